This design comes from an exercise in tuning for a short achievable clock period and few clock cycles on the open sky130 flow, not from production work. In this exercise RTL edits were held to simulation tests only and were not proved equivalent to the original. Runs are listed by start time; runs that overlapped did not see each other's results, and the first one shown may already differ from the original design. Some runs may be left out. An edit can pass the tests and still lose a function that they never use.

==> design.v <==
module qcore #(
  parameter N = 4
) (
  input              clk,
  input              RESET,       
  input      [15:0]  CMD,
  input      [31:0]  DIN,
  input              CMD_VALID,
  output             READY,
  output reg [31:0]  DOUT,
  output reg         FAULT,
  output reg [3:0]   ERRCODE,
  output reg [15:0]  ERRCMD,
  output     [127:0] MOUT
);
  function [15:0] sat16(input signed [17:0] x);
    if (x > 18'sd32767)       sat16 = 16'h7FFF;
    else if (x < -18'sd32768) sat16 = 16'h8000;
    else                      sat16 = x[15:0];
  endfunction
  function [15:0] q_add(input [15:0] a, input [15:0] b);
    q_add = sat16($signed({{2{a[15]}}, a}) + $signed({{2{b[15]}}, b}));
  endfunction
  function [15:0] q_sub(input [15:0] a, input [15:0] b);
    q_sub = sat16($signed({{2{a[15]}}, a}) - $signed({{2{b[15]}}, b}));
  endfunction
  function [15:0] q_neg(input [15:0] a);
    q_neg = sat16(-$signed({{2{a[15]}}, a}));
  endfunction
  function [15:0] q_mul(input [15:0] a, input [15:0] b);
    reg signed [31:0] p;
    begin
      p = $signed(a) * $signed(b);
      q_mul = sat16({p[31], p[31:15]});
    end
  endfunction
  function [31:0] c_add(input [31:0] x, input [31:0] y);
    c_add = {q_add(x[31:16], y[31:16]), q_add(x[15:0], y[15:0])};
  endfunction
  function [31:0] c_mul(input [31:0] x, input [31:0] y);
    c_mul = {q_sub(q_mul(x[31:16], y[31:16]), q_mul(x[15:0], y[15:0])),
             q_add(q_mul(x[31:16], y[15:0]),  q_mul(x[15:0], y[31:16]))};
  endfunction
  function [16:0] sq15(input [15:0] a);
    reg signed [31:0] p;
    begin
      p = $signed(a) * $signed(a);
      sq15 = p[31:15];
    end
  endfunction
  function [15:0] m7(input [15:0] x);        
    if (x == 16'h8000)   m7 = 16'h8001;
    else if (!x[15] && x != 16'h0000) m7 = x - 16'd1;
    else                 m7 = x;
  endfunction
  function [15:0] ng(input [15:0] x);        
    ng = (x == 16'h8000) ? 16'h7FFF : (16'h0000 - x);
  endfunction
  function [15:0] fixm(input [15:0] x);      
    fixm = (x == 16'h8000) ? 16'h8001 : x;
  endfunction
  function [16:0] hp(input [15:0] x);        
    reg [30:0] e, q;
    begin
      e  = {{15{x[15]}}, x};
      q  = (e << 14) + (e << 12) + (e << 11) + (e << 9) + (e << 7) + (e << 1);
      hp = {q[30], q[30:15]};
    end
  endfunction
  function [16:0] hn(input [15:0] x);        
    hn = ~hp(x) + {16'd0, x[13:0] == 14'd0};
  endfunction
  function [16:0] hf(input [15:0] x);        
    hf = {x[15], x[15], x[15:1]};
  endfunction
  function [16:0] hg(input [15:0] x);        
    reg [16:0] nx;
    begin
      nx = 17'd0 - {x[15], x};
      hg = {nx[16], nx[16:1]};
    end
  endfunction
  function [15:0] s17(input [16:0] x);       
    s17 = (x[16] == x[15]) ? x[15:0] : (x[16] ? 16'h8000 : 16'h7FFF);
  endfunction
  function gate_ok(input [3:0] g);
    gate_ok = (g == 4'd0) || (g == 4'd1) || (g == 4'd2) ||
              (g == 4'd5) || (g == 4'd6) || (g == 4'd7);
  endfunction
  function [31:0] gate_entry(input [3:0] g, input r, input c);
    case (g)
      4'd0: gate_entry = (r != c) ? 32'h7FFF0000 : 32'h00000000;                
      4'd1: gate_entry = (r != c) ? 32'h00000000 :
                         (r ? 32'h80000000 : 32'h7FFF0000);                      
      4'd2: gate_entry = (r & c) ? 32'hA57E0000 : 32'h5A820000;                  
      4'd5: gate_entry = (r == c) ? 32'h00000000 :
                         (r ? 32'h00007FFF : 32'h00008000);                      
      4'd6: gate_entry = (r == c) ? 32'h40004000 : 32'h4000C000;                 
      4'd7: gate_entry = (r == c) ? 32'h4000C000 : 32'h40004000;                 
      default: gate_entry = 32'h00000000;
    endcase
  endfunction
  function [15:0] nm7(input [15:0] x);       
    if (x == 16'h8000)                nm7 = 16'h7FFF;
    else if (!x[15] && x != 16'h0000) nm7 = 16'h0001 - x;
    else                              nm7 = 16'h0000 - x;
  endfunction
  function [15:0] s18(input [17:0] x);       
    if (!x[17] && x[16:15] != 2'b00)     s18 = 16'h7FFF;
    else if (x[17] && x[16:15] != 2'b11) s18 = 16'h8000;
    else                                 s18 = x[15:0];
  endfunction
  function [17:0] h18(input [15:0] x);       
    h18 = {{3{x[15]}}, x[15:1]};
  endfunction
  function [15:0] qm(input [31:0] p);        
    qm = sat16({p[31], p[31:15]});
  endfunction
  reg [31:0] amp [0:15];
  reg [31:0] ca, cb;
  reg [15:0] zp [0:3];
  reg [15:0] op [0:3];
  reg        pend_g;                
  reg        ph;                    
  reg        pend_z;                
  reg [15:0] pend_w;                
  reg [31:0] wdata;
  reg [15:0] pmask;                 
  reg [5:0]  pg [0:15];             
  reg [3:0]  pt [0:15];             
  reg [15:0] pside;                 
  reg        rdy;                   
  reg [1:0]  rc;                    
  reg        cst;                   
  reg        cst_mag;               
  reg        rdst;                  
  reg [3:0]  rd_i;
  reg        ca_new, cb_new;        
  reg [33:0] hp_r [0:15];           
  reg [33:0] sq_r [0:15];           
  reg [31:0] cm_s [0:3];            
  reg [31:0] cm_c [0:3];
  reg [31:0] cg_s [0:1];            
  reg [31:0] cg_c [0:1];
  assign READY = rdy;
  genvar gk;
  generate
    for (gk = 0; gk < 4; gk = gk + 1) begin : g_mout
      assign MOUT[32*gk +: 32] = {zp[gk], op[gk]};
    end
  endgenerate
  wire [3:0] opc = CMD[15:12];
  wire [3:0] f2  = CMD[11:8];
  wire [3:0] f1  = CMD[7:4];
  wire [3:0] f0  = CMD[3:0];
  reg [3:0] dec_code;
  always @* begin
    dec_code = 4'd0;
    if (opc == 4'hF)
      dec_code = 4'd1;
    else if (((opc == 4'h0 || opc == 4'h1 || opc == 4'h4 || opc == 4'h8 || opc == 4'h9 ||
               opc == 4'hA || opc == 4'hB || opc == 4'hC || opc == 4'hD) && CMD[11:0] != 12'd0) ||
             (opc == 4'h2 && f1 != 4'd0) ||
             ((opc == 4'h5 || opc == 4'h6 || opc == 4'h7) && CMD[11:4] != 8'd0) ||
             (opc == 4'hE && (f1 != 4'd0 || f0[3:2] != 2'd0)))
      dec_code = 4'd2;
    else if ((opc == 4'h2 || opc == 4'h3 || opc == 4'hE) && !gate_ok(f2))
      dec_code = 4'd3;
    else if (((opc == 4'h2 || opc == 4'h3 || opc == 4'h5) && f0 >= 4) ||
             (opc == 4'h3 && f1 >= 4))
      dec_code = 4'd4;
    else if (opc == 4'h3 && f1 == f0)
      dec_code = 4'd5;
  end
  reg legal;
  always @* begin
    case (opc)
      4'h2:    legal = f1 == 4'd0 && gate_ok(f2) && f0[3:2] == 2'd0;
      4'h3:    legal = gate_ok(f2) && f0[3:2] == 2'd0 && f1[3:2] == 2'd0 && f1[1:0] != f0[1:0];
      4'h5:    legal = CMD[11:4] == 8'd0 && f0[3:2] == 2'd0;
      4'h6,
      4'h7:    legal = CMD[11:4] == 8'd0;
      4'hE:    legal = f1 == 4'd0 && f0[3:2] == 2'd0 && gate_ok(f2);
      4'hF:    legal = 1'b0;
      default: legal = CMD[11:0] == 12'd0;
    endcase
  end
  wire acc_raw = CMD_VALID && rdy;                    
  wire exec    = acc_raw && !RESET && !FAULT && legal;
  wire is_gate = opc[3:1] == 3'b001;
  wire amp_wr  = (pend_g && !ph) || pend_z || (pend_w != 16'd0);    
  wire [31:0] a_m7  [0:15];
  wire [31:0] a_ng  [0:15];
  wire [1:0]  a_z   [0:15];         
  wire [31:0] res   [0:15];
  genvar gi;
  generate
    for (gi = 0; gi < 16; gi = gi + 1) begin : g_pre
      wire [15:0] r = amp[gi][31:16], m = amp[gi][15:0];
      assign a_m7[gi]  = {m7(r), m7(m)};
      assign a_ng[gi]  = {ng(r), ng(m)};
      assign a_z[gi]   = {r[13:0] == 14'd0, m[13:0] == 14'd0};
    end
    for (gi = 0; gi < 16; gi = gi + 1) begin : g_app
      localparam integer P0 = gi ^ 1, P1 = gi ^ 2, P2 = gi ^ 4, P3 = gi ^ 8;
      wire        side  = pside[gi];
      wire [3:0]  t     = pt[gi];
      wire [5:0]  g     = pg[gi];
      wire [31:0] p_a   = t[0] ? amp[P0]   : t[1] ? amp[P1]   : t[2] ? amp[P2]   : amp[P3];
      wire [31:0] p_m7  = {m7(p_a[31:16]), m7(p_a[15:0])};
      wire [31:0] p_nm7 = {nm7(p_a[31:16]), nm7(p_a[15:0])};
      wire [31:0] p_ng  = {ng(p_a[31:16]), ng(p_a[15:0])};
      wire [33:0] p_hp  = t[0] ? hp_r[P0]  : t[1] ? hp_r[P1]  : t[2] ? hp_r[P2]  : hp_r[P3];
      wire [15:0] sr = amp[gi][31:16], si = amp[gi][15:0];
      wire [15:0] pr = p_a[31:16],     pi = p_a[15:0];
      wire [33:0] h_s   = side ? ~hp_r[gi] : hp_r[gi];
      wire [16:0] h_r   = h_s[33:17] + p_hp[33:17] + {16'd0, side & a_z[gi][1]};
      wire [16:0] h_i   = h_s[16:0]  + p_hp[16:0]  + {16'd0, side & a_z[gi][0]};
      wire [17:0] sx_r  = h18(sr) + ~h18(si) + h18(pr) + h18(pi) + {16'd0, 1'b0, pi[0]} + 18'd1;
      wire [17:0] sx_i  = h18(sr) + h18(si) + h18(pi) + ~h18(pr) + {17'd0, !pr[0]};
      wire [17:0] sxd_r = h18(sr) + h18(si) + h18(pr) + ~h18(pi) + {17'd0, si[0]} + 18'd1;
      wire [17:0] sxd_i = h18(si) + ~h18(sr) + h18(pr) + h18(pi) + {17'd0, !sr[0]};
      wire [31:0] v_h   = {s17(h_r), s17(h_i)};
      wire [31:0] v_sx  = {s18(sx_r), s18(sx_i)};
      wire [31:0] v_sxd = {s18(sxd_r), s18(sxd_i)};
      wire [31:0] v_y   = side ? {p_nm7[15:0], p_m7[31:16]} : {fixm(pi), p_ng[31:16]};
      wire [31:0] v_z   = side ? a_ng[gi] : a_m7[gi];
      assign res[gi] = ({32{g[0]}} & p_m7) | ({32{g[1]}} & v_z) | ({32{g[2]}} & v_h) |
                       ({32{g[3]}} & v_y)  | ({32{g[4]}} & v_sx) | ({32{g[5]}} & v_sxd);
    end
  endgenerate
  wire [31:0] sq_s [0:31];
  wire [31:0] sq_c [0:31];
  wire [31:0] mu_s [0:3];
  wire [31:0] mu_c [0:3];
  wire [31:0] gq_s [0:1];
  wire [31:0] gq_c [0:1];
  generate
    for (gi = 0; gi < 16; gi = gi + 1) begin : g_sq
      sq16_cs u_r (.x(amp[gi][31:16]), .s(sq_s[2*gi]),   .c(sq_c[2*gi]));
      sq16_cs u_i (.x(amp[gi][15:0]),  .s(sq_s[2*gi+1]), .c(sq_c[2*gi+1]));
    end
  endgenerate
  mul16_cs u_m0 (.x(ca[31:16]), .y(cb[31:16]), .s(mu_s[0]), .c(mu_c[0]));
  mul16_cs u_m1 (.x(ca[15:0]),  .y(cb[15:0]),  .s(mu_s[1]), .c(mu_c[1]));
  mul16_cs u_m2 (.x(ca[31:16]), .y(cb[15:0]),  .s(mu_s[2]), .c(mu_c[2]));
  mul16_cs u_m3 (.x(ca[15:0]),  .y(cb[31:16]), .s(mu_s[3]), .c(mu_c[3]));
  sq16_cs  u_g0 (.x(ca[31:16]), .s(gq_s[0]), .c(gq_c[0]));
  sq16_cs  u_g1 (.x(ca[15:0]),  .s(gq_s[1]), .c(gq_c[1]));
  wire [31:0] pm0 = cm_s[0] + cm_c[0];
  wire [31:0] pm1 = cm_s[1] + cm_c[1];
  wire [31:0] pm2 = cm_s[2] + cm_c[2];
  wire [31:0] pm3 = cm_s[3] + cm_c[3];
  wire [31:0] pq0 = cg_s[0] + cg_c[0];
  wire [31:0] pq1 = cg_s[1] + cg_c[1];
  wire [31:0] cmul_v = {q_sub(qm(pm0), qm(pm1)), q_add(qm(pm2), qm(pm3))};
  wire [31:0] cmag_v = {q_add(qm(pq0), qm(pq1)), 16'h0000};
  wire [19:0] zs [0:3];
  wire [19:0] os [0:3];
  generate
    for (gk = 0; gk < 4; gk = gk + 1) begin : g_red
      wire [271:0] zv, ov;
      wire [20:0]  z_s, z_c, o_s, o_c;
      genvar gj;
      for (gj = 0; gj < 8; gj = gj + 1) begin : g_sel
        localparam integer IZ = ((gj >> gk) << (gk + 1)) | (gj & ((1 << gk) - 1));
        localparam integer IO = IZ | (1 << gk);
        assign zv[34*gj +: 34] = sq_r[IZ];
        assign ov[34*gj +: 34] = sq_r[IO];
      end
      sum16_cs u_z (.v(zv), .s(z_s), .c(z_c));
      sum16_cs u_o (.v(ov), .s(o_s), .c(o_c));
      wire [20:0] zt = z_s + z_c;
      wire [20:0] ot = o_s + o_c;
      assign zs[gk] = zt[19:0];
      assign os[gk] = ot[19:0];
    end
  endgenerate
  function [15:0] cap(input [19:0] x);
    cap = (x > 20'd32767) ? 16'h7FFF : x[15:0];
  endfunction
  reg [31:0] dout_v;
  reg        dout_en;
  always @* begin
    case (opc)
      4'h5:    dout_v = (f0[1:0] == 2'd0) ? {zp[0], op[0]} : (f0[1:0] == 2'd1) ? {zp[1], op[1]} :
                        (f0[1:0] == 2'd2) ? {zp[2], op[2]} : {zp[3], op[3]};
      4'h6:    dout_v = amp[f0];
      4'hA:    dout_v = c_add(ca, cb);
      4'hB:    dout_v = cmul_v;
      4'hC:    dout_v = {ca[31:16], q_neg(ca[15:0])};
      4'hD:    dout_v = cmag_v;
      default: dout_v = gate_entry(f2, f0[1], f0[0]);
    endcase
    case (opc)
      4'h5, 4'hA, 4'hC, 4'hE: dout_en = 1'b1;
      4'h6:    dout_en = !amp_wr;
      4'hB:    dout_en = !(ca_new || cb_new);
      4'hD:    dout_en = !ca_new;
      default: dout_en = 1'b0;
    endcase
  end
  wire [5:0] g_hot = {f2 == 4'd7, f2 == 4'd6, f2 == 4'd5, f2 == 4'd2, f2 == 4'd1, f2 == 4'd0};
  wire [3:0] t_hot = {f0[1:0] == 2'd3, f0[1:0] == 2'd2, f0[1:0] == 2'd1, f0[1:0] == 2'd0};
  reg [31:0] t0, t1;
  reg [1:0]  rc_n;
  reg        cst_n, ph_n, rdst_n;
  integer k, i;
  always @* begin
    rc_n   = (rc != 2'd0) ? rc - 2'd1 : (exec && opc == 4'h4) ? (amp_wr ? 2'd2 : 2'd1) : 2'd0;
    cst_n  = exec && ((opc == 4'hB && (ca_new || cb_new)) || (opc == 4'hD && ca_new));
    ph_n   = exec && is_gate && f2 == 4'd2 && amp_wr;
    rdst_n = exec && opc == 4'h6 && amp_wr;
    if (RESET) begin
      rc_n = 2'd0; cst_n = 1'b0; ph_n = 1'b0; rdst_n = 1'b0;
    end
  end
  always @(posedge clk) begin
    for (i = 0; i < 16; i = i + 1) begin
      hp_r[i] <= {hp(amp[i][31:16]), hp(amp[i][15:0])};
      t0 = sq_s[2*i]   + sq_c[2*i];
      t1 = sq_s[2*i+1] + sq_c[2*i+1];
      sq_r[i] <= {t0[31:15], t1[31:15]};
    end
    for (i = 0; i < 4; i = i + 1) begin
      cm_s[i] <= mu_s[i];
      cm_c[i] <= mu_c[i];
    end
    for (i = 0; i < 2; i = i + 1) begin
      cg_s[i] <= gq_s[i];
      cg_c[i] <= gq_c[i];
    end
    for (i = 0; i < 16; i = i + 1) begin
      if (pend_z)
        amp[i] <= (i == 0) ? 32'h7FFF0000 : 32'h00000000;
      else if (pend_w[i])
        amp[i] <= wdata;
      else if (pend_g && !ph && pmask[i])
        amp[i] <= res[i];
    end
    pend_z <= acc_raw && opc == 4'h1;
    for (i = 0; i < 16; i = i + 1)
      pend_w[i] <= acc_raw && opc == 4'h7 && f0 == i;
    wdata <= DIN;
    if (acc_raw && is_gate) begin
      pend_g <= 1'b1;
      for (i = 0; i < 16; i = i + 1) begin
        pmask[i] <= !opc[0] || i[f1[1:0]];
        pg[i]    <= (!opc[0] || i[f1[1:0]]) ? g_hot : 6'd0;
        pt[i]    <= (!opc[0] || i[f1[1:0]]) ? t_hot : 4'd0;
        pside[i] <= i[f0[1:0]];
      end
    end else if (!ph)
      pend_g <= 1'b0;
    ph <= ph_n;
    ca_new <= acc_raw && opc == 4'h8;
    cb_new <= acc_raw && opc == 4'h9;
    if (acc_raw && opc == 4'h8) ca <= DIN;
    if (acc_raw && opc == 4'h9) cb <= DIN;
    if (exec && dout_en) DOUT <= dout_v;
    if (cst)  DOUT <= cst_mag ? cmag_v : cmul_v;
    if (rdst) DOUT <= amp[rd_i];
    rc      <= rc_n;
    cst     <= cst_n;
    rdst    <= rdst_n;
    rdy     <= !(rc_n != 2'd0 || cst_n || ph_n || rdst_n);
    rd_i    <= f0;
    cst_mag <= opc == 4'hD;
    if (rc == 2'd1)
      for (k = 0; k < 4; k = k + 1) begin
        zp[k] <= cap(zs[k]);
        op[k] <= cap(os[k]);
      end
    if (RESET) begin
      pend_g  <= 1'b0;
      pend_z  <= 1'b0;
      pend_w  <= 16'd0;
      ca_new  <= 1'b1;
      cb_new  <= 1'b1;
      FAULT   <= 1'b0;
      ERRCODE <= 4'd0;
      ERRCMD  <= 16'd0;
    end else if (acc_raw && !FAULT && !legal) begin
      FAULT   <= 1'b1;
      ERRCODE <= dec_code;
      ERRCMD  <= CMD;
    end
  end
endmodule
module sq16_cs (input [15:0] x, output [31:0] s, output [31:0] c);
  wire w0 = x[0] & x[1];
  wire w1 = x[0] & x[2];
  wire w2 = x[0] & x[3];
  wire w3 = x[0] & x[4];
  wire w4 = x[0] & x[5];
  wire w5 = x[0] & x[6];
  wire w6 = x[0] & x[7];
  wire w7 = x[0] & x[8];
  wire w8 = x[0] & x[9];
  wire w9 = x[0] & x[10];
  wire w10 = x[0] & x[11];
  wire w11 = x[0] & x[12];
  wire w12 = x[0] & x[13];
  wire w13 = x[0] & x[14];
  wire w14 = ~(x[0] & x[15]);
  wire w15 = x[1] & x[2];
  wire w16 = x[1] & x[3];
  wire w17 = x[1] & x[4];
  wire w18 = x[1] & x[5];
  wire w19 = x[1] & x[6];
  wire w20 = x[1] & x[7];
  wire w21 = x[1] & x[8];
  wire w22 = x[1] & x[9];
  wire w23 = x[1] & x[10];
  wire w24 = x[1] & x[11];
  wire w25 = x[1] & x[12];
  wire w26 = x[1] & x[13];
  wire w27 = x[1] & x[14];
  wire w28 = ~(x[1] & x[15]);
  wire w29 = x[2] & x[3];
  wire w30 = x[2] & x[4];
  wire w31 = x[2] & x[5];
  wire w32 = x[2] & x[6];
  wire w33 = x[2] & x[7];
  wire w34 = x[2] & x[8];
  wire w35 = x[2] & x[9];
  wire w36 = x[2] & x[10];
  wire w37 = x[2] & x[11];
  wire w38 = x[2] & x[12];
  wire w39 = x[2] & x[13];
  wire w40 = x[2] & x[14];
  wire w41 = ~(x[2] & x[15]);
  wire w42 = x[3] & x[4];
  wire w43 = x[3] & x[5];
  wire w44 = x[3] & x[6];
  wire w45 = x[3] & x[7];
  wire w46 = x[3] & x[8];
  wire w47 = x[3] & x[9];
  wire w48 = x[3] & x[10];
  wire w49 = x[3] & x[11];
  wire w50 = x[3] & x[12];
  wire w51 = x[3] & x[13];
  wire w52 = x[3] & x[14];
  wire w53 = ~(x[3] & x[15]);
  wire w54 = x[4] & x[5];
  wire w55 = x[4] & x[6];
  wire w56 = x[4] & x[7];
  wire w57 = x[4] & x[8];
  wire w58 = x[4] & x[9];
  wire w59 = x[4] & x[10];
  wire w60 = x[4] & x[11];
  wire w61 = x[4] & x[12];
  wire w62 = x[4] & x[13];
  wire w63 = x[4] & x[14];
  wire w64 = ~(x[4] & x[15]);
  wire w65 = x[5] & x[6];
  wire w66 = x[5] & x[7];
  wire w67 = x[5] & x[8];
  wire w68 = x[5] & x[9];
  wire w69 = x[5] & x[10];
  wire w70 = x[5] & x[11];
  wire w71 = x[5] & x[12];
  wire w72 = x[5] & x[13];
  wire w73 = x[5] & x[14];
  wire w74 = ~(x[5] & x[15]);
  wire w75 = x[6] & x[7];
  wire w76 = x[6] & x[8];
  wire w77 = x[6] & x[9];
  wire w78 = x[6] & x[10];
  wire w79 = x[6] & x[11];
  wire w80 = x[6] & x[12];
  wire w81 = x[6] & x[13];
  wire w82 = x[6] & x[14];
  wire w83 = ~(x[6] & x[15]);
  wire w84 = x[7] & x[8];
  wire w85 = x[7] & x[9];
  wire w86 = x[7] & x[10];
  wire w87 = x[7] & x[11];
  wire w88 = x[7] & x[12];
  wire w89 = x[7] & x[13];
  wire w90 = x[7] & x[14];
  wire w91 = ~(x[7] & x[15]);
  wire w92 = x[8] & x[9];
  wire w93 = x[8] & x[10];
  wire w94 = x[8] & x[11];
  wire w95 = x[8] & x[12];
  wire w96 = x[8] & x[13];
  wire w97 = x[8] & x[14];
  wire w98 = ~(x[8] & x[15]);
  wire w99 = x[9] & x[10];
  wire w100 = x[9] & x[11];
  wire w101 = x[9] & x[12];
  wire w102 = x[9] & x[13];
  wire w103 = x[9] & x[14];
  wire w104 = ~(x[9] & x[15]);
  wire w105 = x[10] & x[11];
  wire w106 = x[10] & x[12];
  wire w107 = x[10] & x[13];
  wire w108 = x[10] & x[14];
  wire w109 = ~(x[10] & x[15]);
  wire w110 = x[11] & x[12];
  wire w111 = x[11] & x[13];
  wire w112 = x[11] & x[14];
  wire w113 = ~(x[11] & x[15]);
  wire w114 = x[12] & x[13];
  wire w115 = x[12] & x[14];
  wire w116 = ~(x[12] & x[15]);
  wire w117 = x[13] & x[14];
  wire w118 = ~(x[13] & x[15]);
  wire w119 = ~(x[14] & x[15]);
  wire w120 = w14 ^ w27;
  wire w121 = w14 & w27;
  wire w122 = w10 ^ w23;
  wire w123 = w10 & w23;
  wire w124 = w11 ^ w24;
  wire w125 = w11 & w24;
  wire w126 = w12 ^ w25 ^ w37;
  wire w127 = (w12 & w25) | (w12 & w37) | (w25 & w37);
  wire w128 = w48 ^ w58;
  wire w129 = w48 & w58;
  wire w130 = w13 ^ w26 ^ w38;
  wire w131 = (w13 & w26) | (w13 & w38) | (w26 & w38);
  wire w132 = w49 ^ w59;
  wire w133 = w49 & w59;
  wire w134 = w120 ^ w39 ^ w50;
  wire w135 = (w120 & w39) | (w120 & w50) | (w39 & w50);
  wire w136 = w60 ^ w69 ^ w77;
  wire w137 = (w60 & w69) | (w60 & w77) | (w69 & w77);
  wire w138 = w84 ^ x[8];
  wire w139 = w84 & x[8];
  wire w140 = w121 ^ w28 ^ w40;
  wire w141 = (w121 & w28) | (w121 & w40) | (w28 & w40);
  wire w142 = w51 ^ w61 ^ w70;
  wire w143 = (w51 & w61) | (w51 & w70) | (w61 & w70);
  wire w144 = w78 ^ w85;
  wire w145 = w78 & w85;
  wire w146 = w41 ^ w52 ^ w62;
  wire w147 = (w41 & w52) | (w41 & w62) | (w52 & w62);
  wire w148 = w71 ^ w79 ^ w86;
  wire w149 = (w71 & w79) | (w71 & w86) | (w79 & w86);
  wire w150 = w92 ^ x[9];
  wire w151 = w92 & x[9];
  wire w152 = w53 ^ w63 ^ w72;
  wire w153 = (w53 & w63) | (w53 & w72) | (w63 & w72);
  wire w154 = w80 ^ w87;
  wire w155 = w80 & w87;
  wire w156 = w64 ^ w73 ^ w81;
  wire w157 = (w64 & w73) | (w64 & w81) | (w73 & w81);
  wire w158 = w88 ^ w94;
  wire w159 = w88 & w94;
  wire w160 = w74 ^ w82;
  wire w161 = w74 & w82;
  wire w162 = w83 ^ w90;
  wire w163 = w83 & w90;
  wire w164 = w6 ^ w19;
  wire w165 = w6 & w19;
  wire w166 = w7 ^ w20;
  wire w167 = w7 & w20;
  wire w168 = w8 ^ w21 ^ w33;
  wire w169 = (w8 & w21) | (w8 & w33) | (w21 & w33);
  wire w170 = w44 ^ w54;
  wire w171 = w44 & w54;
  wire w172 = w9 ^ w22 ^ w34;
  wire w173 = (w9 & w22) | (w9 & w34) | (w22 & w34);
  wire w174 = w45 ^ w55;
  wire w175 = w45 & w55;
  wire w176 = w122 ^ w35 ^ w46;
  wire w177 = (w122 & w35) | (w122 & w46) | (w35 & w46);
  wire w178 = w56 ^ w65 ^ x[6];
  wire w179 = (w56 & w65) | (w56 & x[6]) | (w65 & x[6]);
  wire w180 = w123 ^ w124 ^ w36;
  wire w181 = (w123 & w124) | (w123 & w36) | (w124 & w36);
  wire w182 = w47 ^ w57 ^ w66;
  wire w183 = (w47 & w57) | (w47 & w66) | (w57 & w66);
  wire w184 = w125 ^ w126 ^ w128;
  wire w185 = (w125 & w126) | (w125 & w128) | (w126 & w128);
  wire w186 = w67 ^ w75 ^ x[7];
  wire w187 = (w67 & w75) | (w67 & x[7]) | (w75 & x[7]);
  wire w188 = w127 ^ w129 ^ w130;
  wire w189 = (w127 & w129) | (w127 & w130) | (w129 & w130);
  wire w190 = w132 ^ w68 ^ w76;
  wire w191 = (w132 & w68) | (w132 & w76) | (w68 & w76);
  wire w192 = w131 ^ w133 ^ w134;
  wire w193 = (w131 & w133) | (w131 & w134) | (w133 & w134);
  wire w194 = w136 ^ w138 ^ 1'b1;
  wire w195 = (w136 & w138) | (w136 & 1'b1) | (w138 & 1'b1);
  wire w196 = w135 ^ w137 ^ w139;
  wire w197 = (w135 & w137) | (w135 & w139) | (w137 & w139);
  wire w198 = w140 ^ w142 ^ w144;
  wire w199 = (w140 & w142) | (w140 & w144) | (w142 & w144);
  wire w200 = w141 ^ w143 ^ w145;
  wire w201 = (w141 & w143) | (w141 & w145) | (w143 & w145);
  wire w202 = w146 ^ w148 ^ w150;
  wire w203 = (w146 & w148) | (w146 & w150) | (w148 & w150);
  wire w204 = w147 ^ w149 ^ w151;
  wire w205 = (w147 & w149) | (w147 & w151) | (w149 & w151);
  wire w206 = w152 ^ w154 ^ w93;
  wire w207 = (w152 & w154) | (w152 & w93) | (w154 & w93);
  wire w208 = w153 ^ w155 ^ w156;
  wire w209 = (w153 & w155) | (w153 & w156) | (w155 & w156);
  wire w210 = w158 ^ w99 ^ x[10];
  wire w211 = (w158 & w99) | (w158 & x[10]) | (w99 & x[10]);
  wire w212 = w157 ^ w159 ^ w160;
  wire w213 = (w157 & w159) | (w157 & w160) | (w159 & w160);
  wire w214 = w89 ^ w95 ^ w100;
  wire w215 = (w89 & w95) | (w89 & w100) | (w95 & w100);
  wire w216 = w161 ^ w162 ^ w96;
  wire w217 = (w161 & w162) | (w161 & w96) | (w162 & w96);
  wire w218 = w101 ^ w105 ^ x[11];
  wire w219 = (w101 & w105) | (w101 & x[11]) | (w105 & x[11]);
  wire w220 = w163 ^ w91 ^ w97;
  wire w221 = (w163 & w91) | (w163 & w97) | (w91 & w97);
  wire w222 = w102 ^ w106;
  wire w223 = w102 & w106;
  wire w224 = w98 ^ w103 ^ w107;
  wire w225 = (w98 & w103) | (w98 & w107) | (w103 & w107);
  wire w226 = w110 ^ x[12];
  wire w227 = w110 & x[12];
  wire w228 = w104 ^ w108;
  wire w229 = w104 & w108;
  wire w230 = w109 ^ w112;
  wire w231 = w109 & w112;
  wire w232 = w4 ^ w17;
  wire w233 = w4 & w17;
  wire w234 = w5 ^ w18;
  wire w235 = w5 & w18;
  wire w236 = w164 ^ w31 ^ w42;
  wire w237 = (w164 & w31) | (w164 & w42) | (w31 & w42);
  wire w238 = w165 ^ w166 ^ w32;
  wire w239 = (w165 & w166) | (w165 & w32) | (w166 & w32);
  wire w240 = w167 ^ w168 ^ w170;
  wire w241 = (w167 & w168) | (w167 & w170) | (w168 & w170);
  wire w242 = w169 ^ w171 ^ w172;
  wire w243 = (w169 & w171) | (w169 & w172) | (w171 & w172);
  wire w244 = w173 ^ w175 ^ w176;
  wire w245 = (w173 & w175) | (w173 & w176) | (w175 & w176);
  wire w246 = w177 ^ w179 ^ w180;
  wire w247 = (w177 & w179) | (w177 & w180) | (w179 & w180);
  wire w248 = w181 ^ w183 ^ w184;
  wire w249 = (w181 & w183) | (w181 & w184) | (w183 & w184);
  wire w250 = w185 ^ w187 ^ w188;
  wire w251 = (w185 & w187) | (w185 & w188) | (w187 & w188);
  wire w252 = w189 ^ w191 ^ w192;
  wire w253 = (w189 & w191) | (w189 & w192) | (w191 & w192);
  wire w254 = w193 ^ w195 ^ w196;
  wire w255 = (w193 & w195) | (w193 & w196) | (w195 & w196);
  wire w256 = w197 ^ w199 ^ w200;
  wire w257 = (w197 & w199) | (w197 & w200) | (w199 & w200);
  wire w258 = w201 ^ w203 ^ w204;
  wire w259 = (w201 & w203) | (w201 & w204) | (w203 & w204);
  wire w260 = w205 ^ w207 ^ w208;
  wire w261 = (w205 & w207) | (w205 & w208) | (w207 & w208);
  wire w262 = w209 ^ w211 ^ w212;
  wire w263 = (w209 & w211) | (w209 & w212) | (w211 & w212);
  wire w264 = w213 ^ w215 ^ w216;
  wire w265 = (w213 & w215) | (w213 & w216) | (w215 & w216);
  wire w266 = w217 ^ w219 ^ w220;
  wire w267 = (w217 & w219) | (w217 & w220) | (w219 & w220);
  wire w268 = w221 ^ w223 ^ w224;
  wire w269 = (w221 & w223) | (w221 & w224) | (w223 & w224);
  wire w270 = w225 ^ w227 ^ w228;
  wire w271 = (w225 & w227) | (w225 & w228) | (w227 & w228);
  wire w272 = w229 ^ w230 ^ w114;
  wire w273 = (w229 & w230) | (w229 & w114) | (w230 & w114);
  wire w274 = w231 ^ w113;
  wire w275 = w231 & w113;
  wire w276 = w116 ^ w117;
  wire w277 = w116 & w117;
  wire w278 = w2 ^ w15;
  wire w279 = w2 & w15;
  wire w280 = w3 ^ w16;
  wire w281 = w3 & w16;
  wire w282 = w232 ^ w29 ^ x[3];
  wire w283 = (w232 & w29) | (w232 & x[3]) | (w29 & x[3]);
  wire w284 = w233 ^ w234 ^ w30;
  wire w285 = (w233 & w234) | (w233 & w30) | (w234 & w30);
  wire w286 = w235 ^ w236 ^ x[4];
  wire w287 = (w235 & w236) | (w235 & x[4]) | (w236 & x[4]);
  wire w288 = w237 ^ w238 ^ w43;
  wire w289 = (w237 & w238) | (w237 & w43) | (w238 & w43);
  wire w290 = w239 ^ w240 ^ x[5];
  wire w291 = (w239 & w240) | (w239 & x[5]) | (w240 & x[5]);
  wire w292 = w241 ^ w242 ^ w174;
  wire w293 = (w241 & w242) | (w241 & w174) | (w242 & w174);
  wire w294 = w243 ^ w244 ^ w178;
  wire w295 = (w243 & w244) | (w243 & w178) | (w244 & w178);
  wire w296 = w245 ^ w246 ^ w182;
  wire w297 = (w245 & w246) | (w245 & w182) | (w246 & w182);
  wire w298 = w247 ^ w248 ^ w186;
  wire w299 = (w247 & w248) | (w247 & w186) | (w248 & w186);
  wire w300 = w249 ^ w250 ^ w190;
  wire w301 = (w249 & w250) | (w249 & w190) | (w250 & w190);
  wire w302 = w251 ^ w252 ^ w194;
  wire w303 = (w251 & w252) | (w251 & w194) | (w252 & w194);
  wire w304 = w253 ^ w254 ^ w198;
  wire w305 = (w253 & w254) | (w253 & w198) | (w254 & w198);
  wire w306 = w255 ^ w256 ^ w202;
  wire w307 = (w255 & w256) | (w255 & w202) | (w256 & w202);
  wire w308 = w257 ^ w258 ^ w206;
  wire w309 = (w257 & w258) | (w257 & w206) | (w258 & w206);
  wire w310 = w259 ^ w260 ^ w210;
  wire w311 = (w259 & w260) | (w259 & w210) | (w260 & w210);
  wire w312 = w261 ^ w262 ^ w214;
  wire w313 = (w261 & w262) | (w261 & w214) | (w262 & w214);
  wire w314 = w263 ^ w264 ^ w218;
  wire w315 = (w263 & w264) | (w263 & w218) | (w264 & w218);
  wire w316 = w265 ^ w266 ^ w222;
  wire w317 = (w265 & w266) | (w265 & w222) | (w266 & w222);
  wire w318 = w267 ^ w268 ^ w226;
  wire w319 = (w267 & w268) | (w267 & w226) | (w268 & w226);
  wire w320 = w269 ^ w270 ^ w111;
  wire w321 = (w269 & w270) | (w269 & w111) | (w270 & w111);
  wire w322 = w271 ^ w272 ^ x[13];
  wire w323 = (w271 & w272) | (w271 & x[13]) | (w272 & x[13]);
  wire w324 = w273 ^ w274 ^ w115;
  wire w325 = (w273 & w274) | (w273 & w115) | (w274 & w115);
  wire w326 = w275 ^ w276 ^ x[14];
  wire w327 = (w275 & w276) | (w275 & x[14]) | (w276 & x[14]);
  wire w328 = w277 ^ w118;
  wire w329 = w277 & w118;
  wire w330 = w119 ^ x[15];
  wire w331 = w119 & x[15];
  assign s[0] = x[0];
  assign c[0] = 1'b0;
  assign s[1] = 1'b0;
  assign c[1] = 1'b0;
  assign s[2] = w0;
  assign c[2] = x[1];
  assign s[3] = w1;
  assign c[3] = 1'b0;
  assign s[4] = w278;
  assign c[4] = x[2];
  assign s[5] = w279;
  assign c[5] = w280;
  assign s[6] = w281;
  assign c[6] = w282;
  assign s[7] = w283;
  assign c[7] = w284;
  assign s[8] = w285;
  assign c[8] = w286;
  assign s[9] = w287;
  assign c[9] = w288;
  assign s[10] = w289;
  assign c[10] = w290;
  assign s[11] = w291;
  assign c[11] = w292;
  assign s[12] = w293;
  assign c[12] = w294;
  assign s[13] = w295;
  assign c[13] = w296;
  assign s[14] = w297;
  assign c[14] = w298;
  assign s[15] = w299;
  assign c[15] = w300;
  assign s[16] = w301;
  assign c[16] = w302;
  assign s[17] = w303;
  assign c[17] = w304;
  assign s[18] = w305;
  assign c[18] = w306;
  assign s[19] = w307;
  assign c[19] = w308;
  assign s[20] = w309;
  assign c[20] = w310;
  assign s[21] = w311;
  assign c[21] = w312;
  assign s[22] = w313;
  assign c[22] = w314;
  assign s[23] = w315;
  assign c[23] = w316;
  assign s[24] = w317;
  assign c[24] = w318;
  assign s[25] = w319;
  assign c[25] = w320;
  assign s[26] = w321;
  assign c[26] = w322;
  assign s[27] = w323;
  assign c[27] = w324;
  assign s[28] = w325;
  assign c[28] = w326;
  assign s[29] = w327;
  assign c[29] = w328;
  assign s[30] = w329;
  assign c[30] = w330;
  assign s[31] = w331;
  assign c[31] = 1'b1;
endmodule
module mul16_cs (input [15:0] x, input [15:0] y, output [31:0] s, output [31:0] c);
  wire w0 = x[0] & y[0];
  wire w1 = x[0] & y[1];
  wire w2 = x[0] & y[2];
  wire w3 = x[0] & y[3];
  wire w4 = x[0] & y[4];
  wire w5 = x[0] & y[5];
  wire w6 = x[0] & y[6];
  wire w7 = x[0] & y[7];
  wire w8 = x[0] & y[8];
  wire w9 = x[0] & y[9];
  wire w10 = x[0] & y[10];
  wire w11 = x[0] & y[11];
  wire w12 = x[0] & y[12];
  wire w13 = x[0] & y[13];
  wire w14 = x[0] & y[14];
  wire w15 = ~(x[0] & y[15]);
  wire w16 = x[1] & y[0];
  wire w17 = x[1] & y[1];
  wire w18 = x[1] & y[2];
  wire w19 = x[1] & y[3];
  wire w20 = x[1] & y[4];
  wire w21 = x[1] & y[5];
  wire w22 = x[1] & y[6];
  wire w23 = x[1] & y[7];
  wire w24 = x[1] & y[8];
  wire w25 = x[1] & y[9];
  wire w26 = x[1] & y[10];
  wire w27 = x[1] & y[11];
  wire w28 = x[1] & y[12];
  wire w29 = x[1] & y[13];
  wire w30 = x[1] & y[14];
  wire w31 = ~(x[1] & y[15]);
  wire w32 = x[2] & y[0];
  wire w33 = x[2] & y[1];
  wire w34 = x[2] & y[2];
  wire w35 = x[2] & y[3];
  wire w36 = x[2] & y[4];
  wire w37 = x[2] & y[5];
  wire w38 = x[2] & y[6];
  wire w39 = x[2] & y[7];
  wire w40 = x[2] & y[8];
  wire w41 = x[2] & y[9];
  wire w42 = x[2] & y[10];
  wire w43 = x[2] & y[11];
  wire w44 = x[2] & y[12];
  wire w45 = x[2] & y[13];
  wire w46 = x[2] & y[14];
  wire w47 = ~(x[2] & y[15]);
  wire w48 = x[3] & y[0];
  wire w49 = x[3] & y[1];
  wire w50 = x[3] & y[2];
  wire w51 = x[3] & y[3];
  wire w52 = x[3] & y[4];
  wire w53 = x[3] & y[5];
  wire w54 = x[3] & y[6];
  wire w55 = x[3] & y[7];
  wire w56 = x[3] & y[8];
  wire w57 = x[3] & y[9];
  wire w58 = x[3] & y[10];
  wire w59 = x[3] & y[11];
  wire w60 = x[3] & y[12];
  wire w61 = x[3] & y[13];
  wire w62 = x[3] & y[14];
  wire w63 = ~(x[3] & y[15]);
  wire w64 = x[4] & y[0];
  wire w65 = x[4] & y[1];
  wire w66 = x[4] & y[2];
  wire w67 = x[4] & y[3];
  wire w68 = x[4] & y[4];
  wire w69 = x[4] & y[5];
  wire w70 = x[4] & y[6];
  wire w71 = x[4] & y[7];
  wire w72 = x[4] & y[8];
  wire w73 = x[4] & y[9];
  wire w74 = x[4] & y[10];
  wire w75 = x[4] & y[11];
  wire w76 = x[4] & y[12];
  wire w77 = x[4] & y[13];
  wire w78 = x[4] & y[14];
  wire w79 = ~(x[4] & y[15]);
  wire w80 = x[5] & y[0];
  wire w81 = x[5] & y[1];
  wire w82 = x[5] & y[2];
  wire w83 = x[5] & y[3];
  wire w84 = x[5] & y[4];
  wire w85 = x[5] & y[5];
  wire w86 = x[5] & y[6];
  wire w87 = x[5] & y[7];
  wire w88 = x[5] & y[8];
  wire w89 = x[5] & y[9];
  wire w90 = x[5] & y[10];
  wire w91 = x[5] & y[11];
  wire w92 = x[5] & y[12];
  wire w93 = x[5] & y[13];
  wire w94 = x[5] & y[14];
  wire w95 = ~(x[5] & y[15]);
  wire w96 = x[6] & y[0];
  wire w97 = x[6] & y[1];
  wire w98 = x[6] & y[2];
  wire w99 = x[6] & y[3];
  wire w100 = x[6] & y[4];
  wire w101 = x[6] & y[5];
  wire w102 = x[6] & y[6];
  wire w103 = x[6] & y[7];
  wire w104 = x[6] & y[8];
  wire w105 = x[6] & y[9];
  wire w106 = x[6] & y[10];
  wire w107 = x[6] & y[11];
  wire w108 = x[6] & y[12];
  wire w109 = x[6] & y[13];
  wire w110 = x[6] & y[14];
  wire w111 = ~(x[6] & y[15]);
  wire w112 = x[7] & y[0];
  wire w113 = x[7] & y[1];
  wire w114 = x[7] & y[2];
  wire w115 = x[7] & y[3];
  wire w116 = x[7] & y[4];
  wire w117 = x[7] & y[5];
  wire w118 = x[7] & y[6];
  wire w119 = x[7] & y[7];
  wire w120 = x[7] & y[8];
  wire w121 = x[7] & y[9];
  wire w122 = x[7] & y[10];
  wire w123 = x[7] & y[11];
  wire w124 = x[7] & y[12];
  wire w125 = x[7] & y[13];
  wire w126 = x[7] & y[14];
  wire w127 = ~(x[7] & y[15]);
  wire w128 = x[8] & y[0];
  wire w129 = x[8] & y[1];
  wire w130 = x[8] & y[2];
  wire w131 = x[8] & y[3];
  wire w132 = x[8] & y[4];
  wire w133 = x[8] & y[5];
  wire w134 = x[8] & y[6];
  wire w135 = x[8] & y[7];
  wire w136 = x[8] & y[8];
  wire w137 = x[8] & y[9];
  wire w138 = x[8] & y[10];
  wire w139 = x[8] & y[11];
  wire w140 = x[8] & y[12];
  wire w141 = x[8] & y[13];
  wire w142 = x[8] & y[14];
  wire w143 = ~(x[8] & y[15]);
  wire w144 = x[9] & y[0];
  wire w145 = x[9] & y[1];
  wire w146 = x[9] & y[2];
  wire w147 = x[9] & y[3];
  wire w148 = x[9] & y[4];
  wire w149 = x[9] & y[5];
  wire w150 = x[9] & y[6];
  wire w151 = x[9] & y[7];
  wire w152 = x[9] & y[8];
  wire w153 = x[9] & y[9];
  wire w154 = x[9] & y[10];
  wire w155 = x[9] & y[11];
  wire w156 = x[9] & y[12];
  wire w157 = x[9] & y[13];
  wire w158 = x[9] & y[14];
  wire w159 = ~(x[9] & y[15]);
  wire w160 = x[10] & y[0];
  wire w161 = x[10] & y[1];
  wire w162 = x[10] & y[2];
  wire w163 = x[10] & y[3];
  wire w164 = x[10] & y[4];
  wire w165 = x[10] & y[5];
  wire w166 = x[10] & y[6];
  wire w167 = x[10] & y[7];
  wire w168 = x[10] & y[8];
  wire w169 = x[10] & y[9];
  wire w170 = x[10] & y[10];
  wire w171 = x[10] & y[11];
  wire w172 = x[10] & y[12];
  wire w173 = x[10] & y[13];
  wire w174 = x[10] & y[14];
  wire w175 = ~(x[10] & y[15]);
  wire w176 = x[11] & y[0];
  wire w177 = x[11] & y[1];
  wire w178 = x[11] & y[2];
  wire w179 = x[11] & y[3];
  wire w180 = x[11] & y[4];
  wire w181 = x[11] & y[5];
  wire w182 = x[11] & y[6];
  wire w183 = x[11] & y[7];
  wire w184 = x[11] & y[8];
  wire w185 = x[11] & y[9];
  wire w186 = x[11] & y[10];
  wire w187 = x[11] & y[11];
  wire w188 = x[11] & y[12];
  wire w189 = x[11] & y[13];
  wire w190 = x[11] & y[14];
  wire w191 = ~(x[11] & y[15]);
  wire w192 = x[12] & y[0];
  wire w193 = x[12] & y[1];
  wire w194 = x[12] & y[2];
  wire w195 = x[12] & y[3];
  wire w196 = x[12] & y[4];
  wire w197 = x[12] & y[5];
  wire w198 = x[12] & y[6];
  wire w199 = x[12] & y[7];
  wire w200 = x[12] & y[8];
  wire w201 = x[12] & y[9];
  wire w202 = x[12] & y[10];
  wire w203 = x[12] & y[11];
  wire w204 = x[12] & y[12];
  wire w205 = x[12] & y[13];
  wire w206 = x[12] & y[14];
  wire w207 = ~(x[12] & y[15]);
  wire w208 = x[13] & y[0];
  wire w209 = x[13] & y[1];
  wire w210 = x[13] & y[2];
  wire w211 = x[13] & y[3];
  wire w212 = x[13] & y[4];
  wire w213 = x[13] & y[5];
  wire w214 = x[13] & y[6];
  wire w215 = x[13] & y[7];
  wire w216 = x[13] & y[8];
  wire w217 = x[13] & y[9];
  wire w218 = x[13] & y[10];
  wire w219 = x[13] & y[11];
  wire w220 = x[13] & y[12];
  wire w221 = x[13] & y[13];
  wire w222 = x[13] & y[14];
  wire w223 = ~(x[13] & y[15]);
  wire w224 = x[14] & y[0];
  wire w225 = x[14] & y[1];
  wire w226 = x[14] & y[2];
  wire w227 = x[14] & y[3];
  wire w228 = x[14] & y[4];
  wire w229 = x[14] & y[5];
  wire w230 = x[14] & y[6];
  wire w231 = x[14] & y[7];
  wire w232 = x[14] & y[8];
  wire w233 = x[14] & y[9];
  wire w234 = x[14] & y[10];
  wire w235 = x[14] & y[11];
  wire w236 = x[14] & y[12];
  wire w237 = x[14] & y[13];
  wire w238 = x[14] & y[14];
  wire w239 = ~(x[14] & y[15]);
  wire w240 = ~(x[15] & y[0]);
  wire w241 = ~(x[15] & y[1]);
  wire w242 = ~(x[15] & y[2]);
  wire w243 = ~(x[15] & y[3]);
  wire w244 = ~(x[15] & y[4]);
  wire w245 = ~(x[15] & y[5]);
  wire w246 = ~(x[15] & y[6]);
  wire w247 = ~(x[15] & y[7]);
  wire w248 = ~(x[15] & y[8]);
  wire w249 = ~(x[15] & y[9]);
  wire w250 = ~(x[15] & y[10]);
  wire w251 = ~(x[15] & y[11]);
  wire w252 = ~(x[15] & y[12]);
  wire w253 = ~(x[15] & y[13]);
  wire w254 = ~(x[15] & y[14]);
  wire w255 = x[15] & y[15];
  wire w256 = w13 ^ w28;
  wire w257 = w13 & w28;
  wire w258 = w14 ^ w29 ^ w44;
  wire w259 = (w14 & w29) | (w14 & w44) | (w29 & w44);
  wire w260 = w59 ^ w74;
  wire w261 = w59 & w74;
  wire w262 = w15 ^ w30 ^ w45;
  wire w263 = (w15 & w30) | (w15 & w45) | (w30 & w45);
  wire w264 = w60 ^ w75 ^ w90;
  wire w265 = (w60 & w75) | (w60 & w90) | (w75 & w90);
  wire w266 = w105 ^ w120;
  wire w267 = w105 & w120;
  wire w268 = w31 ^ w46 ^ w61;
  wire w269 = (w31 & w46) | (w31 & w61) | (w46 & w61);
  wire w270 = w76 ^ w91 ^ w106;
  wire w271 = (w76 & w91) | (w76 & w106) | (w91 & w106);
  wire w272 = w121 ^ w136 ^ w151;
  wire w273 = (w121 & w136) | (w121 & w151) | (w136 & w151);
  wire w274 = w47 ^ w62 ^ w77;
  wire w275 = (w47 & w62) | (w47 & w77) | (w62 & w77);
  wire w276 = w92 ^ w107 ^ w122;
  wire w277 = (w92 & w107) | (w92 & w122) | (w107 & w122);
  wire w278 = w63 ^ w78 ^ w93;
  wire w279 = (w63 & w78) | (w63 & w93) | (w78 & w93);
  wire w280 = w9 ^ w24;
  wire w281 = w9 & w24;
  wire w282 = w10 ^ w25 ^ w40;
  wire w283 = (w10 & w25) | (w10 & w40) | (w25 & w40);
  wire w284 = w55 ^ w70;
  wire w285 = w55 & w70;
  wire w286 = w11 ^ w26 ^ w41;
  wire w287 = (w11 & w26) | (w11 & w41) | (w26 & w41);
  wire w288 = w56 ^ w71 ^ w86;
  wire w289 = (w56 & w71) | (w56 & w86) | (w71 & w86);
  wire w290 = w101 ^ w116;
  wire w291 = w101 & w116;
  wire w292 = w12 ^ w27 ^ w42;
  wire w293 = (w12 & w27) | (w12 & w42) | (w27 & w42);
  wire w294 = w57 ^ w72 ^ w87;
  wire w295 = (w57 & w72) | (w57 & w87) | (w72 & w87);
  wire w296 = w102 ^ w117 ^ w132;
  wire w297 = (w102 & w117) | (w102 & w132) | (w117 & w132);
  wire w298 = w147 ^ w162;
  wire w299 = w147 & w162;
  wire w300 = w256 ^ w43 ^ w58;
  wire w301 = (w256 & w43) | (w256 & w58) | (w43 & w58);
  wire w302 = w73 ^ w88 ^ w103;
  wire w303 = (w73 & w88) | (w73 & w103) | (w88 & w103);
  wire w304 = w118 ^ w133 ^ w148;
  wire w305 = (w118 & w133) | (w118 & w148) | (w133 & w148);
  wire w306 = w163 ^ w178 ^ w193;
  wire w307 = (w163 & w178) | (w163 & w193) | (w178 & w193);
  wire w308 = w257 ^ w258 ^ w260;
  wire w309 = (w257 & w258) | (w257 & w260) | (w258 & w260);
  wire w310 = w89 ^ w104 ^ w119;
  wire w311 = (w89 & w104) | (w89 & w119) | (w104 & w119);
  wire w312 = w134 ^ w149 ^ w164;
  wire w313 = (w134 & w149) | (w134 & w164) | (w149 & w164);
  wire w314 = w179 ^ w194 ^ w209;
  wire w315 = (w179 & w194) | (w179 & w209) | (w194 & w209);
  wire w316 = w259 ^ w261 ^ w262;
  wire w317 = (w259 & w261) | (w259 & w262) | (w261 & w262);
  wire w318 = w264 ^ w266 ^ w135;
  wire w319 = (w264 & w266) | (w264 & w135) | (w266 & w135);
  wire w320 = w150 ^ w165 ^ w180;
  wire w321 = (w150 & w165) | (w150 & w180) | (w165 & w180);
  wire w322 = w195 ^ w210 ^ w225;
  wire w323 = (w195 & w210) | (w195 & w225) | (w210 & w225);
  wire w324 = w263 ^ w265 ^ w267;
  wire w325 = (w263 & w265) | (w263 & w267) | (w265 & w267);
  wire w326 = w268 ^ w270 ^ w272;
  wire w327 = (w268 & w270) | (w268 & w272) | (w270 & w272);
  wire w328 = w166 ^ w181 ^ w196;
  wire w329 = (w166 & w181) | (w166 & w196) | (w181 & w196);
  wire w330 = w211 ^ w226 ^ w241;
  wire w331 = (w211 & w226) | (w211 & w241) | (w226 & w241);
  wire w332 = w269 ^ w271 ^ w273;
  wire w333 = (w269 & w271) | (w269 & w273) | (w271 & w273);
  wire w334 = w274 ^ w276 ^ w137;
  wire w335 = (w274 & w276) | (w274 & w137) | (w276 & w137);
  wire w336 = w152 ^ w167 ^ w182;
  wire w337 = (w152 & w167) | (w152 & w182) | (w167 & w182);
  wire w338 = w197 ^ w212 ^ w227;
  wire w339 = (w197 & w212) | (w197 & w227) | (w212 & w227);
  wire w340 = w275 ^ w277 ^ w278;
  wire w341 = (w275 & w277) | (w275 & w278) | (w277 & w278);
  wire w342 = w108 ^ w123 ^ w138;
  wire w343 = (w108 & w123) | (w108 & w138) | (w123 & w138);
  wire w344 = w153 ^ w168 ^ w183;
  wire w345 = (w153 & w168) | (w153 & w183) | (w168 & w183);
  wire w346 = w198 ^ w213 ^ w228;
  wire w347 = (w198 & w213) | (w198 & w228) | (w213 & w228);
  wire w348 = w279 ^ w79 ^ w94;
  wire w349 = (w279 & w79) | (w279 & w94) | (w79 & w94);
  wire w350 = w109 ^ w124 ^ w139;
  wire w351 = (w109 & w124) | (w109 & w139) | (w124 & w139);
  wire w352 = w154 ^ w169 ^ w184;
  wire w353 = (w154 & w169) | (w154 & w184) | (w169 & w184);
  wire w354 = w199 ^ w214 ^ w229;
  wire w355 = (w199 & w214) | (w199 & w229) | (w214 & w229);
  wire w356 = w95 ^ w110 ^ w125;
  wire w357 = (w95 & w110) | (w95 & w125) | (w110 & w125);
  wire w358 = w140 ^ w155 ^ w170;
  wire w359 = (w140 & w155) | (w140 & w170) | (w155 & w170);
  wire w360 = w185 ^ w200 ^ w215;
  wire w361 = (w185 & w200) | (w185 & w215) | (w200 & w215);
  wire w362 = w111 ^ w126 ^ w141;
  wire w363 = (w111 & w126) | (w111 & w141) | (w126 & w141);
  wire w364 = w156 ^ w171 ^ w186;
  wire w365 = (w156 & w171) | (w156 & w186) | (w171 & w186);
  wire w366 = w127 ^ w142 ^ w157;
  wire w367 = (w127 & w142) | (w127 & w157) | (w142 & w157);
  wire w368 = w6 ^ w21;
  wire w369 = w6 & w21;
  wire w370 = w7 ^ w22 ^ w37;
  wire w371 = (w7 & w22) | (w7 & w37) | (w22 & w37);
  wire w372 = w52 ^ w67;
  wire w373 = w52 & w67;
  wire w374 = w8 ^ w23 ^ w38;
  wire w375 = (w8 & w23) | (w8 & w38) | (w23 & w38);
  wire w376 = w53 ^ w68 ^ w83;
  wire w377 = (w53 & w68) | (w53 & w83) | (w68 & w83);
  wire w378 = w98 ^ w113;
  wire w379 = w98 & w113;
  wire w380 = w280 ^ w39 ^ w54;
  wire w381 = (w280 & w39) | (w280 & w54) | (w39 & w54);
  wire w382 = w69 ^ w84 ^ w99;
  wire w383 = (w69 & w84) | (w69 & w99) | (w84 & w99);
  wire w384 = w114 ^ w129 ^ w144;
  wire w385 = (w114 & w129) | (w114 & w144) | (w129 & w144);
  wire w386 = w281 ^ w282 ^ w284;
  wire w387 = (w281 & w282) | (w281 & w284) | (w282 & w284);
  wire w388 = w85 ^ w100 ^ w115;
  wire w389 = (w85 & w100) | (w85 & w115) | (w100 & w115);
  wire w390 = w130 ^ w145 ^ w160;
  wire w391 = (w130 & w145) | (w130 & w160) | (w145 & w160);
  wire w392 = w283 ^ w285 ^ w286;
  wire w393 = (w283 & w285) | (w283 & w286) | (w285 & w286);
  wire w394 = w288 ^ w290 ^ w131;
  wire w395 = (w288 & w290) | (w288 & w131) | (w290 & w131);
  wire w396 = w146 ^ w161 ^ w176;
  wire w397 = (w146 & w161) | (w146 & w176) | (w161 & w176);
  wire w398 = w287 ^ w289 ^ w291;
  wire w399 = (w287 & w289) | (w287 & w291) | (w289 & w291);
  wire w400 = w292 ^ w294 ^ w296;
  wire w401 = (w292 & w294) | (w292 & w296) | (w294 & w296);
  wire w402 = w298 ^ w177 ^ w192;
  wire w403 = (w298 & w177) | (w298 & w192) | (w177 & w192);
  wire w404 = w293 ^ w295 ^ w297;
  wire w405 = (w293 & w295) | (w293 & w297) | (w295 & w297);
  wire w406 = w299 ^ w300 ^ w302;
  wire w407 = (w299 & w300) | (w299 & w302) | (w300 & w302);
  wire w408 = w304 ^ w306 ^ w208;
  wire w409 = (w304 & w306) | (w304 & w208) | (w306 & w208);
  wire w410 = w301 ^ w303 ^ w305;
  wire w411 = (w301 & w303) | (w301 & w305) | (w303 & w305);
  wire w412 = w307 ^ w308 ^ w310;
  wire w413 = (w307 & w308) | (w307 & w310) | (w308 & w310);
  wire w414 = w312 ^ w314 ^ w224;
  wire w415 = (w312 & w314) | (w312 & w224) | (w314 & w224);
  wire w416 = w309 ^ w311 ^ w313;
  wire w417 = (w309 & w311) | (w309 & w313) | (w311 & w313);
  wire w418 = w315 ^ w316 ^ w318;
  wire w419 = (w315 & w316) | (w315 & w318) | (w316 & w318);
  wire w420 = w320 ^ w322 ^ w240;
  wire w421 = (w320 & w322) | (w320 & w240) | (w322 & w240);
  wire w422 = w317 ^ w319 ^ w321;
  wire w423 = (w317 & w319) | (w317 & w321) | (w319 & w321);
  wire w424 = w323 ^ w324 ^ w326;
  wire w425 = (w323 & w324) | (w323 & w326) | (w324 & w326);
  wire w426 = w328 ^ w330 ^ 1'b1;
  wire w427 = (w328 & w330) | (w328 & 1'b1) | (w330 & 1'b1);
  wire w428 = w325 ^ w327 ^ w329;
  wire w429 = (w325 & w327) | (w325 & w329) | (w327 & w329);
  wire w430 = w331 ^ w332 ^ w334;
  wire w431 = (w331 & w332) | (w331 & w334) | (w332 & w334);
  wire w432 = w336 ^ w338 ^ w242;
  wire w433 = (w336 & w338) | (w336 & w242) | (w338 & w242);
  wire w434 = w333 ^ w335 ^ w337;
  wire w435 = (w333 & w335) | (w333 & w337) | (w335 & w337);
  wire w436 = w339 ^ w340 ^ w342;
  wire w437 = (w339 & w340) | (w339 & w342) | (w340 & w342);
  wire w438 = w344 ^ w346 ^ w243;
  wire w439 = (w344 & w346) | (w344 & w243) | (w346 & w243);
  wire w440 = w341 ^ w343 ^ w345;
  wire w441 = (w341 & w343) | (w341 & w345) | (w343 & w345);
  wire w442 = w347 ^ w348 ^ w350;
  wire w443 = (w347 & w348) | (w347 & w350) | (w348 & w350);
  wire w444 = w352 ^ w354 ^ w244;
  wire w445 = (w352 & w354) | (w352 & w244) | (w354 & w244);
  wire w446 = w349 ^ w351 ^ w353;
  wire w447 = (w349 & w351) | (w349 & w353) | (w351 & w353);
  wire w448 = w355 ^ w356 ^ w358;
  wire w449 = (w355 & w356) | (w355 & w358) | (w356 & w358);
  wire w450 = w360 ^ w230 ^ w245;
  wire w451 = (w360 & w230) | (w360 & w245) | (w230 & w245);
  wire w452 = w357 ^ w359 ^ w361;
  wire w453 = (w357 & w359) | (w357 & w361) | (w359 & w361);
  wire w454 = w362 ^ w364 ^ w201;
  wire w455 = (w362 & w364) | (w362 & w201) | (w364 & w201);
  wire w456 = w216 ^ w231 ^ w246;
  wire w457 = (w216 & w231) | (w216 & w246) | (w231 & w246);
  wire w458 = w363 ^ w365 ^ w366;
  wire w459 = (w363 & w365) | (w363 & w366) | (w365 & w366);
  wire w460 = w172 ^ w187 ^ w202;
  wire w461 = (w172 & w187) | (w172 & w202) | (w187 & w202);
  wire w462 = w217 ^ w232 ^ w247;
  wire w463 = (w217 & w232) | (w217 & w247) | (w232 & w247);
  wire w464 = w367 ^ w143 ^ w158;
  wire w465 = (w367 & w143) | (w367 & w158) | (w143 & w158);
  wire w466 = w173 ^ w188 ^ w203;
  wire w467 = (w173 & w188) | (w173 & w203) | (w188 & w203);
  wire w468 = w218 ^ w233 ^ w248;
  wire w469 = (w218 & w233) | (w218 & w248) | (w233 & w248);
  wire w470 = w159 ^ w174 ^ w189;
  wire w471 = (w159 & w174) | (w159 & w189) | (w174 & w189);
  wire w472 = w204 ^ w219 ^ w234;
  wire w473 = (w204 & w219) | (w204 & w234) | (w219 & w234);
  wire w474 = w175 ^ w190 ^ w205;
  wire w475 = (w175 & w190) | (w175 & w205) | (w190 & w205);
  wire w476 = w4 ^ w19;
  wire w477 = w4 & w19;
  wire w478 = w5 ^ w20 ^ w35;
  wire w479 = (w5 & w20) | (w5 & w35) | (w20 & w35);
  wire w480 = w50 ^ w65;
  wire w481 = w50 & w65;
  wire w482 = w368 ^ w36 ^ w51;
  wire w483 = (w368 & w36) | (w368 & w51) | (w36 & w51);
  wire w484 = w66 ^ w81 ^ w96;
  wire w485 = (w66 & w81) | (w66 & w96) | (w81 & w96);
  wire w486 = w369 ^ w370 ^ w372;
  wire w487 = (w369 & w370) | (w369 & w372) | (w370 & w372);
  wire w488 = w82 ^ w97 ^ w112;
  wire w489 = (w82 & w97) | (w82 & w112) | (w97 & w112);
  wire w490 = w371 ^ w373 ^ w374;
  wire w491 = (w371 & w373) | (w371 & w374) | (w373 & w374);
  wire w492 = w376 ^ w378 ^ w128;
  wire w493 = (w376 & w378) | (w376 & w128) | (w378 & w128);
  wire w494 = w375 ^ w377 ^ w379;
  wire w495 = (w375 & w377) | (w375 & w379) | (w377 & w379);
  wire w496 = w380 ^ w382 ^ w384;
  wire w497 = (w380 & w382) | (w380 & w384) | (w382 & w384);
  wire w498 = w381 ^ w383 ^ w385;
  wire w499 = (w381 & w383) | (w381 & w385) | (w383 & w385);
  wire w500 = w386 ^ w388 ^ w390;
  wire w501 = (w386 & w388) | (w386 & w390) | (w388 & w390);
  wire w502 = w387 ^ w389 ^ w391;
  wire w503 = (w387 & w389) | (w387 & w391) | (w389 & w391);
  wire w504 = w392 ^ w394 ^ w396;
  wire w505 = (w392 & w394) | (w392 & w396) | (w394 & w396);
  wire w506 = w393 ^ w395 ^ w397;
  wire w507 = (w393 & w395) | (w393 & w397) | (w395 & w397);
  wire w508 = w398 ^ w400 ^ w402;
  wire w509 = (w398 & w400) | (w398 & w402) | (w400 & w402);
  wire w510 = w399 ^ w401 ^ w403;
  wire w511 = (w399 & w401) | (w399 & w403) | (w401 & w403);
  wire w512 = w404 ^ w406 ^ w408;
  wire w513 = (w404 & w406) | (w404 & w408) | (w406 & w408);
  wire w514 = w405 ^ w407 ^ w409;
  wire w515 = (w405 & w407) | (w405 & w409) | (w407 & w409);
  wire w516 = w410 ^ w412 ^ w414;
  wire w517 = (w410 & w412) | (w410 & w414) | (w412 & w414);
  wire w518 = w411 ^ w413 ^ w415;
  wire w519 = (w411 & w413) | (w411 & w415) | (w413 & w415);
  wire w520 = w416 ^ w418 ^ w420;
  wire w521 = (w416 & w418) | (w416 & w420) | (w418 & w420);
  wire w522 = w417 ^ w419 ^ w421;
  wire w523 = (w417 & w419) | (w417 & w421) | (w419 & w421);
  wire w524 = w422 ^ w424 ^ w426;
  wire w525 = (w422 & w424) | (w422 & w426) | (w424 & w426);
  wire w526 = w423 ^ w425 ^ w427;
  wire w527 = (w423 & w425) | (w423 & w427) | (w425 & w427);
  wire w528 = w428 ^ w430 ^ w432;
  wire w529 = (w428 & w430) | (w428 & w432) | (w430 & w432);
  wire w530 = w429 ^ w431 ^ w433;
  wire w531 = (w429 & w431) | (w429 & w433) | (w431 & w433);
  wire w532 = w434 ^ w436 ^ w438;
  wire w533 = (w434 & w436) | (w434 & w438) | (w436 & w438);
  wire w534 = w435 ^ w437 ^ w439;
  wire w535 = (w435 & w437) | (w435 & w439) | (w437 & w439);
  wire w536 = w440 ^ w442 ^ w444;
  wire w537 = (w440 & w442) | (w440 & w444) | (w442 & w444);
  wire w538 = w441 ^ w443 ^ w445;
  wire w539 = (w441 & w443) | (w441 & w445) | (w443 & w445);
  wire w540 = w446 ^ w448 ^ w450;
  wire w541 = (w446 & w448) | (w446 & w450) | (w448 & w450);
  wire w542 = w447 ^ w449 ^ w451;
  wire w543 = (w447 & w449) | (w447 & w451) | (w449 & w451);
  wire w544 = w452 ^ w454 ^ w456;
  wire w545 = (w452 & w454) | (w452 & w456) | (w454 & w456);
  wire w546 = w453 ^ w455 ^ w457;
  wire w547 = (w453 & w455) | (w453 & w457) | (w455 & w457);
  wire w548 = w458 ^ w460 ^ w462;
  wire w549 = (w458 & w460) | (w458 & w462) | (w460 & w462);
  wire w550 = w459 ^ w461 ^ w463;
  wire w551 = (w459 & w461) | (w459 & w463) | (w461 & w463);
  wire w552 = w464 ^ w466 ^ w468;
  wire w553 = (w464 & w466) | (w464 & w468) | (w466 & w468);
  wire w554 = w465 ^ w467 ^ w469;
  wire w555 = (w465 & w467) | (w465 & w469) | (w467 & w469);
  wire w556 = w470 ^ w472 ^ w249;
  wire w557 = (w470 & w472) | (w470 & w249) | (w472 & w249);
  wire w558 = w471 ^ w473 ^ w474;
  wire w559 = (w471 & w473) | (w471 & w474) | (w473 & w474);
  wire w560 = w220 ^ w235 ^ w250;
  wire w561 = (w220 & w235) | (w220 & w250) | (w235 & w250);
  wire w562 = w475 ^ w191 ^ w206;
  wire w563 = (w475 & w191) | (w475 & w206) | (w191 & w206);
  wire w564 = w221 ^ w236 ^ w251;
  wire w565 = (w221 & w236) | (w221 & w251) | (w236 & w251);
  wire w566 = w207 ^ w222 ^ w237;
  wire w567 = (w207 & w222) | (w207 & w237) | (w222 & w237);
  wire w568 = w3 ^ w18;
  wire w569 = w3 & w18;
  wire w570 = w476 ^ w34 ^ w49;
  wire w571 = (w476 & w34) | (w476 & w49) | (w34 & w49);
  wire w572 = w477 ^ w478 ^ w480;
  wire w573 = (w477 & w478) | (w477 & w480) | (w478 & w480);
  wire w574 = w479 ^ w481 ^ w482;
  wire w575 = (w479 & w481) | (w479 & w482) | (w481 & w482);
  wire w576 = w483 ^ w485 ^ w486;
  wire w577 = (w483 & w485) | (w483 & w486) | (w485 & w486);
  wire w578 = w487 ^ w489 ^ w490;
  wire w579 = (w487 & w489) | (w487 & w490) | (w489 & w490);
  wire w580 = w491 ^ w493 ^ w494;
  wire w581 = (w491 & w493) | (w491 & w494) | (w493 & w494);
  wire w582 = w495 ^ w497 ^ w498;
  wire w583 = (w495 & w497) | (w495 & w498) | (w497 & w498);
  wire w584 = w499 ^ w501 ^ w502;
  wire w585 = (w499 & w501) | (w499 & w502) | (w501 & w502);
  wire w586 = w503 ^ w505 ^ w506;
  wire w587 = (w503 & w505) | (w503 & w506) | (w505 & w506);
  wire w588 = w507 ^ w509 ^ w510;
  wire w589 = (w507 & w509) | (w507 & w510) | (w509 & w510);
  wire w590 = w511 ^ w513 ^ w514;
  wire w591 = (w511 & w513) | (w511 & w514) | (w513 & w514);
  wire w592 = w515 ^ w517 ^ w518;
  wire w593 = (w515 & w517) | (w515 & w518) | (w517 & w518);
  wire w594 = w519 ^ w521 ^ w522;
  wire w595 = (w519 & w521) | (w519 & w522) | (w521 & w522);
  wire w596 = w523 ^ w525 ^ w526;
  wire w597 = (w523 & w525) | (w523 & w526) | (w525 & w526);
  wire w598 = w527 ^ w529 ^ w530;
  wire w599 = (w527 & w529) | (w527 & w530) | (w529 & w530);
  wire w600 = w531 ^ w533 ^ w534;
  wire w601 = (w531 & w533) | (w531 & w534) | (w533 & w534);
  wire w602 = w535 ^ w537 ^ w538;
  wire w603 = (w535 & w537) | (w535 & w538) | (w537 & w538);
  wire w604 = w539 ^ w541 ^ w542;
  wire w605 = (w539 & w541) | (w539 & w542) | (w541 & w542);
  wire w606 = w543 ^ w545 ^ w546;
  wire w607 = (w543 & w545) | (w543 & w546) | (w545 & w546);
  wire w608 = w547 ^ w549 ^ w550;
  wire w609 = (w547 & w549) | (w547 & w550) | (w549 & w550);
  wire w610 = w551 ^ w553 ^ w554;
  wire w611 = (w551 & w553) | (w551 & w554) | (w553 & w554);
  wire w612 = w555 ^ w557 ^ w558;
  wire w613 = (w555 & w557) | (w555 & w558) | (w557 & w558);
  wire w614 = w559 ^ w561 ^ w562;
  wire w615 = (w559 & w561) | (w559 & w562) | (w561 & w562);
  wire w616 = w563 ^ w565 ^ w566;
  wire w617 = (w563 & w565) | (w563 & w566) | (w565 & w566);
  wire w618 = w567 ^ w223 ^ w238;
  wire w619 = (w567 & w223) | (w567 & w238) | (w223 & w238);
  wire w620 = w2 ^ w17;
  wire w621 = w2 & w17;
  wire w622 = w568 ^ w33 ^ w48;
  wire w623 = (w568 & w33) | (w568 & w48) | (w33 & w48);
  wire w624 = w569 ^ w570 ^ w64;
  wire w625 = (w569 & w570) | (w569 & w64) | (w570 & w64);
  wire w626 = w571 ^ w572 ^ w80;
  wire w627 = (w571 & w572) | (w571 & w80) | (w572 & w80);
  wire w628 = w573 ^ w574 ^ w484;
  wire w629 = (w573 & w574) | (w573 & w484) | (w574 & w484);
  wire w630 = w575 ^ w576 ^ w488;
  wire w631 = (w575 & w576) | (w575 & w488) | (w576 & w488);
  wire w632 = w577 ^ w578 ^ w492;
  wire w633 = (w577 & w578) | (w577 & w492) | (w578 & w492);
  wire w634 = w579 ^ w580 ^ w496;
  wire w635 = (w579 & w580) | (w579 & w496) | (w580 & w496);
  wire w636 = w581 ^ w582 ^ w500;
  wire w637 = (w581 & w582) | (w581 & w500) | (w582 & w500);
  wire w638 = w583 ^ w584 ^ w504;
  wire w639 = (w583 & w584) | (w583 & w504) | (w584 & w504);
  wire w640 = w585 ^ w586 ^ w508;
  wire w641 = (w585 & w586) | (w585 & w508) | (w586 & w508);
  wire w642 = w587 ^ w588 ^ w512;
  wire w643 = (w587 & w588) | (w587 & w512) | (w588 & w512);
  wire w644 = w589 ^ w590 ^ w516;
  wire w645 = (w589 & w590) | (w589 & w516) | (w590 & w516);
  wire w646 = w591 ^ w592 ^ w520;
  wire w647 = (w591 & w592) | (w591 & w520) | (w592 & w520);
  wire w648 = w593 ^ w594 ^ w524;
  wire w649 = (w593 & w594) | (w593 & w524) | (w594 & w524);
  wire w650 = w595 ^ w596 ^ w528;
  wire w651 = (w595 & w596) | (w595 & w528) | (w596 & w528);
  wire w652 = w597 ^ w598 ^ w532;
  wire w653 = (w597 & w598) | (w597 & w532) | (w598 & w532);
  wire w654 = w599 ^ w600 ^ w536;
  wire w655 = (w599 & w600) | (w599 & w536) | (w600 & w536);
  wire w656 = w601 ^ w602 ^ w540;
  wire w657 = (w601 & w602) | (w601 & w540) | (w602 & w540);
  wire w658 = w603 ^ w604 ^ w544;
  wire w659 = (w603 & w604) | (w603 & w544) | (w604 & w544);
  wire w660 = w605 ^ w606 ^ w548;
  wire w661 = (w605 & w606) | (w605 & w548) | (w606 & w548);
  wire w662 = w607 ^ w608 ^ w552;
  wire w663 = (w607 & w608) | (w607 & w552) | (w608 & w552);
  wire w664 = w609 ^ w610 ^ w556;
  wire w665 = (w609 & w610) | (w609 & w556) | (w610 & w556);
  wire w666 = w611 ^ w612 ^ w560;
  wire w667 = (w611 & w612) | (w611 & w560) | (w612 & w560);
  wire w668 = w613 ^ w614 ^ w564;
  wire w669 = (w613 & w614) | (w613 & w564) | (w614 & w564);
  wire w670 = w615 ^ w616 ^ w252;
  wire w671 = (w615 & w616) | (w615 & w252) | (w616 & w252);
  wire w672 = w617 ^ w618 ^ w253;
  wire w673 = (w617 & w618) | (w617 & w253) | (w618 & w253);
  wire w674 = w619 ^ w239 ^ w254;
  wire w675 = (w619 & w239) | (w619 & w254) | (w239 & w254);
  assign s[0] = w0;
  assign c[0] = 1'b0;
  assign s[1] = w1;
  assign c[1] = w16;
  assign s[2] = w620;
  assign c[2] = w32;
  assign s[3] = w621;
  assign c[3] = w622;
  assign s[4] = w623;
  assign c[4] = w624;
  assign s[5] = w625;
  assign c[5] = w626;
  assign s[6] = w627;
  assign c[6] = w628;
  assign s[7] = w629;
  assign c[7] = w630;
  assign s[8] = w631;
  assign c[8] = w632;
  assign s[9] = w633;
  assign c[9] = w634;
  assign s[10] = w635;
  assign c[10] = w636;
  assign s[11] = w637;
  assign c[11] = w638;
  assign s[12] = w639;
  assign c[12] = w640;
  assign s[13] = w641;
  assign c[13] = w642;
  assign s[14] = w643;
  assign c[14] = w644;
  assign s[15] = w645;
  assign c[15] = w646;
  assign s[16] = w647;
  assign c[16] = w648;
  assign s[17] = w649;
  assign c[17] = w650;
  assign s[18] = w651;
  assign c[18] = w652;
  assign s[19] = w653;
  assign c[19] = w654;
  assign s[20] = w655;
  assign c[20] = w656;
  assign s[21] = w657;
  assign c[21] = w658;
  assign s[22] = w659;
  assign c[22] = w660;
  assign s[23] = w661;
  assign c[23] = w662;
  assign s[24] = w663;
  assign c[24] = w664;
  assign s[25] = w665;
  assign c[25] = w666;
  assign s[26] = w667;
  assign c[26] = w668;
  assign s[27] = w669;
  assign c[27] = w670;
  assign s[28] = w671;
  assign c[28] = w672;
  assign s[29] = w673;
  assign c[29] = w674;
  assign s[30] = w675;
  assign c[30] = w255;
  assign s[31] = 1'b1;
  assign c[31] = 1'b0;
endmodule
module sum16_cs (input [271:0] v, output [20:0] s, output [20:0] c);
  wire w0 = v[0] ^ v[17] ^ v[34];
  wire w1 = (v[0] & v[17]) | (v[0] & v[34]) | (v[17] & v[34]);
  wire w2 = v[51] ^ v[68];
  wire w3 = v[51] & v[68];
  wire w4 = v[1] ^ v[18] ^ v[35];
  wire w5 = (v[1] & v[18]) | (v[1] & v[35]) | (v[18] & v[35]);
  wire w6 = v[52] ^ v[69] ^ v[86];
  wire w7 = (v[52] & v[69]) | (v[52] & v[86]) | (v[69] & v[86]);
  wire w8 = v[103] ^ v[120];
  wire w9 = v[103] & v[120];
  wire w10 = v[2] ^ v[19] ^ v[36];
  wire w11 = (v[2] & v[19]) | (v[2] & v[36]) | (v[19] & v[36]);
  wire w12 = v[53] ^ v[70] ^ v[87];
  wire w13 = (v[53] & v[70]) | (v[53] & v[87]) | (v[70] & v[87]);
  wire w14 = v[104] ^ v[121] ^ v[138];
  wire w15 = (v[104] & v[121]) | (v[104] & v[138]) | (v[121] & v[138]);
  wire w16 = v[3] ^ v[20] ^ v[37];
  wire w17 = (v[3] & v[20]) | (v[3] & v[37]) | (v[20] & v[37]);
  wire w18 = v[54] ^ v[71] ^ v[88];
  wire w19 = (v[54] & v[71]) | (v[54] & v[88]) | (v[71] & v[88]);
  wire w20 = v[105] ^ v[122] ^ v[139];
  wire w21 = (v[105] & v[122]) | (v[105] & v[139]) | (v[122] & v[139]);
  wire w22 = v[4] ^ v[21] ^ v[38];
  wire w23 = (v[4] & v[21]) | (v[4] & v[38]) | (v[21] & v[38]);
  wire w24 = v[55] ^ v[72] ^ v[89];
  wire w25 = (v[55] & v[72]) | (v[55] & v[89]) | (v[72] & v[89]);
  wire w26 = v[106] ^ v[123] ^ v[140];
  wire w27 = (v[106] & v[123]) | (v[106] & v[140]) | (v[123] & v[140]);
  wire w28 = v[5] ^ v[22] ^ v[39];
  wire w29 = (v[5] & v[22]) | (v[5] & v[39]) | (v[22] & v[39]);
  wire w30 = v[56] ^ v[73] ^ v[90];
  wire w31 = (v[56] & v[73]) | (v[56] & v[90]) | (v[73] & v[90]);
  wire w32 = v[107] ^ v[124] ^ v[141];
  wire w33 = (v[107] & v[124]) | (v[107] & v[141]) | (v[124] & v[141]);
  wire w34 = v[6] ^ v[23] ^ v[40];
  wire w35 = (v[6] & v[23]) | (v[6] & v[40]) | (v[23] & v[40]);
  wire w36 = v[57] ^ v[74] ^ v[91];
  wire w37 = (v[57] & v[74]) | (v[57] & v[91]) | (v[74] & v[91]);
  wire w38 = v[108] ^ v[125] ^ v[142];
  wire w39 = (v[108] & v[125]) | (v[108] & v[142]) | (v[125] & v[142]);
  wire w40 = v[7] ^ v[24] ^ v[41];
  wire w41 = (v[7] & v[24]) | (v[7] & v[41]) | (v[24] & v[41]);
  wire w42 = v[58] ^ v[75] ^ v[92];
  wire w43 = (v[58] & v[75]) | (v[58] & v[92]) | (v[75] & v[92]);
  wire w44 = v[109] ^ v[126] ^ v[143];
  wire w45 = (v[109] & v[126]) | (v[109] & v[143]) | (v[126] & v[143]);
  wire w46 = v[8] ^ v[25] ^ v[42];
  wire w47 = (v[8] & v[25]) | (v[8] & v[42]) | (v[25] & v[42]);
  wire w48 = v[59] ^ v[76] ^ v[93];
  wire w49 = (v[59] & v[76]) | (v[59] & v[93]) | (v[76] & v[93]);
  wire w50 = v[110] ^ v[127] ^ v[144];
  wire w51 = (v[110] & v[127]) | (v[110] & v[144]) | (v[127] & v[144]);
  wire w52 = v[9] ^ v[26] ^ v[43];
  wire w53 = (v[9] & v[26]) | (v[9] & v[43]) | (v[26] & v[43]);
  wire w54 = v[60] ^ v[77] ^ v[94];
  wire w55 = (v[60] & v[77]) | (v[60] & v[94]) | (v[77] & v[94]);
  wire w56 = v[111] ^ v[128] ^ v[145];
  wire w57 = (v[111] & v[128]) | (v[111] & v[145]) | (v[128] & v[145]);
  wire w58 = v[10] ^ v[27] ^ v[44];
  wire w59 = (v[10] & v[27]) | (v[10] & v[44]) | (v[27] & v[44]);
  wire w60 = v[61] ^ v[78] ^ v[95];
  wire w61 = (v[61] & v[78]) | (v[61] & v[95]) | (v[78] & v[95]);
  wire w62 = v[112] ^ v[129] ^ v[146];
  wire w63 = (v[112] & v[129]) | (v[112] & v[146]) | (v[129] & v[146]);
  wire w64 = v[11] ^ v[28] ^ v[45];
  wire w65 = (v[11] & v[28]) | (v[11] & v[45]) | (v[28] & v[45]);
  wire w66 = v[62] ^ v[79] ^ v[96];
  wire w67 = (v[62] & v[79]) | (v[62] & v[96]) | (v[79] & v[96]);
  wire w68 = v[113] ^ v[130] ^ v[147];
  wire w69 = (v[113] & v[130]) | (v[113] & v[147]) | (v[130] & v[147]);
  wire w70 = v[12] ^ v[29] ^ v[46];
  wire w71 = (v[12] & v[29]) | (v[12] & v[46]) | (v[29] & v[46]);
  wire w72 = v[63] ^ v[80] ^ v[97];
  wire w73 = (v[63] & v[80]) | (v[63] & v[97]) | (v[80] & v[97]);
  wire w74 = v[114] ^ v[131] ^ v[148];
  wire w75 = (v[114] & v[131]) | (v[114] & v[148]) | (v[131] & v[148]);
  wire w76 = v[13] ^ v[30] ^ v[47];
  wire w77 = (v[13] & v[30]) | (v[13] & v[47]) | (v[30] & v[47]);
  wire w78 = v[64] ^ v[81] ^ v[98];
  wire w79 = (v[64] & v[81]) | (v[64] & v[98]) | (v[81] & v[98]);
  wire w80 = v[115] ^ v[132] ^ v[149];
  wire w81 = (v[115] & v[132]) | (v[115] & v[149]) | (v[132] & v[149]);
  wire w82 = v[14] ^ v[31] ^ v[48];
  wire w83 = (v[14] & v[31]) | (v[14] & v[48]) | (v[31] & v[48]);
  wire w84 = v[65] ^ v[82] ^ v[99];
  wire w85 = (v[65] & v[82]) | (v[65] & v[99]) | (v[82] & v[99]);
  wire w86 = v[116] ^ v[133] ^ v[150];
  wire w87 = (v[116] & v[133]) | (v[116] & v[150]) | (v[133] & v[150]);
  wire w88 = v[15] ^ v[32] ^ v[49];
  wire w89 = (v[15] & v[32]) | (v[15] & v[49]) | (v[32] & v[49]);
  wire w90 = v[66] ^ v[83] ^ v[100];
  wire w91 = (v[66] & v[83]) | (v[66] & v[100]) | (v[83] & v[100]);
  wire w92 = v[117] ^ v[134] ^ v[151];
  wire w93 = (v[117] & v[134]) | (v[117] & v[151]) | (v[134] & v[151]);
  wire w94 = v[16] ^ v[33] ^ v[50];
  wire w95 = (v[16] & v[33]) | (v[16] & v[50]) | (v[33] & v[50]);
  wire w96 = v[67] ^ v[84] ^ v[101];
  wire w97 = (v[67] & v[84]) | (v[67] & v[101]) | (v[84] & v[101]);
  wire w98 = v[118] ^ v[135] ^ v[152];
  wire w99 = (v[118] & v[135]) | (v[118] & v[152]) | (v[135] & v[152]);
  wire w100 = w0 ^ w2 ^ v[85];
  wire w101 = (w0 & w2) | (w0 & v[85]) | (w2 & v[85]);
  wire w102 = v[102] ^ v[119] ^ v[136];
  wire w103 = (v[102] & v[119]) | (v[102] & v[136]) | (v[119] & v[136]);
  wire w104 = w1 ^ w3 ^ w4;
  wire w105 = (w1 & w3) | (w1 & w4) | (w3 & w4);
  wire w106 = w6 ^ w8 ^ v[137];
  wire w107 = (w6 & w8) | (w6 & v[137]) | (w8 & v[137]);
  wire w108 = v[154] ^ v[171] ^ v[188];
  wire w109 = (v[154] & v[171]) | (v[154] & v[188]) | (v[171] & v[188]);
  wire w110 = w5 ^ w7 ^ w9;
  wire w111 = (w5 & w7) | (w5 & w9) | (w7 & w9);
  wire w112 = w10 ^ w12 ^ w14;
  wire w113 = (w10 & w12) | (w10 & w14) | (w12 & w14);
  wire w114 = v[155] ^ v[172] ^ v[189];
  wire w115 = (v[155] & v[172]) | (v[155] & v[189]) | (v[172] & v[189]);
  wire w116 = v[206] ^ v[223];
  wire w117 = v[206] & v[223];
  wire w118 = w11 ^ w13 ^ w15;
  wire w119 = (w11 & w13) | (w11 & w15) | (w13 & w15);
  wire w120 = w16 ^ w18 ^ w20;
  wire w121 = (w16 & w18) | (w16 & w20) | (w18 & w20);
  wire w122 = v[156] ^ v[173] ^ v[190];
  wire w123 = (v[156] & v[173]) | (v[156] & v[190]) | (v[173] & v[190]);
  wire w124 = v[207] ^ v[224] ^ v[241];
  wire w125 = (v[207] & v[224]) | (v[207] & v[241]) | (v[224] & v[241]);
  wire w126 = w17 ^ w19 ^ w21;
  wire w127 = (w17 & w19) | (w17 & w21) | (w19 & w21);
  wire w128 = w22 ^ w24 ^ w26;
  wire w129 = (w22 & w24) | (w22 & w26) | (w24 & w26);
  wire w130 = v[157] ^ v[174] ^ v[191];
  wire w131 = (v[157] & v[174]) | (v[157] & v[191]) | (v[174] & v[191]);
  wire w132 = v[208] ^ v[225] ^ v[242];
  wire w133 = (v[208] & v[225]) | (v[208] & v[242]) | (v[225] & v[242]);
  wire w134 = w23 ^ w25 ^ w27;
  wire w135 = (w23 & w25) | (w23 & w27) | (w25 & w27);
  wire w136 = w28 ^ w30 ^ w32;
  wire w137 = (w28 & w30) | (w28 & w32) | (w30 & w32);
  wire w138 = v[158] ^ v[175] ^ v[192];
  wire w139 = (v[158] & v[175]) | (v[158] & v[192]) | (v[175] & v[192]);
  wire w140 = v[209] ^ v[226] ^ v[243];
  wire w141 = (v[209] & v[226]) | (v[209] & v[243]) | (v[226] & v[243]);
  wire w142 = w29 ^ w31 ^ w33;
  wire w143 = (w29 & w31) | (w29 & w33) | (w31 & w33);
  wire w144 = w34 ^ w36 ^ w38;
  wire w145 = (w34 & w36) | (w34 & w38) | (w36 & w38);
  wire w146 = v[159] ^ v[176] ^ v[193];
  wire w147 = (v[159] & v[176]) | (v[159] & v[193]) | (v[176] & v[193]);
  wire w148 = v[210] ^ v[227] ^ v[244];
  wire w149 = (v[210] & v[227]) | (v[210] & v[244]) | (v[227] & v[244]);
  wire w150 = w35 ^ w37 ^ w39;
  wire w151 = (w35 & w37) | (w35 & w39) | (w37 & w39);
  wire w152 = w40 ^ w42 ^ w44;
  wire w153 = (w40 & w42) | (w40 & w44) | (w42 & w44);
  wire w154 = v[160] ^ v[177] ^ v[194];
  wire w155 = (v[160] & v[177]) | (v[160] & v[194]) | (v[177] & v[194]);
  wire w156 = v[211] ^ v[228] ^ v[245];
  wire w157 = (v[211] & v[228]) | (v[211] & v[245]) | (v[228] & v[245]);
  wire w158 = w41 ^ w43 ^ w45;
  wire w159 = (w41 & w43) | (w41 & w45) | (w43 & w45);
  wire w160 = w46 ^ w48 ^ w50;
  wire w161 = (w46 & w48) | (w46 & w50) | (w48 & w50);
  wire w162 = v[161] ^ v[178] ^ v[195];
  wire w163 = (v[161] & v[178]) | (v[161] & v[195]) | (v[178] & v[195]);
  wire w164 = v[212] ^ v[229] ^ v[246];
  wire w165 = (v[212] & v[229]) | (v[212] & v[246]) | (v[229] & v[246]);
  wire w166 = w47 ^ w49 ^ w51;
  wire w167 = (w47 & w49) | (w47 & w51) | (w49 & w51);
  wire w168 = w52 ^ w54 ^ w56;
  wire w169 = (w52 & w54) | (w52 & w56) | (w54 & w56);
  wire w170 = v[162] ^ v[179] ^ v[196];
  wire w171 = (v[162] & v[179]) | (v[162] & v[196]) | (v[179] & v[196]);
  wire w172 = v[213] ^ v[230] ^ v[247];
  wire w173 = (v[213] & v[230]) | (v[213] & v[247]) | (v[230] & v[247]);
  wire w174 = w53 ^ w55 ^ w57;
  wire w175 = (w53 & w55) | (w53 & w57) | (w55 & w57);
  wire w176 = w58 ^ w60 ^ w62;
  wire w177 = (w58 & w60) | (w58 & w62) | (w60 & w62);
  wire w178 = v[163] ^ v[180] ^ v[197];
  wire w179 = (v[163] & v[180]) | (v[163] & v[197]) | (v[180] & v[197]);
  wire w180 = v[214] ^ v[231] ^ v[248];
  wire w181 = (v[214] & v[231]) | (v[214] & v[248]) | (v[231] & v[248]);
  wire w182 = w59 ^ w61 ^ w63;
  wire w183 = (w59 & w61) | (w59 & w63) | (w61 & w63);
  wire w184 = w64 ^ w66 ^ w68;
  wire w185 = (w64 & w66) | (w64 & w68) | (w66 & w68);
  wire w186 = v[164] ^ v[181] ^ v[198];
  wire w187 = (v[164] & v[181]) | (v[164] & v[198]) | (v[181] & v[198]);
  wire w188 = v[215] ^ v[232] ^ v[249];
  wire w189 = (v[215] & v[232]) | (v[215] & v[249]) | (v[232] & v[249]);
  wire w190 = w65 ^ w67 ^ w69;
  wire w191 = (w65 & w67) | (w65 & w69) | (w67 & w69);
  wire w192 = w70 ^ w72 ^ w74;
  wire w193 = (w70 & w72) | (w70 & w74) | (w72 & w74);
  wire w194 = v[165] ^ v[182] ^ v[199];
  wire w195 = (v[165] & v[182]) | (v[165] & v[199]) | (v[182] & v[199]);
  wire w196 = v[216] ^ v[233] ^ v[250];
  wire w197 = (v[216] & v[233]) | (v[216] & v[250]) | (v[233] & v[250]);
  wire w198 = w71 ^ w73 ^ w75;
  wire w199 = (w71 & w73) | (w71 & w75) | (w73 & w75);
  wire w200 = w76 ^ w78 ^ w80;
  wire w201 = (w76 & w78) | (w76 & w80) | (w78 & w80);
  wire w202 = v[166] ^ v[183] ^ v[200];
  wire w203 = (v[166] & v[183]) | (v[166] & v[200]) | (v[183] & v[200]);
  wire w204 = v[217] ^ v[234] ^ v[251];
  wire w205 = (v[217] & v[234]) | (v[217] & v[251]) | (v[234] & v[251]);
  wire w206 = w77 ^ w79 ^ w81;
  wire w207 = (w77 & w79) | (w77 & w81) | (w79 & w81);
  wire w208 = w82 ^ w84 ^ w86;
  wire w209 = (w82 & w84) | (w82 & w86) | (w84 & w86);
  wire w210 = v[167] ^ v[184] ^ v[201];
  wire w211 = (v[167] & v[184]) | (v[167] & v[201]) | (v[184] & v[201]);
  wire w212 = v[218] ^ v[235] ^ v[252];
  wire w213 = (v[218] & v[235]) | (v[218] & v[252]) | (v[235] & v[252]);
  wire w214 = w83 ^ w85 ^ w87;
  wire w215 = (w83 & w85) | (w83 & w87) | (w85 & w87);
  wire w216 = w88 ^ w90 ^ w92;
  wire w217 = (w88 & w90) | (w88 & w92) | (w90 & w92);
  wire w218 = v[168] ^ v[185] ^ v[202];
  wire w219 = (v[168] & v[185]) | (v[168] & v[202]) | (v[185] & v[202]);
  wire w220 = v[219] ^ v[236] ^ v[253];
  wire w221 = (v[219] & v[236]) | (v[219] & v[253]) | (v[236] & v[253]);
  wire w222 = w89 ^ w91 ^ w93;
  wire w223 = (w89 & w91) | (w89 & w93) | (w91 & w93);
  wire w224 = w94 ^ w96 ^ w98;
  wire w225 = (w94 & w96) | (w94 & w98) | (w96 & w98);
  wire w226 = v[169] ^ v[186] ^ v[203];
  wire w227 = (v[169] & v[186]) | (v[169] & v[203]) | (v[186] & v[203]);
  wire w228 = v[220] ^ v[237] ^ v[254];
  wire w229 = (v[220] & v[237]) | (v[220] & v[254]) | (v[237] & v[254]);
  wire w230 = w100 ^ w102 ^ v[153];
  wire w231 = (w100 & w102) | (w100 & v[153]) | (w102 & v[153]);
  wire w232 = v[170] ^ v[187];
  wire w233 = v[170] & v[187];
  wire w234 = w101 ^ w103 ^ w104;
  wire w235 = (w101 & w103) | (w101 & w104) | (w103 & w104);
  wire w236 = w106 ^ w108 ^ v[205];
  wire w237 = (w106 & w108) | (w106 & v[205]) | (w108 & v[205]);
  wire w238 = v[222] ^ v[239];
  wire w239 = v[222] & v[239];
  wire w240 = w105 ^ w107 ^ w109;
  wire w241 = (w105 & w107) | (w105 & w109) | (w107 & w109);
  wire w242 = w110 ^ w112 ^ w114;
  wire w243 = (w110 & w112) | (w110 & w114) | (w112 & w114);
  wire w244 = w116 ^ v[240] ^ v[257];
  wire w245 = (w116 & v[240]) | (w116 & v[257]) | (v[240] & v[257]);
  wire w246 = w111 ^ w113 ^ w115;
  wire w247 = (w111 & w113) | (w111 & w115) | (w113 & w115);
  wire w248 = w117 ^ w118 ^ w120;
  wire w249 = (w117 & w118) | (w117 & w120) | (w118 & w120);
  wire w250 = w122 ^ w124 ^ v[258];
  wire w251 = (w122 & w124) | (w122 & v[258]) | (w124 & v[258]);
  wire w252 = w119 ^ w121 ^ w123;
  wire w253 = (w119 & w121) | (w119 & w123) | (w121 & w123);
  wire w254 = w125 ^ w126 ^ w128;
  wire w255 = (w125 & w126) | (w125 & w128) | (w126 & w128);
  wire w256 = w130 ^ w132 ^ v[259];
  wire w257 = (w130 & w132) | (w130 & v[259]) | (w132 & v[259]);
  wire w258 = w127 ^ w129 ^ w131;
  wire w259 = (w127 & w129) | (w127 & w131) | (w129 & w131);
  wire w260 = w133 ^ w134 ^ w136;
  wire w261 = (w133 & w134) | (w133 & w136) | (w134 & w136);
  wire w262 = w138 ^ w140 ^ v[260];
  wire w263 = (w138 & w140) | (w138 & v[260]) | (w140 & v[260]);
  wire w264 = w135 ^ w137 ^ w139;
  wire w265 = (w135 & w137) | (w135 & w139) | (w137 & w139);
  wire w266 = w141 ^ w142 ^ w144;
  wire w267 = (w141 & w142) | (w141 & w144) | (w142 & w144);
  wire w268 = w146 ^ w148 ^ v[261];
  wire w269 = (w146 & w148) | (w146 & v[261]) | (w148 & v[261]);
  wire w270 = w143 ^ w145 ^ w147;
  wire w271 = (w143 & w145) | (w143 & w147) | (w145 & w147);
  wire w272 = w149 ^ w150 ^ w152;
  wire w273 = (w149 & w150) | (w149 & w152) | (w150 & w152);
  wire w274 = w154 ^ w156 ^ v[262];
  wire w275 = (w154 & w156) | (w154 & v[262]) | (w156 & v[262]);
  wire w276 = w151 ^ w153 ^ w155;
  wire w277 = (w151 & w153) | (w151 & w155) | (w153 & w155);
  wire w278 = w157 ^ w158 ^ w160;
  wire w279 = (w157 & w158) | (w157 & w160) | (w158 & w160);
  wire w280 = w162 ^ w164 ^ v[263];
  wire w281 = (w162 & w164) | (w162 & v[263]) | (w164 & v[263]);
  wire w282 = w159 ^ w161 ^ w163;
  wire w283 = (w159 & w161) | (w159 & w163) | (w161 & w163);
  wire w284 = w165 ^ w166 ^ w168;
  wire w285 = (w165 & w166) | (w165 & w168) | (w166 & w168);
  wire w286 = w170 ^ w172 ^ v[264];
  wire w287 = (w170 & w172) | (w170 & v[264]) | (w172 & v[264]);
  wire w288 = w167 ^ w169 ^ w171;
  wire w289 = (w167 & w169) | (w167 & w171) | (w169 & w171);
  wire w290 = w173 ^ w174 ^ w176;
  wire w291 = (w173 & w174) | (w173 & w176) | (w174 & w176);
  wire w292 = w178 ^ w180 ^ v[265];
  wire w293 = (w178 & w180) | (w178 & v[265]) | (w180 & v[265]);
  wire w294 = w175 ^ w177 ^ w179;
  wire w295 = (w175 & w177) | (w175 & w179) | (w177 & w179);
  wire w296 = w181 ^ w182 ^ w184;
  wire w297 = (w181 & w182) | (w181 & w184) | (w182 & w184);
  wire w298 = w186 ^ w188 ^ v[266];
  wire w299 = (w186 & w188) | (w186 & v[266]) | (w188 & v[266]);
  wire w300 = w183 ^ w185 ^ w187;
  wire w301 = (w183 & w185) | (w183 & w187) | (w185 & w187);
  wire w302 = w189 ^ w190 ^ w192;
  wire w303 = (w189 & w190) | (w189 & w192) | (w190 & w192);
  wire w304 = w194 ^ w196 ^ v[267];
  wire w305 = (w194 & w196) | (w194 & v[267]) | (w196 & v[267]);
  wire w306 = w191 ^ w193 ^ w195;
  wire w307 = (w191 & w193) | (w191 & w195) | (w193 & w195);
  wire w308 = w197 ^ w198 ^ w200;
  wire w309 = (w197 & w198) | (w197 & w200) | (w198 & w200);
  wire w310 = w202 ^ w204 ^ v[268];
  wire w311 = (w202 & w204) | (w202 & v[268]) | (w204 & v[268]);
  wire w312 = w199 ^ w201 ^ w203;
  wire w313 = (w199 & w201) | (w199 & w203) | (w201 & w203);
  wire w314 = w205 ^ w206 ^ w208;
  wire w315 = (w205 & w206) | (w205 & w208) | (w206 & w208);
  wire w316 = w210 ^ w212 ^ v[269];
  wire w317 = (w210 & w212) | (w210 & v[269]) | (w212 & v[269]);
  wire w318 = w207 ^ w209 ^ w211;
  wire w319 = (w207 & w209) | (w207 & w211) | (w209 & w211);
  wire w320 = w213 ^ w214 ^ w216;
  wire w321 = (w213 & w214) | (w213 & w216) | (w214 & w216);
  wire w322 = w218 ^ w220 ^ v[270];
  wire w323 = (w218 & w220) | (w218 & v[270]) | (w220 & v[270]);
  wire w324 = w215 ^ w217 ^ w219;
  wire w325 = (w215 & w217) | (w215 & w219) | (w217 & w219);
  wire w326 = w221 ^ w222 ^ w224;
  wire w327 = (w221 & w222) | (w221 & w224) | (w222 & w224);
  wire w328 = w226 ^ w228 ^ v[271];
  wire w329 = (w226 & w228) | (w226 & v[271]) | (w228 & v[271]);
  wire w330 = w223 ^ w225 ^ w227;
  wire w331 = (w223 & w225) | (w223 & w227) | (w225 & w227);
  wire w332 = w229 ^ w95 ^ w97;
  wire w333 = (w229 & w95) | (w229 & w97) | (w95 & w97);
  wire w334 = w230 ^ w232 ^ v[204];
  wire w335 = (w230 & w232) | (w230 & v[204]) | (w232 & v[204]);
  wire w336 = w231 ^ w233 ^ w234;
  wire w337 = (w231 & w233) | (w231 & w234) | (w233 & w234);
  wire w338 = w236 ^ w238;
  wire w339 = w236 & w238;
  wire w340 = w235 ^ w237 ^ w239;
  wire w341 = (w235 & w237) | (w235 & w239) | (w237 & w239);
  wire w342 = w240 ^ w242 ^ w244;
  wire w343 = (w240 & w242) | (w240 & w244) | (w242 & w244);
  wire w344 = w241 ^ w243 ^ w245;
  wire w345 = (w241 & w243) | (w241 & w245) | (w243 & w245);
  wire w346 = w246 ^ w248 ^ w250;
  wire w347 = (w246 & w248) | (w246 & w250) | (w248 & w250);
  wire w348 = w247 ^ w249 ^ w251;
  wire w349 = (w247 & w249) | (w247 & w251) | (w249 & w251);
  wire w350 = w252 ^ w254 ^ w256;
  wire w351 = (w252 & w254) | (w252 & w256) | (w254 & w256);
  wire w352 = w253 ^ w255 ^ w257;
  wire w353 = (w253 & w255) | (w253 & w257) | (w255 & w257);
  wire w354 = w258 ^ w260 ^ w262;
  wire w355 = (w258 & w260) | (w258 & w262) | (w260 & w262);
  wire w356 = w259 ^ w261 ^ w263;
  wire w357 = (w259 & w261) | (w259 & w263) | (w261 & w263);
  wire w358 = w264 ^ w266 ^ w268;
  wire w359 = (w264 & w266) | (w264 & w268) | (w266 & w268);
  wire w360 = w265 ^ w267 ^ w269;
  wire w361 = (w265 & w267) | (w265 & w269) | (w267 & w269);
  wire w362 = w270 ^ w272 ^ w274;
  wire w363 = (w270 & w272) | (w270 & w274) | (w272 & w274);
  wire w364 = w271 ^ w273 ^ w275;
  wire w365 = (w271 & w273) | (w271 & w275) | (w273 & w275);
  wire w366 = w276 ^ w278 ^ w280;
  wire w367 = (w276 & w278) | (w276 & w280) | (w278 & w280);
  wire w368 = w277 ^ w279 ^ w281;
  wire w369 = (w277 & w279) | (w277 & w281) | (w279 & w281);
  wire w370 = w282 ^ w284 ^ w286;
  wire w371 = (w282 & w284) | (w282 & w286) | (w284 & w286);
  wire w372 = w283 ^ w285 ^ w287;
  wire w373 = (w283 & w285) | (w283 & w287) | (w285 & w287);
  wire w374 = w288 ^ w290 ^ w292;
  wire w375 = (w288 & w290) | (w288 & w292) | (w290 & w292);
  wire w376 = w289 ^ w291 ^ w293;
  wire w377 = (w289 & w291) | (w289 & w293) | (w291 & w293);
  wire w378 = w294 ^ w296 ^ w298;
  wire w379 = (w294 & w296) | (w294 & w298) | (w296 & w298);
  wire w380 = w295 ^ w297 ^ w299;
  wire w381 = (w295 & w297) | (w295 & w299) | (w297 & w299);
  wire w382 = w300 ^ w302 ^ w304;
  wire w383 = (w300 & w302) | (w300 & w304) | (w302 & w304);
  wire w384 = w301 ^ w303 ^ w305;
  wire w385 = (w301 & w303) | (w301 & w305) | (w303 & w305);
  wire w386 = w306 ^ w308 ^ w310;
  wire w387 = (w306 & w308) | (w306 & w310) | (w308 & w310);
  wire w388 = w307 ^ w309 ^ w311;
  wire w389 = (w307 & w309) | (w307 & w311) | (w309 & w311);
  wire w390 = w312 ^ w314 ^ w316;
  wire w391 = (w312 & w314) | (w312 & w316) | (w314 & w316);
  wire w392 = w313 ^ w315 ^ w317;
  wire w393 = (w313 & w315) | (w313 & w317) | (w315 & w317);
  wire w394 = w318 ^ w320 ^ w322;
  wire w395 = (w318 & w320) | (w318 & w322) | (w320 & w322);
  wire w396 = w319 ^ w321 ^ w323;
  wire w397 = (w319 & w321) | (w319 & w323) | (w321 & w323);
  wire w398 = w324 ^ w326 ^ w328;
  wire w399 = (w324 & w326) | (w324 & w328) | (w326 & w328);
  wire w400 = w325 ^ w327 ^ w329;
  wire w401 = (w325 & w327) | (w325 & w329) | (w327 & w329);
  wire w402 = w330 ^ w332 ^ w99;
  wire w403 = (w330 & w332) | (w330 & w99) | (w332 & w99);
  wire w404 = w334 ^ v[221];
  wire w405 = w334 & v[221];
  wire w406 = w335 ^ w336 ^ w338;
  wire w407 = (w335 & w336) | (w335 & w338) | (w336 & w338);
  wire w408 = w337 ^ w339 ^ w340;
  wire w409 = (w337 & w339) | (w337 & w340) | (w339 & w340);
  wire w410 = w341 ^ w343 ^ w344;
  wire w411 = (w341 & w343) | (w341 & w344) | (w343 & w344);
  wire w412 = w345 ^ w347 ^ w348;
  wire w413 = (w345 & w347) | (w345 & w348) | (w347 & w348);
  wire w414 = w349 ^ w351 ^ w352;
  wire w415 = (w349 & w351) | (w349 & w352) | (w351 & w352);
  wire w416 = w353 ^ w355 ^ w356;
  wire w417 = (w353 & w355) | (w353 & w356) | (w355 & w356);
  wire w418 = w357 ^ w359 ^ w360;
  wire w419 = (w357 & w359) | (w357 & w360) | (w359 & w360);
  wire w420 = w361 ^ w363 ^ w364;
  wire w421 = (w361 & w363) | (w361 & w364) | (w363 & w364);
  wire w422 = w365 ^ w367 ^ w368;
  wire w423 = (w365 & w367) | (w365 & w368) | (w367 & w368);
  wire w424 = w369 ^ w371 ^ w372;
  wire w425 = (w369 & w371) | (w369 & w372) | (w371 & w372);
  wire w426 = w373 ^ w375 ^ w376;
  wire w427 = (w373 & w375) | (w373 & w376) | (w375 & w376);
  wire w428 = w377 ^ w379 ^ w380;
  wire w429 = (w377 & w379) | (w377 & w380) | (w379 & w380);
  wire w430 = w381 ^ w383 ^ w384;
  wire w431 = (w381 & w383) | (w381 & w384) | (w383 & w384);
  wire w432 = w385 ^ w387 ^ w388;
  wire w433 = (w385 & w387) | (w385 & w388) | (w387 & w388);
  wire w434 = w389 ^ w391 ^ w392;
  wire w435 = (w389 & w391) | (w389 & w392) | (w391 & w392);
  wire w436 = w393 ^ w395 ^ w396;
  wire w437 = (w393 & w395) | (w393 & w396) | (w395 & w396);
  wire w438 = w397 ^ w399 ^ w400;
  wire w439 = (w397 & w399) | (w397 & w400) | (w399 & w400);
  wire w440 = w401 ^ w403 ^ w331;
  wire w441 = (w401 & w403) | (w401 & w331) | (w403 & w331);
  wire w442 = w404 ^ v[238];
  wire w443 = w404 & v[238];
  wire w444 = w405 ^ w406 ^ v[256];
  wire w445 = (w405 & w406) | (w405 & v[256]) | (w406 & v[256]);
  wire w446 = w407 ^ w408 ^ w342;
  wire w447 = (w407 & w408) | (w407 & w342) | (w408 & w342);
  wire w448 = w409 ^ w410 ^ w346;
  wire w449 = (w409 & w410) | (w409 & w346) | (w410 & w346);
  wire w450 = w411 ^ w412 ^ w350;
  wire w451 = (w411 & w412) | (w411 & w350) | (w412 & w350);
  wire w452 = w413 ^ w414 ^ w354;
  wire w453 = (w413 & w414) | (w413 & w354) | (w414 & w354);
  wire w454 = w415 ^ w416 ^ w358;
  wire w455 = (w415 & w416) | (w415 & w358) | (w416 & w358);
  wire w456 = w417 ^ w418 ^ w362;
  wire w457 = (w417 & w418) | (w417 & w362) | (w418 & w362);
  wire w458 = w419 ^ w420 ^ w366;
  wire w459 = (w419 & w420) | (w419 & w366) | (w420 & w366);
  wire w460 = w421 ^ w422 ^ w370;
  wire w461 = (w421 & w422) | (w421 & w370) | (w422 & w370);
  wire w462 = w423 ^ w424 ^ w374;
  wire w463 = (w423 & w424) | (w423 & w374) | (w424 & w374);
  wire w464 = w425 ^ w426 ^ w378;
  wire w465 = (w425 & w426) | (w425 & w378) | (w426 & w378);
  wire w466 = w427 ^ w428 ^ w382;
  wire w467 = (w427 & w428) | (w427 & w382) | (w428 & w382);
  wire w468 = w429 ^ w430 ^ w386;
  wire w469 = (w429 & w430) | (w429 & w386) | (w430 & w386);
  wire w470 = w431 ^ w432 ^ w390;
  wire w471 = (w431 & w432) | (w431 & w390) | (w432 & w390);
  wire w472 = w433 ^ w434 ^ w394;
  wire w473 = (w433 & w434) | (w433 & w394) | (w434 & w394);
  wire w474 = w435 ^ w436 ^ w398;
  wire w475 = (w435 & w436) | (w435 & w398) | (w436 & w398);
  wire w476 = w437 ^ w438 ^ w402;
  wire w477 = (w437 & w438) | (w437 & w402) | (w438 & w402);
  wire w478 = w439 ^ w440 ^ w333;
  wire w479 = (w439 & w440) | (w439 & w333) | (w440 & w333);
  assign s[0] = w442;
  assign c[0] = v[255];
  assign s[1] = w443;
  assign c[1] = w444;
  assign s[2] = w445;
  assign c[2] = w446;
  assign s[3] = w447;
  assign c[3] = w448;
  assign s[4] = w449;
  assign c[4] = w450;
  assign s[5] = w451;
  assign c[5] = w452;
  assign s[6] = w453;
  assign c[6] = w454;
  assign s[7] = w455;
  assign c[7] = w456;
  assign s[8] = w457;
  assign c[8] = w458;
  assign s[9] = w459;
  assign c[9] = w460;
  assign s[10] = w461;
  assign c[10] = w462;
  assign s[11] = w463;
  assign c[11] = w464;
  assign s[12] = w465;
  assign c[12] = w466;
  assign s[13] = w467;
  assign c[13] = w468;
  assign s[14] = w469;
  assign c[14] = w470;
  assign s[15] = w471;
  assign c[15] = w472;
  assign s[16] = w473;
  assign c[16] = w474;
  assign s[17] = w475;
  assign c[17] = w476;
  assign s[18] = w477;
  assign c[18] = w478;
  assign s[19] = w479;
  assign c[19] = w441;
  assign s[20] = 1'b0;
  assign c[20] = 1'b0;
endmodule
==> flow/run.sh <==
#!/bin/bash
set -euo pipefail
bash standard.sh SETUP_SLACK_MARGIN=14.5 TNS_END_PERCENT=10 finish > standard.log 2>&1
==> standard.sh <==
#!/bin/bash
# synth_recipe.tcl (not shown) runs the flow's synth.tcl, then flattens the netlist and writes it again
# the make line also repeats each setting of config.mk as NAME=value (left out here)
make -C /OpenROAD-flow-scripts/flow DESIGN_CONFIG=/design/flow/config.mk WORK_HOME=/design/flow/orfs CLKGATE_MAP_FILE= SYNTH_SCRIPT=/design/flow/synth_recipe.tcl "${@:-finish}"
==> config.mk <==
export PLATFORM = sky130hd
export DESIGN_NAME = qcore
export DESIGN_NICKNAME = qcore
export VERILOG_FILES = /design/flow/design.v
export SDC_FILE = /design/flow/constraint.sdc
export NUM_CORES = 4
export LEC_CHECK = 0
export CAP_MARGIN = 20
export CORE_MARGIN = 2
export CORE_UTILIZATION = 30
export SETUP_SLACK_MARGIN = 0.5
export SLEW_MARGIN = 20
==> constraint.sdc <==
create_clock -name core_clock -period 19.0 [get_ports {clk}]
set_input_delay 3.8000 -clock core_clock [delete_from_list [all_inputs] [get_ports {clk}]]
set_output_delay 3.8000 -clock core_clock [all_outputs]
set_load 0.01 [all_outputs]
==> results of run 1 <==
through the flow:
| step | utilization | setup WS, ps | hold slack, ps | cell area (sq um) |
|---|---|---|---|---|
| 3_5_place_dp | 0.329 | 9570 | 447 | 647000 |
| 4_1_cts | 0.348 | 11820 | 472 | 684000 |
| 2_1_floorplan | - | 10350 | 415 | 590000 |
| 3_3_place_gp | 0.329 | 8550 | 444 | 646000 |
worst max path at each step:
stage	from	to	slack (ps)	cells after the start
after global placement	g_app[0].t[2]	amp[0][19]	8550	32
after floorplan	CMD[14]	g_app[0].t[0]	10350	3
after detailed placement	CMD[0]	DOUT[5]	9570	15
after CTS	sq_r[0][18]	zp[0][0]	11820	27
what timing repair did:
item	in CTS
gates resized for setup	3495
gates cloned	52
hold endpoints to repair	0
endpoints found under the setup margin	2364
pin swaps	687
setup buffers	863
cell families after synthesis:
family                     after synthesis
muxes                                 1534
adders and majority gates            14700
other                                    1
xor gates and xnor gates              3824
and+or+nand+nor                      18600
DFF                                   2404
buffers and inverters                15000
AOI/OAI and AO/OA                    16000
layer usage:
layer,track usage,GRT overflow
met4,0.529,0
met1,0.520,1
met2,0.619,0
met3,0.368,4
met5,0.205,0
==> run notes, run 1 <==
Among all cell types in the netlist, the one instantiated most often is inv_1. The die is 1410 um tall. The share of the synthesized area in the top cell type came out at 0.264. The multiplexer fraction of the synthesized cell area is 0.0268. The flow stopped in 5_1_grt. The number of buffers added on ports came out at 231. Yosys printed 23 warnings. The synthesized design contains between 2000 and 2500 register bits. The library cell used as clock root buffer is clkbuf_16.

The CTS H-tree depth came out at 5. The total routing usage reported by global routing is 0.507. Counting instances in the post-synthesis netlist gives the leading cell types as inv_1, fa_1, ha_1, nor2_1, nand2_1. The gate count after technology mapping came out at 72100. The most used flip-flop cell after synthesis is dfxtp_1.

The number of placed instances with taps included came out at roughly 99000. The synthesized design contains slightly below 400 enable-type register cells. The maximum number of pins on one net before global-route repair is 111.

The CTS buffer count came out at 403. The run stopped with a tool error. The final RePlAce weighted congestion is 1.30. The xor-xnor portion of the synthesized cell area is 0.0568. fa_1 takes more of the synthesized area than any other cell. The initial utilization of the core area, before any placement, comes to 0.300. The simple-gate portion of the synthesized area is 0.146. The total clock sinks came out at 2404. Sorting the synthesized cells by area gives the leading types as fa_1, ha_1, inv_1. The first error in the log reads "[ERROR GRT-0232] Routing congestion too high. Check the congestion heatmap in the GUI". By area, the combinational part of the netlist is dominated by adder cells. The total congestion overflow after global routing is 5. The area share of fa/ha/maj cells after synthesis came out at 0.410. For this run, asynchronously set or reset flops after synthesis account for 0.

The compound-cell area share of the yosys netlist is 0.175. The average instance in the mapped netlist occupies 8.17 sq um. The post-cts hold buffer count is 0. The cell area after technology mapping came out at 0.590 sq mm. The initialized floorplan defines 515 standard-cell rows. The detailed placer's ending HPWL is 4080000 um. The number of distinct standard cells referenced by the synthesized netlist came out at 130.

The die is about 1400 um wide. Of the synthesized area, sequential elements account for 0.0884. The buffer depth of the longest clock path came out at 5.

The I/O pin count is around 230.
Testbench counts, summed over its fixed seeds: cycles 34,025.
==> inputs of run 2 (changes only) <==
==> design.v (replaced) <==
module qcore #(
  parameter N = 4
) (
  input              clk,
  input              RESET,       
  input      [15:0]  CMD,
  input      [31:0]  DIN,
  input              CMD_VALID,
  output             READY,
  output reg [31:0]  DOUT,
  output reg         FAULT,
  output reg [3:0]   ERRCODE,
  output reg [15:0]  ERRCMD,
  output     [32*N-1:0] MOUT
);
  localparam SLEN  = 1 << N;         
  localparam NPAIR = 1 << (N - 1);   
  function [15:0] sat16(input signed [17:0] x);
    if (x > 18'sd32767)       sat16 = 16'h7FFF;
    else if (x < -18'sd32768) sat16 = 16'h8000;
    else                      sat16 = x[15:0];
  endfunction
  function [15:0] q_add(input [15:0] a, input [15:0] b);
    q_add = sat16($signed({{2{a[15]}}, a}) + $signed({{2{b[15]}}, b}));
  endfunction
  function [15:0] q_sub(input [15:0] a, input [15:0] b);
    q_sub = sat16($signed({{2{a[15]}}, a}) - $signed({{2{b[15]}}, b}));
  endfunction
  function [15:0] q_neg(input [15:0] a);
    q_neg = sat16(-$signed({{2{a[15]}}, a}));
  endfunction
  function [15:0] q_mul(input [15:0] a, input [15:0] b);
    reg signed [31:0] p;
    begin
      p = $signed(a) * $signed(b);
      q_mul = sat16({p[31], p[31:15]});
    end
  endfunction
  function [31:0] c_add(input [31:0] x, input [31:0] y);
    c_add = {q_add(x[31:16], y[31:16]), q_add(x[15:0], y[15:0])};
  endfunction
  function [31:0] c_mul(input [31:0] x, input [31:0] y);
    c_mul = {q_sub(q_mul(x[31:16], y[31:16]), q_mul(x[15:0], y[15:0])),
             q_add(q_mul(x[31:16], y[15:0]),  q_mul(x[15:0], y[31:16]))};
  endfunction
  function [15:0] c_magsq(input [31:0] x);
    c_magsq = q_add(q_mul(x[31:16], x[31:16]), q_mul(x[15:0], x[15:0]));
  endfunction
  function gate_ok(input [3:0] g);
    gate_ok = (g == 4'd0) || (g == 4'd1) || (g == 4'd2) ||
              (g == 4'd5) || (g == 4'd6) || (g == 4'd7);
  endfunction
  function [31:0] gate_entry(input [3:0] g, input r, input c);
    case (g)
      4'd0: gate_entry = (r != c) ? 32'h7FFF0000 : 32'h00000000;                
      4'd1: gate_entry = (r != c) ? 32'h00000000 :
                         (r ? 32'h80000000 : 32'h7FFF0000);                      
      4'd2: gate_entry = (r & c) ? 32'hA57E0000 : 32'h5A820000;                  
      4'd5: gate_entry = (r == c) ? 32'h00000000 :
                         (r ? 32'h00007FFF : 32'h00008000);                      
      4'd6: gate_entry = (r == c) ? 32'h40004000 : 32'h4000C000;                 
      4'd7: gate_entry = (r == c) ? 32'h4000C000 : 32'h40004000;                 
      default: gate_entry = 32'h00000000;
    endcase
  endfunction
  reg [31:0] amp [0:SLEN-1];
  reg [31:0] ca, cb;
  reg [15:0] zp [0:N-1];
  reg [15:0] op [0:N-1];
  localparam S_IDLE = 2'd0, S_APPLY = 2'd1, S_REDUCE = 2'd2;
  reg [1:0]   state;
  reg [N-1:0] cnt;         
  reg [3:0]   a_gsel, a_targ, a_ctrl;
  reg         a_useCtrl;
  reg [15:0]  zacc [0:N-1];
  reg [15:0]  oacc [0:N-1];
  assign READY = (state == S_IDLE);
  genvar gk;
  generate
    for (gk = 0; gk < N; gk = gk + 1) begin : g_mout
      assign MOUT[32*gk +: 32] = {zp[gk], op[gk]};
    end
  endgenerate
  wire [3:0] opc = CMD[15:12];
  wire [3:0] f2  = CMD[11:8];
  wire [3:0] f1  = CMD[7:4];
  wire [3:0] f0  = CMD[3:0];
  reg [3:0] dec_code;
  always @* begin
    dec_code = 4'd0;
    if (opc == 4'hF)
      dec_code = 4'd1;
    else if (((opc == 4'h0 || opc == 4'h1 || opc == 4'h4 || opc == 4'h8 || opc == 4'h9 ||
               opc == 4'hA || opc == 4'hB || opc == 4'hC || opc == 4'hD) && CMD[11:0] != 12'd0) ||
             (opc == 4'h2 && f1 != 4'd0) ||
             ((opc == 4'h5 || opc == 4'h6 || opc == 4'h7) && CMD[11:4] != 8'd0) ||
             (opc == 4'hE && (f1 != 4'd0 || f0[3:2] != 2'd0)))
      dec_code = 4'd2;
    else if ((opc == 4'h2 || opc == 4'h3 || opc == 4'hE) && !gate_ok(f2))
      dec_code = 4'd3;
    else if (((opc == 4'h2 || opc == 4'h3 || opc == 4'h5) && f0 >= N) ||
             (opc == 4'h3 && f1 >= N))
      dec_code = 4'd4;
    else if (opc == 4'h3 && f1 == f0)
      dec_code = 4'd5;
    else if ((opc == 4'h6 || opc == 4'h7) && f0 >= SLEN)
      dec_code = 4'd6;
  end
  wire [N-1:0] p_low  = cnt & ((1 << a_targ) - 1);
  wire [N-1:0] p_high = cnt & ~((1 << a_targ) - 1);
  wire [N-1:0] i0     = (p_high << 1) | p_low;
  wire [N-1:0] i1     = i0 | (1 << a_targ);
  wire [31:0] s0 = amp[i0];
  wire [31:0] s1 = amp[i1];
  wire [31:0] new0 = c_add(c_mul(gate_entry(a_gsel, 1'b0, 1'b0), s0),
                           c_mul(gate_entry(a_gsel, 1'b0, 1'b1), s1));
  wire [31:0] new1 = c_add(c_mul(gate_entry(a_gsel, 1'b1, 1'b0), s0),
                           c_mul(gate_entry(a_gsel, 1'b1, 1'b1), s1));
  wire        pair_en = !a_useCtrl || i0[a_ctrl];
  wire [15:0] red_m = c_magsq(amp[cnt]);
  integer k;
  always @(posedge clk) begin
    if (RESET) begin
      state   <= S_IDLE;
      cnt     <= {N{1'b0}};
      FAULT   <= 1'b0;
      ERRCODE <= 4'd0;
      ERRCMD  <= 16'd0;
    end else begin
      case (state)
        S_IDLE: if (CMD_VALID && !FAULT) begin
          if (dec_code != 4'd0) begin
            FAULT   <= 1'b1;
            ERRCODE <= dec_code;
            ERRCMD  <= CMD;
          end else begin
            case (opc)
              4'h1: begin  
                for (k = 0; k < SLEN; k = k + 1)
                  amp[k] <= (k == 0) ? 32'h7FFF0000 : 32'h00000000;
              end
              4'h2, 4'h3: begin  
                a_gsel    <= f2;
                a_targ    <= f0;
                a_ctrl    <= f1;
                a_useCtrl <= (opc == 4'h3);
                cnt       <= {N{1'b0}};
                state     <= S_APPLY;
              end
              4'h4: begin  
                for (k = 0; k < N; k = k + 1) begin
                  zacc[k] <= 16'd0;
                  oacc[k] <= 16'd0;
                end
                cnt   <= {N{1'b0}};
                state <= S_REDUCE;
              end
              4'h5: DOUT <= {zp[f0], op[f0]};                     
              4'h6: DOUT <= amp[f0];                              
              4'h7: amp[f0] <= DIN;                               
              4'h8: ca <= DIN;                                    
              4'h9: cb <= DIN;                                    
              4'hA: DOUT <= c_add(ca, cb);                        
              4'hB: DOUT <= c_mul(ca, cb);                        
              4'hC: DOUT <= {ca[31:16], q_neg(ca[15:0])};         
              4'hD: DOUT <= {c_magsq(ca), 16'h0000};              
              4'hE: DOUT <= gate_entry(f2, f0[1], f0[0]);         
              default: ;                                          
            endcase
          end
        end
        S_APPLY: begin
          if (pair_en) begin
            amp[i0] <= new0;
            amp[i1] <= new1;
          end
          cnt <= cnt + 1'b1;
          if (cnt == NPAIR - 1) state <= S_IDLE;
        end
        S_REDUCE: begin
          for (k = 0; k < N; k = k + 1) begin
            if (cnt[k]) oacc[k] <= q_add(oacc[k], red_m);
            else        zacc[k] <= q_add(zacc[k], red_m);
          end
          cnt <= cnt + 1'b1;
          if (cnt == SLEN - 1) begin
            for (k = 0; k < N; k = k + 1) begin
              zp[k] <= cnt[k] ? zacc[k] : q_add(zacc[k], red_m);
              op[k] <= cnt[k] ? q_add(oacc[k], red_m) : oacc[k];
            end
            state <= S_IDLE;
          end
        end
        default: state <= S_IDLE;
      endcase
    end
  end
endmodule
==> run.sh (new file) <==
#!/bin/bash
# synth_recipe.tcl (not shown) runs the flow's synth.tcl, then flattens the netlist and writes it again
# the make line also repeats each setting of config.mk as NAME=value (left out here)
make -C /OpenROAD-flow-scripts/flow DESIGN_CONFIG=/design/flow/config.mk WORK_HOME=/design/flow/orfs CLKGATE_MAP_FILE= SYNTH_SCRIPT=/design/flow/synth_recipe.tcl finish
--- a/config.mk
+++ b/config.mk
@@ -7,6 +7,6 @@
 export LEC_CHECK = 0
 export CAP_MARGIN = 20
 export CORE_MARGIN = 2
-export CORE_UTILIZATION = 30
-export SETUP_SLACK_MARGIN = 0.5
+export CORE_UTILIZATION = 40
+export SETUP_SLACK_MARGIN = 5
 export SLEW_MARGIN = 20
removed: flow/run.sh
removed: standard.sh
==> run 2 against run 1 <==
Against the previous run: the run now finishes clean; synthesized area decreased by 61%; synthesized cell count fell by 66%.
==> run notes, run 2 <==
After clock tree synthesis, the clock-pin slew on the worst setup and hold paths is 60 ps. The CTS H-tree depth came out at 3 (-2). The average instance area after synthesis came to 9.32 sq um (+14%). The die covers 0.579 sq mm. The number of enable flip-flop cells after synthesis is 875 (+120%).

The minimum clock period came out at 16240 ps. The worst path setup slack after routing is 2760 ps. The flow ran to the end and the layout has no timing, DRC or antenna violations.

For this block, the initial DRC count from the detailed router was 19500. The path category of the worst min-delay check is flip-flop to flip-flop. The number of antenna violations at the first check in global routing is 48. The async set or reset register ratio after synthesis came out at 0 (unchanged). The final RePlAce weighted congestion is 0.995 (-24%). Measured against its own limit, the worst slew margin works out to 0.0809. After detailed routing, the number of vias per cell comes to 5.65. STA classifies the critical path endpoint as a flip-flop. The area of the core came out at 0.570 sq mm. The count of yosys warnings during synthesis came out at 5 (-78%). The mean routed wirelength per cell came out at 25.3 um. The fraction of the cycle the final worst path needs came out at 0.855. Setup violations remaining at the end of the flow were counted as 0.

The wire length on met1 is between 300000 and 400000 um. The CTS buffer count came out at 100 (-75%). The post-synthesis to final-layout area growth came out at 18.7%.

The die boundary width came out at 761 um (-46%). For the pin with the worst max-slew slack, the measured transition is between 1000 and 1500 ps. After detailed routing, the number of remaining DRC violations is 0. The number of standard-cell rows in the floorplan is 277 (-46%).

In the post-synthesis netlist, the biggest area contributors are fa_1, ha_1, edfxtp_1. The total congestion overflow after global routing is 0. Entering global routing, the biggest net connects 129 pins. The post-synthesis sequential element count came out at 905 (-62%).

The worst clock skew is 64.7 ps. The maximum fanout along the worst path came out at 8. The gate count after technology mapping is 24600 (-66%). The number of pins exceeding their max-slew limit in the final report is 0. Among the stages of the critical path, the cell type that occurs most often is a21oi_2. The post-cts hold buffer count came out at 0 (unchanged). amp holds more flip-flops than any other register. The clock reaches the later pin of the worst-skew pair after 810 ps. The most frequent standard cell in the layout excluding fill and tap cells is inv_1.

The worst setup path is launched from a flip-flop. The overall die height is 761 um (-46%). The hold violation total from the final report is 0.

The buffer depth of the longest clock path came out at 3 (-2). The global-route wire length before repair came out at about 1200000 um. The final route contains 189000 vias. The biggest cell delay along the critical path came out at 600 ps. The data required time of the worst path is 19490 ps. The post-route setup TNS is 0 ps. The most common cell in the synthesized netlist is inv_1.

The flip-flop count of the largest register, all copies and words added came out at slightly above 500. Setup repair after global routing could not meet its margin everywhere. The total clock sinks came to 905 (-62%). Routed signal wires occupy layers up through met5. The total detailed-routing wirelength came out at 846000 um. The CTS tree is built. The first detailed-routing pass took 12 iterations. The sum of met2 wire segment lengths after detailed routing came out at 366000 um. The cell accounting for the most synthesized area is fa_1. The slowest stage of the critical path is the or4_4 cell.

The library cell used as clock root buffer is clkbuf_16. The number of global-route vias before repair is between 150k and 200k. The setup path with the least slack is of type flip-flop to flip-flop. The I/O pin count came to 233 (unchanged). The final net count came out at 32400.

After synthesis, the most frequently instantiated cells are inv_1, fa_1, ha_1, nand2_1, a21oi_1. The detailed placer's ending HPWL came to 623000 um (-85%). The max capacitance violation total came out at 0. Leaving out fill and tap cells, the most frequent cells in the layout are inv_1, fa_1, ha_1. For this run, the top clock speed supported by timing is ~0.062 GHz. The routed length on met3 came out at 93700 um. The arrival time of the worst setup path is 16740 ps.

The register area share after synthesis came out at 0.117 (+0.0289). The total routing usage reported by global routing is 0.287. The starting density of the core came out at 0.402 (+0.102). The number of buffers added on ports was 231 (unchanged). The share of the synthesized area in the top cell type came out at 0.350 (+0.0860). The number of distinct standard cells referenced by the synthesized netlist is 112 (-14%). In the final layout, the share of cells above drive strength 1 is 0.175.

The pre-CTS setup slack is 614 ps (-8960 ps). The cell area after technology mapping came out at 0.229 sq mm (-61%). The most used flip-flop cell after synthesis is edfxtp_1.

In this run the remaining antenna-violating nets after routing total 0.
==> run 2: cell count changes after synthesis, sizes merged, moves of 2674 or more <==
cell   change
inv     -6261
nand2   -2674
nor2    -5398
ha      -4311
fa      -3764
a21oi   -3081
o21ai   -3220
==> run 2: per-layer routing <==
layer,global-route usage,up-vias
li1,-,81300
met1,0.371,95100
met2,0.439,9653
met3,0.0799,2545
met4,0.148,30
met5,0.000328,-
==> run 2: area by class of cell <==
type                            count  area, sq um
Inverter                         5438        20500
Timing Repair Buffer             2087        22000
Clock inverter                     67          656
Multi-Input combinational cell  17200       190000
Clock buffer                      118         2570
Tap cell                         7533         9430
Sequential cell                   905        26900
Fill cell                       52600       298000
Antenna cell                       23         57.6
Timing Repair inverter              1         8.76
==> run 2: worst max-delay path: cells and delay by family (launching register included) <==
| kind | cells | cell delay [ps] |
|---|---|---|
| compound gates | 33 | 5890 |
| xor+xnor | 2 | 210 |
| fa+ha+maj | 12 | 4610 |
| buf+inv | 18 | 1940 |
| flops | 1 | 420 |
| mux | 1 | 310 |
| simple gates | 12 | 2540 |
==> run 2: cells by family (layout without fill, tap and decap cells) <==
| kind of cell | Yosys count | count (layout) | synth area share |
|---|---|---|---|
| other | 2 | 30 | 0.0000328 |
| adders and majority gates | 6622 | 6622 | 0.492 |
| and+or+nand+nor | 5388 | 5392 | 0.108 |
| AOI/OAI and AO/OA | 3787 | 3803 | 0.103 |
| buffers and inverters | 6480 | 7711 | 0.107 |
| muxes | 447 | 448 | 0.0363 |
| xor gates and xnor gates | 949 | 951 | 0.0363 |
| DFF | 905 | 905 | 0.117 |
==> run 2: worst paths after layout <==
kind | endpoint | slack, ps | depth (start not counted) | startpoint
max | amp[0][25] | 2760 | 78 | a_targ[3]
min | ERRCODE[0] | 460 | 2 | ERRCODE[0]
max reg2reg | amp[0][25] | 2760 | 78 | a_targ[3]
min reg2reg | ERRCODE[0] | 460 | 2 | ERRCODE[0]
==> run 2: stage by stage <==
step / utilization / instances / cell area (sq um) / hold slack [ps]
2_1_floorplan: - / 24600 / 233000 / 449
3_3_place_gp: 0.428 / 31800 / 244000 / 447
3_5_place_dp: 0.428 / 31900 / 244000 / 450
4_1_cts: 0.466 / 33100 / 266000 / 463
5_1_grt: 0.477 / 33400 / 272000 / 495
6_report: 0.477 / 33400 / 272000 / 461
==> run 2: timing repair <==
action,4_1_cts,5_1_grt
setup buffers,957,279
resized for setup,1867,770
endpoints found under the setup margin,768,787
pin swaps,826,536
cloned,86,6
Testbench counts for the RTL of run 2, summed over its fixed seeds: cycles 113,544.
Power of run 2 is left out: the tool's default activity adds up to more than one toggle a clock period on the data nets, which glitch-free logic cannot reach.

==> what the ideal ports hide <==
How much do the figures lean on ideal ports? The routed layout below was timed once more, with nothing changed but the port constraints. Step 1: set_driving_cell puts a clkbuf_16 on clk and a buf_2 on each other input, an assumption about the parent block. Step 2 times the ports against the registers' clock, not the clock port: input delays grow and output delays shrink by t, the midpoint of the rising clock arrivals with the driver on. Three values: ideal ports, drivers, drivers and shift; two values: the first two.
run: run 2
t, ns: 0.902
setup WS [ns]: 2.757 / 2.757 / 2.757
latest minus earliest clock arrival (ns): 0.065 / 0.064
worst register clock-pin slew, ns: 0.09 / 0.09
worst data-port slew with drivers (ns): 0.16
After both steps setup and hold are still met in run 2. The setup slack of run 2 moves by 0.000 ns with the drivers and by 0.000 ns with both steps.
